What follows belongs to an exercise in optimizing a design on an open flow for small area, a short achievable clock period and few clock cycles; a production flow would make more cautious choices. Function was checked by simulation only, so behaviour that the tests miss may differ from the original. Order is by start time. A run may have started before the one above it ended, and the first run may already hold edits. Some runs may be left out. An edit can pass the tests and still lose a function that they never use. No activity file was given, so power comes from the tool's default toggle rates.

`flow/config.mk`:
```
export PLATFORM = sky130hd
export DESIGN_NAME = vn_core
export DESIGN_NICKNAME = vn_core
export VERILOG_FILES = /design/flow/design.v
export SDC_FILE = /design/flow/constraint.sdc
export NUM_CORES = 4
export LEC_CHECK = 0
export CAP_MARGIN = 20
export CORE_MARGIN = 2
export CORE_UTILIZATION = 30
export PLACE_DENSITY = 0.5
export SLEW_MARGIN = 20
```
`flow/constraint.sdc`:
```
create_clock -name core_clock -period 10.0 [get_ports {clk}]
set_input_delay 2.0000 -clock core_clock [delete_from_list [all_inputs] [get_ports {clk}]]
set_output_delay 2.0000 -clock core_clock [all_outputs]
set_load 0.01 [all_outputs]
```
`flow/design.v`:
```
module vn_bus_fifo (
    input  wire        clk,
    input  wire        rst_n,
    input  wire        push,
    input  wire [19:0] push_data,
    input  wire        pop,
    output wire [19:0] head
);
    reg [19:0] q0, q1, q2;
    reg [1:0]  count;
    assign head  = q0;
    wire [1:0] count_after_pop = (pop && count != 2'd0) ? count - 2'd1 : count;
    always @(posedge clk) begin
        if (!rst_n) begin
            count <= 2'd0;
        end else begin
            if (pop) begin
                q0 <= q1;
                q1 <= q2;
            end
            if (push) begin
                case (count_after_pop)
                    2'd0: q0 <= push_data;
                    2'd1: q1 <= push_data;
                    default: q2 <= push_data;
                endcase
            end
            count <= count_after_pop + (push ? 2'd1 : 2'd0);
        end
    end
endmodule
module vn_alu (
    input  wire [3:0]  op,
    input  wire [19:0] a,     
    input  wire [19:0] b,     
    output reg  [19:0] y
);
    always @(*) begin
        case (op)
            4'h3:    y = a + b;       
            4'h4:    y = a - b;       
            4'h5:    y = a & b;       
            4'h6:    y = a | b;       
            4'h7:    y = ~a;          
            4'h8:    y = a ^ b;       
            default: y = b;
        endcase
    end
endmodule
module vn_memory (
    input  wire        clk,
    input  wire        we,
    input  wire [6:0]  waddr,
    input  wire [19:0] wdata,
    input  wire [6:0]  raddr,
    output wire [19:0] rdata,
    input  wire [6:0]  obs_addr,
    output wire [19:0] obs_data
);
    localparam MEM_SIZE = 100;
    reg [19:0] mem [0:MEM_SIZE-1];
    always @(posedge clk) begin
        if (we && waddr < MEM_SIZE)
            mem[waddr] <= wdata;
    end
    assign rdata    = (raddr    < MEM_SIZE) ? mem[raddr]    : 20'd0;
    assign obs_data = (obs_addr < MEM_SIZE) ? mem[obs_addr] : 20'd0;
endmodule
module vn_core (
    input  wire        clk,
    input  wire        rst_n,        
    input  wire        tick,         
    input  wire        cancel,       
    output wire        ready,        
    output reg  [2:0]  status,       
    output reg  [1:0]  fault_reason, 
    output reg         fault_phase,  
    input  wire        load_we,
    input  wire [6:0]  load_addr,
    input  wire [19:0] load_data,
    input  wire [6:0]  obs_addr,
    output wire [19:0] obs_data,
    output reg  [19:0] pc,
    output reg  [19:0] mar,
    output reg  [19:0] mdr,
    output reg  [19:0] cir,
    output reg  [19:0] acc,
    output wire        in_req,
    input  wire        in_valid,
    input  wire        in_eoi,
    input  wire [19:0] in_data,
    output wire        out_valid,
    output wire [19:0] out_data
);
    localparam [2:0] ST_RUNNING   = 3'd0,
                     ST_HALTED    = 3'd1,
                     ST_FAULTED   = 3'd2,
                     ST_EXHAUSTED = 3'd3,
                     ST_CANCELLED = 3'd4;
    localparam [1:0] FR_NONE      = 2'd0,
                     FR_OPCODE    = 2'd1,
                     FR_ADDRESS   = 2'd2;
    localparam [3:0] OP_LDA = 4'h1, OP_STA = 4'h2, OP_ADD = 4'h3, OP_SUB = 4'h4,
                     OP_AND = 4'h5, OP_OR  = 4'h6, OP_NOT = 4'h7, OP_XOR = 4'h8,
                     OP_INP = 4'h9, OP_OUT = 4'hA, OP_HLT = 4'hB;
    localparam [4:0] S_IDLE    = 5'd0,
                     S_F1_PUSH = 5'd1,    
                     S_F1_POP  = 5'd2,    
                     S_F2      = 5'd3,    
                     S_F3      = 5'd4,    
                     S_F4      = 5'd5,    
                     S_F5      = 5'd6,    
                     S_F6      = 5'd7,    
                     S_DECODE  = 5'd8,
                     S_EXECUTE = 5'd9,    
                     S_RD_SERVE= 5'd10,   
                     S_RD_POP  = 5'd11,   
                     S_ALU     = 5'd12,   
                     S_ST_PUSH = 5'd13,   
                     S_ST_ADDR = 5'd14,   
                     S_ST_DATA = 5'd15,   
                     S_INP     = 5'd16;   
    reg [4:0]  state;
    reg        fetched_v;
    reg [19:0] fetched;
    reg        decoded_v;
    reg [3:0]  dec_op;
    reg [15:0] dec_opd;
    reg [19:0] m_word;
    reg [19:0] st_addr;
    reg         bus_push;
    reg  [19:0] bus_wdata;
    reg         bus_pop;
    wire [19:0] bus_head;
    vn_bus_fifo u_bus (
        .clk(clk), .rst_n(rst_n),
        .push(bus_push), .push_data(bus_wdata),
        .pop(bus_pop), .head(bus_head)
    );
    wire        addr_ok = (bus_head[19:7] == 13'd0) && (bus_head[6:0] < 7'd100);
    wire        mem_we;
    wire [6:0]  mem_waddr;
    wire [19:0] mem_wdata;
    wire [19:0] mem_rdata;
    wire        st_addr_ok = (st_addr[19:7] == 13'd0) && (st_addr[6:0] < 7'd100);
    wire        store = (state == S_ST_DATA) && st_addr_ok;
    assign mem_we    = store || load_we;
    assign mem_waddr = store ? st_addr[6:0] : load_addr;
    assign mem_wdata = store ? bus_head : load_data;
    vn_memory u_mem (
        .clk(clk),
        .we(mem_we), .waddr(mem_waddr), .wdata(mem_wdata),
        .raddr(bus_head[6:0]), .rdata(mem_rdata),
        .obs_addr(obs_addr), .obs_data(obs_data)
    );
    wire [19:0] alu_y;
    vn_alu u_alu (.op(dec_op), .a(acc), .b(m_word), .y(alu_y));
    wire uses_memory = (dec_op == OP_LDA) || (dec_op == OP_ADD) || (dec_op == OP_SUB) ||
                       (dec_op == OP_AND) || (dec_op == OP_OR)  || (dec_op == OP_XOR);
    assign ready     = (state == S_IDLE);
    assign in_req    = (state == S_INP);
    assign out_valid = (state == S_EXECUTE) && (dec_op == OP_OUT);
    assign out_data  = acc;
    always @(*) begin
        bus_push  = 1'b0;
        bus_wdata = 20'd0;
        bus_pop   = 1'b0;
        case (state)
            S_F1_PUSH: begin bus_push = 1'b1; bus_wdata = pc; end
            S_F1_POP:  bus_pop = 1'b1;
            S_F2:      begin bus_push = 1'b1; bus_wdata = mar; end
            S_F3, S_RD_SERVE: begin
                bus_pop = 1'b1;
                if (addr_ok) begin bus_push = 1'b1; bus_wdata = mem_rdata; end
            end
            S_F4, S_RD_POP: bus_pop = 1'b1;
            S_EXECUTE: if (decoded_v && (uses_memory || dec_op == OP_STA)) begin
                bus_push = 1'b1; bus_wdata = {4'd0, dec_opd};
            end
            S_ST_PUSH: begin bus_push = 1'b1; bus_wdata = acc; end
            S_ST_ADDR, S_ST_DATA: bus_pop = 1'b1;
            default: ;
        endcase
    end
    always @(posedge clk) begin
        if (!rst_n) begin
            state        <= S_IDLE;
            status       <= ST_RUNNING;
            fault_reason <= FR_NONE;
            fault_phase  <= 1'b0;
            pc           <= 20'd0;
            mar          <= 20'd0;
            mdr          <= 20'd0;
            cir          <= 20'd0;
            acc          <= 20'd0;
            fetched_v    <= 1'b0;
            decoded_v    <= 1'b0;
        end else begin
            case (state)
                S_IDLE: begin
                    if (status == ST_RUNNING) begin
                        if (cancel)
                            status <= ST_CANCELLED;
                        else if (tick)
                            state <= S_F1_PUSH;
                    end
                end
                S_F1_PUSH: state <= S_F1_POP;
                S_F1_POP: begin
                    mar   <= bus_head;
                    state <= S_F2;
                end
                S_F2: state <= S_F3;
                S_F3: begin
                    if (addr_ok) begin
                        state <= S_F4;
                    end else begin
                        status       <= ST_FAULTED;
                        fault_reason <= FR_ADDRESS;
                        fault_phase  <= 1'b0;
                        state        <= S_IDLE;
                    end
                end
                S_F4: begin
                    mdr   <= bus_head;
                    state <= S_F5;
                end
                S_F5: begin
                    pc    <= pc + 20'd1;
                    state <= S_F6;
                end
                S_F6: begin
                    fetched   <= mdr;
                    fetched_v <= 1'b1;
                    cir       <= mdr;
                    state     <= S_DECODE;
                end
                S_DECODE: begin
                    if (fetched_v) begin
                        dec_op    <= fetched[19:16];
                        dec_opd   <= fetched[15:0];
                        decoded_v <= 1'b1;
                        fetched_v <= 1'b0;
                    end
                    state <= S_EXECUTE;
                end
                S_EXECUTE: begin
                    if (!decoded_v) begin
                        state <= S_IDLE;
                    end else if (uses_memory) begin
                        state <= S_RD_SERVE;
                    end else begin
                        case (dec_op)
                            OP_STA: state <= S_ST_PUSH;
                            OP_NOT: begin
                                acc       <= alu_y;
                                decoded_v <= 1'b0;
                                state     <= S_IDLE;
                            end
                            OP_INP: state <= S_INP;
                            OP_OUT: begin
                                decoded_v <= 1'b0;
                                state     <= S_IDLE;
                            end
                            OP_HLT: begin
                                status    <= ST_HALTED;
                                decoded_v <= 1'b0;
                                state     <= S_IDLE;
                            end
                            default: begin
                                status       <= ST_FAULTED;
                                fault_reason <= FR_OPCODE;
                                fault_phase  <= 1'b1;
                                decoded_v    <= 1'b0;
                                state        <= S_IDLE;
                            end
                        endcase
                    end
                end
                S_RD_SERVE: begin
                    if (addr_ok) begin
                        state <= S_RD_POP;
                    end else begin
                        status       <= ST_FAULTED;
                        fault_reason <= FR_ADDRESS;
                        fault_phase  <= 1'b1;
                        decoded_v    <= 1'b0;
                        state        <= S_IDLE;
                    end
                end
                S_RD_POP: begin
                    if (dec_op == OP_LDA) begin
                        acc       <= bus_head;
                        decoded_v <= 1'b0;
                        state     <= S_IDLE;
                    end else begin
                        m_word <= bus_head;
                        state  <= S_ALU;
                    end
                end
                S_ALU: begin
                    acc       <= alu_y;
                    decoded_v <= 1'b0;
                    state     <= S_IDLE;
                end
                S_ST_PUSH: state <= S_ST_ADDR;
                S_ST_ADDR: begin
                    st_addr <= bus_head;
                    state   <= S_ST_DATA;
                end
                S_ST_DATA: begin
                    if (!st_addr_ok) begin
                        status       <= ST_FAULTED;
                        fault_reason <= FR_ADDRESS;
                        fault_phase  <= 1'b1;
                    end
                    decoded_v <= 1'b0;
                    state     <= S_IDLE;
                end
                S_INP: begin
                    if (in_valid) begin
                        acc       <= in_data;
                        decoded_v <= 1'b0;
                        state     <= S_IDLE;
                    end else if (in_eoi) begin
                        status    <= ST_EXHAUSTED;
                        decoded_v <= 1'b0;
                        state     <= S_IDLE;
                    end
                end
                default: state <= S_IDLE;
            endcase
        end
    end
endmodule
```
`flow/run.sh`:
```
#!/bin/bash
# synth_recipe.tcl (not shown) runs the flow's synth.tcl, then flattens the netlist and writes it again
# the make line also repeats each setting of config.mk as NAME=value (left out here)
make -C /OpenROAD-flow-scripts/flow DESIGN_CONFIG=/design/flow/config.mk WORK_HOME=/design/flow/orfs CLKGATE_MAP_FILE= SYNTH_SCRIPT=/design/flow/synth_recipe.tcl finish
```
==> flow_summary.yaml, run 1 <==
run_status:
  status: "timing/DRC/antenna clean"
critical_path:
  start_kind: "input pin"
  worstSetupPathType: "input pin to output port"
  crit_arrival_ps: 6210
  rrSetupSlack_ps: 4110
  critical_path_required_ps: 8000
  r2r-start: "state[2]"
  crit_fanout: 43
  reg2reg_to: "u_mem.mem[50][14]"
  end_kind: "output port"
  rr_worst_depth: 7
grt:
  antenna_found_initial: 36
  grt_pass1_wl_um: 525000
  overflow: 0
  grt_max_degree: 105
  grt_pass1_vias: 62800
  grt.total_usage: 0.207
placed_design:
  dpl.hpwl_um: 235000
  placed_cells: 10500
  port_buffers: 209
  place.gp.congestion: 0.881
  place_ws_ps: 1820
timing:
  slew_violations: 0
  hold_violations: 0
  skew_ps: 49.0
  min_period_ps: 8210
  layout_setup_ws_ps: 1790
  rsz0062_at_grt: "false"
  fin_crit_sh: 0.821
  tns_ps: 0
  slew_headroom: 0.168
  tightest_slew_ps: 1240
  fmax_ghz: 0.122
  setup_viol: 0
clock_tree:
  clk-insertion-delay-late_ps: 860
  cts_tree: "done"
  clk_pin_slew_ps: 60
  root_buffer: "clkbuf_16"
  clock_sinks: 2262
  cts_resized: 0
  clockBufferDepth: 4
  cts_setup_buffers: 0
  postCtsHoldBufs: 0
  cts_buffers: 266
  h-tree-depth: 5
floorplanning:
  fp.dieW_um: 601
  die_y_um: 601
  rows: 219
  core_sq_mm: 0.355
  num_io_pins: 210
  dieArea_sq_mm: 0.361
  initial_core_util: 0.301
detailed_routing:
  routedWlPerCell_um: 35.0
  drtIter0Drc: 8011
  viasPerCell: 5.77
  dr.pass1.iters: 8
  antenna_left: 0
  routed_wl_um: 383000
  via_count: 63200
  drc: 0
synth:
  ys_seq_area_frac: 0.624
  ys_async_sr_fraction: 0
  netlist_instances: 5715
  synth.distinct_cells: 83
  ys_ff_latch: 2262
  netlist_area_sq_mm: 0.107
  ys_warn_count: 4
  synthFlopType: "edfxtp_1"
  syn_area_per_cell_sq_um: 18.7
  synth-edff-count: 2140
final_layout:
  drive_gt1_frac: 0.331
  final_cells: 11000
  area_delta_synth_final_pct: 16.1
  utilization: 0.349
  nets: 6111
min_path:
  min_to: "dec_opd[14]"
  whs_path_depth: 0
  worstHoldPathType: "flip-flop to flip-flop"
  min_from: "fetched[14]"
power:
  power.density_mw_per_mm2: 230
  cellLeakagePower_nw: 38.2
  ir_drop_mv: 0.184
flow_run:
  maxCapViolCount: 0
[cells in the final DEF, fill, tap and decap left out, types with 84 or more instances in the layout]
master           netlist  final
edfxtp_1            2140   2140
mux4_2              1207   1207
nand2_1              404    384
clkbuf_16              0    272
buf_4                 45    208
clkdlybuf4s50_1        0    202
a21oi_1              165    165
nor2_1               250    146
dfxtp_1              122    116
mux2i_1               89     89
o21ai_0               85     84
[logic make-up after synthesis]
logic type               Yosys count  synth area share
XOR/XNOR                          49           0.00402
AO/OA/AOI/OAI                    568            0.0351
flip-flops                      2262             0.624
AND/OR/NAND/NOR                  888            0.0363
adder cells (fa/ha/maj)           65           0.00766
multiplexers                    1363             0.270
buffers and inverters            520            0.0232
[sequential cells by signal (all words and copies together) (netlist names), 5 cells and up, named ones only]
name / cells
acc: 20
cir: 20
dec_opd: 16
fetched: 20
m_word: 20
mar: 20
mdr: 20
pc: 20
st_addr: 20
state: 5
u_bus.q0: 20
u_bus.q1: 20
u_bus.q2: 20
u_mem.mem: 2000
[worst max-delay path by stage]
stage	cells past startpoint	slack, ps	end	from
finish	8	1790	obs_data[5]	obs_addr[0]
global route	13	1700	obs_data[18]	obs_addr[0]
CTS	9	1800	obs_data[8]	obs_addr[0]
detailed placement	9	1820	obs_data[8]	obs_addr[0]
global placement	9	1810	obs_data[8]	obs_addr[0]
floorplan	10	3580	obs_data[18]	obs_addr[0]
[Yosys cell counts, types with 13 or more instances]
| master | instances | area [sq um] |
|---|---|---|
| mux4_2 | 1207 | 27200 |
| or3_1 | 14 | 87.6 |
| and2_1 | 25 | 156 |
| a21oi_1 | 165 | 826 |
| o211ai_1 | 15 | 113 |
| nor4_1 | 17 | 106 |
| edfxtp_1 | 2140 | 64300 |
| a211oi_1 | 30 | 225 |
| nor2b_1 | 13 | 81.3 |
| xor2_1 | 16 | 140 |
| a221oi_1 | 28 | 245 |
| and3_1 | 15 | 93.8 |
| nand3_1 | 46 | 230 |
| nor2_1 | 250 | 938 |
| a31oi_1 | 37 | 231 |
| mux2_2 | 67 | 754 |
| buf_2 | 130 | 651 |
| ha_1 | 63 | 788 |
| nand2_1 | 404 | 1520 |
| inv_1 | 69 | 259 |
| nand2b_1 | 16 | 100 |
| buf_6 | 26 | 293 |
| o21ai_0 | 85 | 425 |
| o22ai_1 | 21 | 131 |
| a22oi_1 | 33 | 248 |
| dfxtp_1 | 122 | 2440 |
| mux2i_1 | 89 | 891 |
| o21ai_1 | 23 | 115 |
| buf_1 | 57 | 214 |
| nor3_1 | 40 | 200 |
| clkbuf_1 | 186 | 698 |
| buf_4 | 45 | 338 |
| a222oi_1 | 13 | 130 |
| xnor2_1 | 33 | 289 |
[routing by layer]
metal | vias up | part of all wire | GRT usage
li1 | 24700 | - | -
met1 | 34500 | 0.40 | 0.278
met2 | 3344 | 0.47 | 0.330
met3 | 621 | 0.085 | 0.0426
met4 | 12 | 0.042 | 0.0802
met5 | - | 0.00020 | 0
[layout make-up]
class	count	area, sq um
clock inverter	132	1170
multi-input combinational	2933	38500
clock buffer	321	7020
fill	33100	231000
inverter	76	292
antenna	28	70.1
tap	4751	5940
timing repair buffer	447	4310
sequential	2262	66700
[critical path: stages]
cell and delay (ps):
buf_8 450, buf_4 460, mux4_2 570, mux4_2 500
mux2_2 380, o21ai_1 980, o21ai_0 220, clkdlybuf4s50_1 540
[where the power goes]
part	switching (mW)	internal [mW]	total, mW	leakage [nW]
Combinational	4.79	3.40	8.19	13.9
Sequential	0.374	10.6	10.9	20.3
Clock	3.95	5.48	9.43	4.01
Total	9.11	19.5	28.6	38.2
[per-stage QoR]
| stage | area, sq um | hold WS (ps) | total power [mW] |
|---|---|---|---|
| 4_1_cts | 124000 | 403 | 28.7 |
| 2_1_floorplan | 107000 | 400 | 16.2 |
| 3_5_place_dp | 116000 | 405 | 19.3 |
| 6_report | 124000 | 396 | 28.6 |
| 3_3_place_gp | 116000 | 402 | 19.3 |
| 5_1_grt | 124000 | 419 | 29.4 |
Testbench counts, summed over its fixed seeds: cycles 101,366.
==> inputs of run 2 (changes only) <==
==> flow/design.v (replaced) <==
module vn_alu (
    input  wire [3:0]  op,
    input  wire [19:0] a,     
    input  wire [19:0] b,     
    output reg  [19:0] y
);
    always @(*) begin
        case (op)
            4'h3:    y = a + b;       
            4'h4:    y = a - b;       
            4'h5:    y = a & b;       
            4'h6:    y = a | b;       
            4'h7:    y = ~a;          
            4'h8:    y = a ^ b;       
            default: y = b;
        endcase
    end
endmodule
module vn_memory (
    input  wire        clk,
    input  wire        we,
    input  wire [6:0]  waddr,
    input  wire [19:0] wdata,
    input  wire [6:0]  fa_addr,
    output reg  [19:0] fa_data,
    input  wire [6:0]  fb_addr,
    output reg  [19:0] fb_data,
    input  wire [6:0]  obs_addr,
    output reg  [19:0] obs_data
);
    localparam MEM_SIZE = 100;
    wire [19:0] q [0:MEM_SIZE-1];
    genvar k;
    generate
        for (k = 0; k < MEM_SIZE; k = k + 1) begin : g_word
            reg [19:0] w;
            always @(posedge clk)
                if (we && waddr == k)
                    w <= wdata;
            assign q[k] = w;
        end
    endgenerate
    integer i, j, n;
    always @(*) begin
        fa_data = 20'd0;
        for (i = 0; i < MEM_SIZE; i = i + 1)
            fa_data = fa_data | ({20{fa_addr == i}} & q[i]);
    end
    always @(*) begin
        fb_data = 20'd0;
        for (j = 0; j < MEM_SIZE; j = j + 1)
            fb_data = fb_data | ({20{fb_addr == j}} & q[j]);
    end
    always @(*) begin
        obs_data = 20'd0;
        for (n = 0; n < MEM_SIZE; n = n + 1)
            obs_data = obs_data | ({20{obs_addr == n}} & q[n]);
    end
endmodule
module vn_core (
    input  wire        clk,
    input  wire        rst_n,        
    input  wire        tick,         
    input  wire        cancel,       
    output wire        ready,        
    output reg  [2:0]  status,       
    output reg  [1:0]  fault_reason, 
    output reg         fault_phase,  
    input  wire        load_we,
    input  wire [6:0]  load_addr,
    input  wire [19:0] load_data,
    input  wire [6:0]  obs_addr,
    output wire [19:0] obs_data,
    output wire [19:0] pc,
    output wire [19:0] mar,
    output wire [19:0] mdr,
    output wire [19:0] cir,
    output reg  [19:0] acc,
    output wire        in_req,
    input  wire        in_valid,
    input  wire        in_eoi,
    input  wire [19:0] in_data,
    output wire        out_valid,
    output wire [19:0] out_data
);
    localparam [2:0] ST_RUNNING   = 3'd0,
                     ST_HALTED    = 3'd1,
                     ST_FAULTED   = 3'd2,
                     ST_EXHAUSTED = 3'd3,
                     ST_CANCELLED = 3'd4;
    localparam [1:0] FR_NONE      = 2'd0,
                     FR_OPCODE    = 2'd1,
                     FR_ADDRESS   = 2'd2;
    localparam [3:0] OP_LDA = 4'h1, OP_STA = 4'h2, OP_ADD = 4'h3, OP_SUB = 4'h4,
                     OP_AND = 4'h5, OP_OR  = 4'h6, OP_NOT = 4'h7, OP_XOR = 4'h8,
                     OP_INP = 4'h9, OP_OUT = 4'hA, OP_HLT = 4'hB;
    reg  [6:0]  pc_q;
    reg  [6:0]  mar_q;
    reg  [19:0] cir_q;
    reg         inp_wait;    
    reg  [19:0] ir;          
    assign pc  = {13'd0, pc_q};
    assign mar = {13'd0, mar_q};
    assign mdr = cir_q;
    assign cir = cir_q;
    wire running = (status == ST_RUNNING);
    wire start   = !inp_wait && running && tick && !cancel;
    wire        fetch_ok = (pc_q < 7'd100);
    wire [19:0] word = ir;
    wire [3:0]  op  = word[19:16];
    wire [15:0] opd = word[15:0];
    wire        opd_ok = (opd[15:7] == 9'd0) && (opd[6:0] < 7'd100);
    wire is_mem = (op == OP_LDA) || (op == OP_ADD) || (op == OP_SUB) ||
                  (op == OP_AND) || (op == OP_OR)  || (op == OP_XOR);
    wire        store  = start && fetch_ok && (op == OP_STA) && opd_ok;
    wire        mem_we = store || load_we;
    wire [6:0]  mem_waddr = store ? opd[6:0] : load_addr;
    wire [19:0] mem_wdata = store ? acc : load_data;
    wire [19:0] operand;
    wire        advance = start && fetch_ok;
    wire [6:0]  pc_next = !rst_n ? 7'd0 : advance ? pc_q + 7'd1 : pc_q;
    wire [19:0] next_word;
    vn_memory u_mem (
        .clk(clk),
        .we(mem_we), .waddr(mem_waddr), .wdata(mem_wdata),
        .fa_addr(pc_next), .fa_data(next_word),
        .fb_addr(opd[6:0]), .fb_data(operand),
        .obs_addr(obs_addr), .obs_data(obs_data)
    );
    wire [19:0] alu_y;
    vn_alu u_alu (.op(op), .a(acc), .b(operand), .y(alu_y));
    assign ready     = !inp_wait;
    assign in_req    = inp_wait || (start && fetch_ok && op == OP_INP);
    assign out_valid = start && fetch_ok && (op == OP_OUT);
    assign out_data  = acc;
    always @(posedge clk)
        ir <= (mem_we && mem_waddr == pc_next) ? mem_wdata : next_word;
    always @(posedge clk) begin
        if (!rst_n) begin
            status       <= ST_RUNNING;
            fault_reason <= FR_NONE;
            fault_phase  <= 1'b0;
            pc_q         <= 7'd0;
            mar_q        <= 7'd0;
            cir_q        <= 20'd0;
            acc          <= 20'd0;
            inp_wait     <= 1'b0;
        end else if (inp_wait) begin
            if (in_valid) begin
                acc      <= in_data;
                inp_wait <= 1'b0;
            end else if (in_eoi) begin
                status   <= ST_EXHAUSTED;
                inp_wait <= 1'b0;
            end
        end else if (running && cancel) begin
            status <= ST_CANCELLED;
        end else if (start) begin
            mar_q <= pc_q;
            if (!fetch_ok) begin
                status       <= ST_FAULTED;
                fault_reason <= FR_ADDRESS;
                fault_phase  <= 1'b0;
            end else begin
                cir_q <= word;
                pc_q  <= pc_next;
                if (is_mem || op == OP_STA) begin
                    if (!opd_ok) begin
                        status       <= ST_FAULTED;
                        fault_reason <= FR_ADDRESS;
                        fault_phase  <= 1'b1;
                    end else if (is_mem) begin
                        acc <= alu_y;
                    end
                end else begin
                    case (op)
                        OP_NOT: acc <= alu_y;
                        OP_INP: begin
                            if (in_valid)
                                acc <= in_data;
                            else if (in_eoi)
                                status <= ST_EXHAUSTED;
                            else
                                inp_wait <= 1'b1;
                        end
                        OP_OUT: ;
                        OP_HLT: status <= ST_HALTED;
                        default: begin
                            status       <= ST_FAULTED;
                            fault_reason <= FR_OPCODE;
                            fault_phase  <= 1'b1;
                        end
                    endcase
                end
            end
        end
    end
endmodule
--- a/flow/config.mk
+++ b/flow/config.mk
@@ -7,6 +7,7 @@
 export LEC_CHECK = 0
 export CAP_MARGIN = 20
 export CORE_MARGIN = 2
-export CORE_UTILIZATION = 30
-export PLACE_DENSITY = 0.5
+export CORE_UTILIZATION = 45
+export PLACE_DENSITY = 0.6
+export SETUP_SLACK_MARGIN = 4
 export SLEW_MARGIN = 20
==> run 2 against run 1 <==
- the flow now stops in global routing (5_1_grt)
- synthesized cell count rose by 60%
- synthesized area rose by 0.84%
==> flow_summary.yaml, run 2 <==
synth:
  synth.distinct_cells: 103
  ys_async_sr_fraction: 0
  synth-edff-count: 2000
  synthTopCellsByCount: "2000 x edfxtp_1, 1446 x a22oi_1, 702 x nand3_1, 529 x clkbuf_1, 414 x a22o_1"
  yosysMostFrequentCell: "edfxtp_1"
  synth_top_area_cell: "edfxtp_1"
  ys_seq_area_frac: 0.572
  ys_top_cells_by_area: "edfxtp_1 56%, a22oi_1 10%, a22o_1 3.4%, nand3_1 3.3%, a221oi_1 2.9%"
  ys_ff_latch: 2081
  ys_warn_count: 3
  netlist_area_sq_mm: 0.108
  synthFlopType: "edfxtp_1"
  netlist_instances: 9120
  syn_area_per_cell_sq_um: 11.8
  yosysTopAreaCellShare: 0.557
run_status:
  status: "aborted with a tool error"
  error: "[ERROR GRT-0116] Global routing finished with congestion. Check the congestion regions in the DRC Viewer."
  lastStage: "global routing (5_1_grt)"
clock_tree:
  clockBufferDepth: 3
  cts_buffers: 223
  postCtsHoldBufs: 0
  h-tree-depth: 4
  clock_sinks: 2081
  root_buffer: "clkbuf_16"
placed_design:
  place_area_sq_mm: 0.121
  dpl.hpwl_um: 796000
  placed_cells: 12500
  port_buffers: 183
  place.gp.congestion: 1.51
grt:
  overflow: 18600
  grt_pass1_wl_um: 1730000
  grt_max_degree: 102
  grt_pass1_vias: 149000
  grt.total_usage: 1.05
floorplanning:
  num_io_pins: 210
  initial_core_util: 0.453
  fp.dieW_um: 493
  die_y_um: 493
  rows: 179
[run 2: cell types whose count changed after synthesis, sizes merged, moves of 120 or more]
cell    previous run  this run
nand4             10       405
nor3              41       187
clkbuf           186       530
nand3             46       703
edfxtp          2140      2000
a22oi             33      1446
nor4              17       146
a22o              10       414
a222oi            13       133
mux4            1207         0
a221oi            28       353
[run 2: how the worst max path moves through the flow]
stage / end / slack (ps) / cells after the start
floorplan: u_mem.g_word[0].w[2] / 2990 / 9
detailed placement: obs_data[0] / 1430 / 9
CTS: obs_data[14] / 3670 / 14
global placement: obs_data[0] / 1440 / 9
[run 2: per-layer routing]
metal,GRT overflow,global-route usage
met5,371,0.932
met4,3054,1.03
met3,2903,1.01
met2,8738,1.14
met1,3523,1.02
[run 2: repair_timing]
item	in CTS
pin swaps	275
endpoints found under the hold margin	0
setup buffers	585
resized for setup	1021
gates cloned	21
setup endpoints to repair	1715
[run 2: cell families after synthesis]
| kind of cell | synth area share |
|---|---|
| AOI/OAI and AO/OA | 0.233 |
| and+or+nand+nor | 0.129 |
| DFF | 0.572 |
| buffers and inverters | 0.0387 |
| muxes | 0.0166 |
| adders and majority gates | 0.00727 |
| xor gates and xnor gates | 0.00333 |
| other | 0.0000348 |
[run 2: power groups by stage]
stage | Sequential [mW] | Combinational (mW) | Clock (mW)
floorplan | 9.83 | 1.11 | 0
global placement | 9.90 | 2.54 | 0
detailed placement | 9.90 | 2.57 | 0
CTS | 9.69 | 3.10 | 8.76
[run 2: metrics by stage]
| step | setup WS, ps | hold slack [ps] |
|---|---|---|
| global placement | 1440 | 442 |
| CTS | 3670 | 459 |
| floorplan | 2990 | 432 |
| detailed placement | 1430 | 451 |
Testbench counts for the RTL of run 2, summed over its fixed seeds: cycles 8,676.
==> inputs of run 3 (changes only) <==
--- a/flow/design.v
+++ b/flow/design.v
@@ -22,40 +22,20 @@
     input  wire [6:0]  waddr,
     input  wire [19:0] wdata,
     input  wire [6:0]  fa_addr,
-    output reg  [19:0] fa_data,
+    output wire [19:0] fa_data,
     input  wire [6:0]  fb_addr,
-    output reg  [19:0] fb_data,
+    output wire [19:0] fb_data,
     input  wire [6:0]  obs_addr,
-    output reg  [19:0] obs_data
+    output wire [19:0] obs_data
 );
     localparam MEM_SIZE = 100;
-    wire [19:0] q [0:MEM_SIZE-1];
-    genvar k;
-    generate
-        for (k = 0; k < MEM_SIZE; k = k + 1) begin : g_word
-            reg [19:0] w;
-            always @(posedge clk)
-                if (we && waddr == k)
-                    w <= wdata;
-            assign q[k] = w;
-        end
-    endgenerate
-    integer i, j, n;
-    always @(*) begin
-        fa_data = 20'd0;
-        for (i = 0; i < MEM_SIZE; i = i + 1)
-            fa_data = fa_data | ({20{fa_addr == i}} & q[i]);
-    end
-    always @(*) begin
-        fb_data = 20'd0;
-        for (j = 0; j < MEM_SIZE; j = j + 1)
-            fb_data = fb_data | ({20{fb_addr == j}} & q[j]);
-    end
-    always @(*) begin
-        obs_data = 20'd0;
-        for (n = 0; n < MEM_SIZE; n = n + 1)
-            obs_data = obs_data | ({20{obs_addr == n}} & q[n]);
-    end
+    reg [19:0] mem [0:MEM_SIZE-1];
+    always @(posedge clk)
+        if (we && waddr < MEM_SIZE)
+            mem[waddr] <= wdata;
+    assign fa_data  = (fa_addr  < MEM_SIZE) ? mem[fa_addr]  : 20'd0;
+    assign fb_data  = (fb_addr  < MEM_SIZE) ? mem[fb_addr]  : 20'd0;
+    assign obs_data = (obs_addr < MEM_SIZE) ? mem[obs_addr] : 20'd0;
 endmodule
 module vn_core (
     input  wire        clk,
--- a/flow/config.mk
+++ b/flow/config.mk
@@ -7,7 +7,7 @@
 export LEC_CHECK = 0
 export CAP_MARGIN = 20
 export CORE_MARGIN = 2
-export CORE_UTILIZATION = 45
-export PLACE_DENSITY = 0.6
+export CORE_UTILIZATION = 30
+export PLACE_DENSITY = 0.5
 export SETUP_SLACK_MARGIN = 4
 export SLEW_MARGIN = 20
==> run 3 against run 2 <==
- synthesized area is 9.4% higher
- the run now finishes clean
- synthesized cell count is 3.9% lower
==> flow_summary.yaml, run 3 <==
detailed_routing:
  viasPerCell: 6.53
  m1WireLength_um: 206000
  dr.pass1.iters: 9
  drc: 0
  wl_met3_um: 89100
  routed_wl_um: 578000
  routedWlPerCell_um: 39.8
  via_count: 94800
  drtIter0Drc: 18000
  antenna_left: 0
  highest_layer: "met5"
  dr_wl_met2_um: 239000
critical_path:
  path_delay_family: "multiplexers"
  path_cells: "buf_16, buf_16, buf_16, buf_12, buf_12, mux4_2, mux4_2, mux4_2, nand2b_4, o21ai_4, buf_6"
  cpPeakStageDelay_ps: 630
  slowest_stage: "mux4_2"
  worstSetupPathType: "input pin to output port"
  crit_arrival_ps: 5000
  start_kind: "input pin"
  worst-path-buf-inv: 6
  end_kind: "output port"
  crit_fanout: 7
  critical_path_required_ps: 8000
final_layout:
  top_register: "u_mem.mem"
  area_delta_synth_final_pct: 19.9
  mostFrequentLayoutCells: "2000 x edfxtp_1, 1746 x nand2_1, 1136 x mux4_2"
  largest_reg_flops: 2000
  final_cells: 14500
  final_common_cell: "edfxtp_1"
  fin_area_sq_mm: 0.141
  utilization: 0.361
  drive_gt1_frac: 0.284
  nets: 9212
synth:
  synth_top_area_cell: "edfxtp_1"
  synthTopCellsByCount: "2000 x edfxtp_1, 1762 x nand2_1, 1136 x mux4_2, 382 x nand3_1, 370 x clkbuf_1"
  yosysTopAreaCellShare: 0.509
  synth-edff-count: 2000
  ys_seq_area_frac: 0.523
  ys_top_cells_by_area: "edfxtp_1 51%, mux4_2 22%, nand2_1 5.6%, mux2i_1 3.1%, nand3_1 1.6%"
  syn_area_per_cell_sq_um: 13.5
  synth.distinct_cells: 101
  yosysMostFrequentCell: "edfxtp_1"
  netlist_area_sq_mm: 0.118
  ys_async_sr_fraction: 0
  ys_warn_count: 3
  ys_ff_latch: 2081
  netlist_instances: 8763
  synthFlopType: "edfxtp_1"
power:
  power.density_mw_per_mm2: 160
  cellLeakagePower_nw: 46.9
  ir_drop_mv: 0.154
  p_total_mw: 22.7
timing:
  hold_violations: 0
  slew_violations: 0
  setup_viol: 0
  slew_headroom: 0.109
  tightest_slew_ps: 1330
  tns_ps: 0
  layout_setup_ws_ps: 3000
  hold_slack_ps: 459
  min_period_ps: 7000
  fmax_ghz: 0.143
  skew_ps: 97.5
  rsz0062_at_grt: "true"
  fin_crit_sh: 0.700
clock_tree:
  root_buffer: "clkbuf_16"
  cts_buffers: 229
  h-tree-depth: 4
  clockBufferDepth: 4
  clock_sinks: 2081
  cts_tree: "done"
  clk_pin_slew_ps: 60
  clk-insertion-delay-late_ps: 1000
min_path:
  worstHoldPathType: "flip-flop to flip-flop"
floorplanning:
  rows: 230
  initial_core_util: 0.301
  num_io_pins: 210
  dieArea_sq_mm: 0.398
  fp.dieW_um: 631
  core_sq_mm: 0.392
  die_y_um: 631
grt:
  antenna_found_initial: 58
  grt_max_degree: 102
  grt_pass1_vias: 87600
  grt_pass1_wl_um: 767000
  overflow: 0
  grt.total_usage: 0.278
run_status:
  status: "timing/DRC/antenna clean"
placed_design:
  port_buffers: 183
  place_area_sq_mm: 0.127
  placed_cells: 13800
  place_ws_ps: 1400
  place.gp.congestion: 0.945
  dpl.hpwl_um: 346000
flow_run:
  maxCapViolCount: 0
[run 3: worst paths after layout]
check / depth (start not counted) / slack [ps] / startpoint / to
max: 11 / 3000 / obs_addr[0] / obs_data[7]
min reg2reg: 2 / 460 / ir[12] / cir_q[12]
min: 2 / 460 / ir[12] / cir_q[12]
max reg2reg: 21 / 3020 / ir[0] / acc[19]
[run 3: logic make-up after synthesis]
group / count (synthesis) / synth area share
flip-flops: 2081 / 0.523
buffers and inverters: 896 / 0.0364
other: 1 / 0.0000318
multiplexers: 1548 / 0.255
adder cells (fa/ha/maj): 63 / 0.00675
XOR/XNOR: 43 / 0.00319
AO/OA/AOI/OAI: 1211 / 0.0675
AND/OR/NAND/NOR: 2920 / 0.108
[run 3: metal layers]
layer	vias up	global-route usage
li1	35500	-
met5	-	0
met1	48800	0.359
met4	30	0.167
met3	1733	0.103
met2	8795	0.398
[run 3: layout make-up]
class / count / area, sq um
tap: 5220 / 6530
inverter: 68 / 318
clock inverter: 132 / 1380
antenna: 30 / 75.1
sequential: 2081 / 61700
clock buffer: 290 / 6120
fill: 37000 / 250000
multi-input combinational: 5815 / 54700
timing repair buffer: 893 / 10600
[run 3: repair_timing]
| action | CTS | global route |
|---|---|---|
| gates resized for setup | 449 | 166 |
| endpoints found under the hold margin | 0 | 0 |
| pin swaps | 32 | 48 |
| setup buffers | 151 | 73 |
| setup endpoints to repair | 155 | 436 |
| gates cloned | 46 | 12 |
| hold buffers | 0 | 0 |
[run 3: worst reg2reg max path: stages, from the launching register on]
cell and delay [ps]:
dfxtp_4 450, buf_16 230, buf_4 150, bufbuf_16 410, mux4_2 600, mux4_2 480
nand2b_1 380, o2111ai_2 500, o21ai_0 640, a21oi_4 650, nand2_1 120, o21ai_0 280
xnor2_1 140, ha_1 240, nor3_1 230, o2111ai_2 170, nand2_1 120, xnor2_1 120
and3_1 200, a41o_1 220, a211o_1 270, a211o_1 290
[run 3: power breakdown]
part | leakage (nW) | switching, mW | internal (mW) | total, mW
clock | 3.67 | 3.80 | 4.96 | 8.76
sequential | 18.6 | 0.0540 | 9.58 | 9.63
combinational | 24.6 | 2.67 | 1.59 | 4.26
total | 46.9 | 6.52 | 16.1 | 22.7
Testbench counts for the RTL of run 3, summed over its fixed seeds: cycles 8,676.
==> inputs of run 4 (changes only) <==
--- a/flow/design.v
+++ b/flow/design.v
@@ -22,20 +22,50 @@
     input  wire [6:0]  waddr,
     input  wire [19:0] wdata,
     input  wire [6:0]  fa_addr,
-    output wire [19:0] fa_data,
+    output reg  [19:0] fa_data,
     input  wire [6:0]  fb_addr,
-    output wire [19:0] fb_data,
+    output reg  [19:0] fb_data,
     input  wire [6:0]  obs_addr,
-    output wire [19:0] obs_data
+    output reg  [19:0] obs_data
 );
     localparam MEM_SIZE = 100;
-    reg [19:0] mem [0:MEM_SIZE-1];
-    always @(posedge clk)
-        if (we && waddr < MEM_SIZE)
-            mem[waddr] <= wdata;
-    assign fa_data  = (fa_addr  < MEM_SIZE) ? mem[fa_addr]  : 20'd0;
-    assign fb_data  = (fb_addr  < MEM_SIZE) ? mem[fb_addr]  : 20'd0;
-    assign obs_data = (obs_addr < MEM_SIZE) ? mem[obs_addr] : 20'd0;
+    wire [19:0] q [0:MEM_SIZE-1];
+    genvar k;
+    generate
+        for (k = 0; k < MEM_SIZE; k = k + 1) begin : g_word
+            reg [19:0] w;
+            always @(posedge clk)
+                if (we && waddr == k)
+                    w <= wdata;
+            assign q[k] = w;
+        end
+    endgenerate
+    wire [19:0] ga [0:24];
+    wire [19:0] gb [0:24];
+    wire [19:0] go [0:24];
+    generate
+        for (k = 0; k < 25; k = k + 1) begin : g_grp
+            assign ga[k] = q[4*k + fa_addr[1:0]];
+            assign gb[k] = q[4*k + fb_addr[1:0]];
+            assign go[k] = q[4*k + obs_addr[1:0]];
+        end
+    endgenerate
+    integer i, j, n;
+    always @(*) begin
+        fa_data = 20'd0;
+        for (i = 0; i < 25; i = i + 1)
+            fa_data = fa_data | ({20{fa_addr[6:2] == i}} & ga[i]);
+    end
+    always @(*) begin
+        fb_data = 20'd0;
+        for (j = 0; j < 25; j = j + 1)
+            fb_data = fb_data | ({20{fb_addr[6:2] == j}} & gb[j]);
+    end
+    always @(*) begin
+        obs_data = 20'd0;
+        for (n = 0; n < 25; n = n + 1)
+            obs_data = obs_data | ({20{obs_addr[6:2] == n}} & go[n]);
+    end
 endmodule
 module vn_core (
     input  wire        clk,
--- a/flow/config.mk
+++ b/flow/config.mk
@@ -7,7 +7,8 @@
 export LEC_CHECK = 0
 export CAP_MARGIN = 20
 export CORE_MARGIN = 2
-export CORE_UTILIZATION = 30
-export PLACE_DENSITY = 0.5
+export CORE_UTILIZATION = 35
+export PLACE_DENSITY = 0.55
 export SETUP_SLACK_MARGIN = 4
 export SLEW_MARGIN = 20
+export TNS_END_PERCENT = 5
==> run 4 against run 3 <==
- cell count decreased by 21%
- combinational power fell by 38%
- design area shrank 5.1%
- largest power group unchanged
==> flow_summary.yaml, run 4 <==
run_status:
  status: "timing/DRC/antenna clean"
critical_path:
  crit_top_cell: "buf_4"
  r2r-start: "ir[4]"
  start_kind: "input pin"
  cpPeakStageDelay_ps: 930
  slowest_stage: "mux2i_1"
  path_cells: "clkdlybuf4s50_1, nor4b_4, buf_4, nand4_1, or4_4, mux2i_1, inv_1, nor2_1, nand2_1, buf_4, nor2_4, buf_4"
  critical_path_required_ps: 10550
  rrSetupSlack_ps: 3690
  crit_fanout: 16
  reg2reg_to: "acc[18]"
  end_kind: "flip-flop"
  crit_arrival_ps: 7500
  worstSetupPathType: "input pin to flip-flop"
  rr_worst_depth: 22
clock_tree:
  clk-insertion-delay-late_ps: 990
  root_buffer: "clkbuf_16"
  postCtsHoldBufs: 0
  clock_sinks: 2081
  clk_pin_slew_ps: 60
  clockBufferDepth: 4
  cts_tree: "done"
  h-tree-depth: 4
  cts_buffers: 233
final_layout:
  final_cells: 11500
  mostFrequentLayoutCells: "2000 x edfxtp_1, 1449 x mux4_2, 491 x nand3_1"
  nFillCells: 28600
  final-seq-area_sq_mm: 0.0617
  top_register: "u_mem.g_word.w"
  multiInputGateArea_sq_mm: 0.0499
  area_delta_synth_final_pct: 18.3
  nets: 7103
  drive_gt1_frac: 0.384
  final_common_cell: "edfxtp_1"
  largest_reg_flops: 2000
floorplanning:
  die_y_um: 573
  num_io_pins: 210
  core_sq_mm: 0.323
  dieArea_sq_mm: 0.329
  rows: 209
  fp.dieW_um: 573
  initial_core_util: 0.351
timing:
  fmax_ghz: 0.144
  min_period_ps: 6950
  tightest_slew_ps: 1250
  setup_viol: 0
  skew_ps: 86.7
  rsz0062_at_grt: "true"
  fin_crit_sh: 0.695
  tns_ps: 0
  hold_violations: 0
  slew_violations: 0
  slew_headroom: 0.168
grt:
  grt_max_degree: 118
  grt_pass1_wl_um: 770000
  antenna_found_initial: 53
  grt.total_usage: 0.352
  grt_pass1_vias: 79900
  overflow: 0
synth:
  synthTopCellsByCount: "2000 x edfxtp_1, 1449 x mux4_2, 494 x nand3_1, 437 x a22oi_1, 282 x clkbuf_1"
  netlist_instances: 6582
  ys_seq_area_frac: 0.544
  yosysMostFrequentCell: "edfxtp_1"
  synth_top_area_cell: "edfxtp_1"
  syn_area_per_cell_sq_um: 17.2
  yosysTopAreaCellShare: 0.529
  synth.distinct_cells: 89
  ys_async_sr_fraction: 0
  ys_top_cells_by_area: "edfxtp_1 53%, mux4_2 29%, a22oi_1 2.9%, nand3_1 2.2%, dfxtp_1 1.4%"
  netlist_area_sq_mm: 0.113
  synthFlopType: "edfxtp_1"
  ys_warn_count: 3
  ys_ff_latch: 2081
  synth-edff-count: 2000
placed_design:
  placed_cells: 10800
  dpl.hpwl_um: 367000
  place.gp.congestion: 1.01
  port_buffers: 183
min_path:
  worstHoldPathType: "flip-flop to flip-flop"
  whs_path_depth: 2
  min_from: "mar_q[3]"
  min_to: "mar_q[3]"
detailed_routing:
  via_count: 86900
  drc: 0
  antenna_left: 0
  dr.pass1.iters: 7
  routed_wl_um: 595000
  drtIter0Drc: 17900
  viasPerCell: 7.53
  routedWlPerCell_um: 51.5
power:
  cellLeakagePower_nw: 41.5
  power.density_mw_per_mm2: 156
  ir_drop_mv: 0.186
flow_run:
  maxCapViolCount: 0
run 4: per-layer routing:
metal | vias to the layer above | track usage | part of all wire
met1 | 45200 | 0.425 | 0.33
met2 | 9662 | 0.478 | 0.40
met3 | 2390 | 0.170 | 0.17
li1 | 29600 | - | -
met5 | - | 0.00886 | 0.0013
met4 | 60 | 0.276 | 0.095
run 4: worst max path at each step:
| stage | slack (ps) | endpoint | from | cells after the start |
|---|---|---|---|---|
| 2_1_floorplan | 2970 | u_mem.g_word[0].w[2] | cancel | 8 |
| 3_3_place_gp | 1600 | obs_data[2] | obs_addr[2] | 9 |
| 3_5_place_dp | 1590 | obs_data[2] | obs_addr[2] | 10 |
| 4_1_cts | 3510 | obs_data[3] | obs_addr[0] | 9 |
| 5_1_grt | 3290 | u_mem.g_word[14].w[8] | cancel | 12 |
| 6_report | 3050 | u_mem.g_word[12].w[13] | cancel | 12 |
run 4: through the flow:
step / power, mW / cell area (sq um) / setup WS, ps / util / hold slack [ps]
final: 21.0 / 134000 / 3050 / 0.415 / 459
after global routing: 21.3 / 134000 / 3290 / 0.415 / 482
after CTS: 20.8 / 134000 / 3510 / 0.414 / 463
after detailed placement: 12.1 / 122000 / 1590 / 0.378 / 455
after global placement: 12.1 / 122000 / 1600 / 0.376 / 447
after floorplan: 11.2 / 114000 / 2970 / - / 432
run 4: what timing repair did:
item | CTS | global route
endpoints found under the setup margin | 1291 | 811
setup buffers | 195 | 9
pin swaps | 69 | 6
gates cloned | 49 | 0
gates resized for setup | 331 | 1
hold endpoints to repair | 0 | 0
run 4: report_power, final:
group          internal, mW  leakage [nW]  switching, mW  total, mW
logic                  1.04          19.2           1.59       2.63
registers              9.59          18.6         0.0510       9.64
clock network          4.85          3.62           3.83       8.68
run 4: cell families (layout without fill, tap and decap cells):
group | count (synthesis) | after routing | share of synthesized area
flip-flops | 2081 | 2081 | 0.544
multiplexers | 1514 | 1514 | 0.301
AND/OR/NAND/NOR | 1319 | 1323 | 0.0597
AO/OA/AOI/OAI | 837 | 838 | 0.0527
buffers and inverters | 731 | 1288 | 0.0334
adder cells (fa/ha/maj) | 62 | 62 | 0.00690
XOR/XNOR | 37 | 37 | 0.00286
other | 1 | 74 | 0.0000331
run 4: final cells by class:
cell class	instances	area share
inverters	64	0.00181
clock buffers	283	0.0455
repair buffers	800	0.0708
multi-input cells	3800	0.372
diodes	48	0.000895
well taps	4325	0.0403
clock inverters	141	0.00956
flip-flops and latches	2081	0.459
run 4: critical path, delay by kind of cell:
kind / cells / cell delay, ps
AND/OR/NAND/NOR: 6 / 2530
buffers and inverters: 5 / 1950
multiplexers: 1 / 930
Testbench counts for the RTL of run 4, summed over its fixed seeds: cycles 8,676.
==> inputs of run 5 (changes only) <==
--- a/flow/config.mk
+++ b/flow/config.mk
@@ -7,8 +7,10 @@
 export LEC_CHECK = 0
 export CAP_MARGIN = 20
 export CORE_MARGIN = 2
-export CORE_UTILIZATION = 35
-export PLACE_DENSITY = 0.55
+export CORE_UTILIZATION = 40
+export CTS_CLUSTER_DIAMETER = 60
+export CTS_CLUSTER_SIZE = 24
+export PLACE_DENSITY = 0.6
 export SETUP_SLACK_MARGIN = 4
 export SLEW_MARGIN = 20
 export TNS_END_PERCENT = 5
==> run 5 against run 4 <==
- hold slack improved by 1.9 ps
- utilization up 5.7 points
- design area is 0.67% lower
- largest power group unchanged
- worst setup slack improved by 470 ps
- count of clock-buffer cells in the layout fell by 103
- sequential power about the same
- first-iteration DRC count grew 5.3%
- synthesized cell count stayed put
- global-route usage increased by 4.8 points
- register-to-register slack improved by 360 ps
- cell count down 5.4%
- flip-flop and latch count stayed put
==> flow_summary.yaml, run 5 <==
floorplanning:
  dieArea_sq_mm: 0.288
  initial_core_util: 0.402
  rows: 195
  fp.dieW_um: 537
  num_io_pins: 210
  core_sq_mm: 0.282
  die_y_um: 537
power:
  pwr-share-seq: 0.485
  p_sw_mw: 5.62
  p_comb_frac: 0.137
  power_frac_clock: 0.378
  ir_drop_mv: 0.145
  p_int_mw: 14.3
  p_total_mw: 19.9
  power.density_mw_per_mm2: 149
  cellLeakagePower_nw: 41.0
  switching_share: 0.283
synth:
  yosysMostFrequentCell: "edfxtp_1"
  synthXorXnorAreaFrac: 0.00286
  netlist_area_sq_mm: 0.113
  ys_seq_area_frac: 0.544
  synthSimpleGateAreaFrac: 0.0597
  muxShareOfSynthArea: 0.301
  synth.distinct_cells: 89
  ys_warn_count: 3
  synthAdderAreaFrac: 0.00690
  ys_async_sr_fraction: 0
  ys_ff_latch: 2081
  synthFlopType: "edfxtp_1"
  synth_top_area_cell: "edfxtp_1"
  synth_comb_area_leader: "multiplexers"
  synth_compound_area_frac: 0.0527
  ys_top_cells_by_area: "edfxtp_1 53%, mux4_2 29%, a22oi_1 2.9%, nand3_1 2.2%, dfxtp_1 1.4%"
  synthTopCellsByCount: "2000 x edfxtp_1, 1449 x mux4_2, 494 x nand3_1, 437 x a22oi_1, 282 x clkbuf_1"
  netlist_instances: 6582
  yosysTopAreaCellShare: 0.529
  syn_area_per_cell_sq_um: 17.2
  synth-edff-count: 2000
detailed_routing:
  dr.pass1.iters: 9
  drtIter0Drc: 18900
  routed_wl_um: 595000
  routedWlPerCell_um: 54.5
  drc: 0
  via_count: 87400
  viasPerCell: 8.01
  antenna_left: 0
clock_tree:
  cts_buffers: 172
  clockBufferDepth: 4
  clk_pin_slew_ps: 70
  h-tree-depth: 4
  cts_tree: "done"
  clk-insertion-delay-late_ps: 940
  clock_sinks: 2081
  root_buffer: "clkbuf_16"
placed_design:
  port_buffers: 183
  dpl.hpwl_um: 368000
  place_area_sq_mm: 0.122
  place.gp.congestion: 1.01
  place_ws_ps: 1720
critical_path:
  slowest_stage: "mux4_2"
  path_cells: "buf_16, buf_16, buf_8, buf_12, buf_16, mux4_2, a22oi_1, nand3_1, or3_4, buf_2"
  crit_fanout: 8
  critical_path_required_ps: 8000
  crit_arrival_ps: 4480
  start_kind: "input pin"
  cpPeakStageDelay_ps: 660
  worst-path-buf-inv: 6
  crit_top_cell: "buf_16"
  path_delay_family: "buffers and inverters"
  worstSetupPathType: "input pin to output port"
  end_kind: "output port"
run_status:
  status: "timing/DRC/antenna clean"
flow_run:
  maxCapViolCount: 0
timing:
  skew_ps: 73.7
  tns_ps: 0
  rsz0062_at_grt: "true"
  layout_setup_ws_ps: 3520
  tightest_slew_ps: 1360
  min_period_ps: 6480
  slew_headroom: 0.0947
  fmax_ghz: 0.154
  fin_crit_sh: 0.648
  setup_viol: 0
  slew_violations: 0
  hold_violations: 0
final_layout:
  top_register: "u_mem.g_word.w"
  final_common_cell: "edfxtp_1"
  fin_area_sq_mm: 0.133
  nets: 7068
  nFillCells: 23400
  area_delta_synth_final_pct: 17.6
  largest_reg_flops: 2000
  mostFrequentLayoutCells: "2000 x edfxtp_1, 1449 x mux4_2, 490 x nand3_1"
  drive_gt1_frac: 0.398
min_path:
  worstHoldPathType: "flip-flop to flip-flop"
grt:
  antenna_found_initial: 63
  grt_pass1_vias: 78200
  overflow: 0
  grt_pass1_wl_um: 757000
  grt_max_degree: 114
  grt.total_usage: 0.400
## run 5: final cells by class
| cell class | count | area (sq um) | area share |
|---|---|---|---|
| multi-input combinational | 3798 | 50300 | 0.377 |
| antenna | 96 | 240 | 0.00180 |
| timing repair buffer | 828 | 10300 | 0.0772 |
| clock buffer | 180 | 4340 | 0.0326 |
| inverter | 64 | 244 | 0.00183 |
| clock inverter | 126 | 1580 | 0.0118 |
| sequential | 2081 | 61700 | 0.463 |
| tap | 3743 | 4680 | 0.0351 |
## run 5: timing repair
| item | 4_1_cts | 5_1_grt |
|---|---|---|
| hold endpoints to repair | 0 | 0 |
| endpoints found under the setup margin | 910 | 493 |
| hold buffers | 0 | 0 |
| gates resized for setup | 309 | 157 |
| setup buffers | 136 | 87 |
| gates cloned | 32 | 28 |
| pin swaps | 80 | 70 |
## run 5: worst register-to-register path: cells and delay by family, from the launching register on
family          cells  cell delay [ps]
mux                 1              630
compound gates      4             1190
buf+inv             2              810
xor+xnor            2              240
fa+ha+maj           1              390
flops               1              470
simple gates        6             2140
## run 5: worst paths after layout
kind                             startpoint           to  slack, ps  depth (start not counted)
worst max-delay path            obs_addr[0]  obs_data[1]       3520                         10
worst min-delay path               mar_q[4]     mar_q[4]        460                          2
worst max register to register        ir[0]      acc[19]       4050                         16
worst min register to register     mar_q[4]     mar_q[4]        460                          2
## run 5: power by group through the flow
stage	clock, mW	combinational, mW	sequential [mW]
final	7.52	2.72	9.63
after global routing	7.75	2.73	9.63
after CTS	7.47	2.48	9.63
after detailed placement	0	2.27	9.84
after global placement	0	2.27	9.83
after floorplan	0	1.40	9.82
## run 5: logic make-up (layout without fill, tap and decap cells)
logic type / count (synthesis) / count (layout)
flops: 2081 / 2081
mux: 1514 / 1514
simple gates: 1319 / 1322
compound gates: 837 / 837
buf+inv: 731 / 1198
fa+ha+maj: 62 / 62
xor+xnor: 37 / 37
other cells: 1 / 122
## run 5: metrics by stage
| stage | cells | hold WS, ps | util |
|---|---|---|---|
| final | 10900 | 461 | 0.472 |
| after global routing | 10800 | 488 | 0.472 |
| after CTS | 10700 | 462 | 0.464 |
| after detailed placement | 10200 | 451 | 0.431 |
| after global placement | 10200 | 445 | 0.428 |
| after floorplan | 6607 | 432 | - |
## run 5: routing by layer
metal  up-vias  wire (um)  track usage
met2     10200     242000        0.543
met1     45100     188000        0.481
met4        38      57000        0.307
li1      29500          -            -
met3      2500     108000        0.202
met5         -        896      0.00822
==> inputs of run 6 (changes only) <==
--- a/flow/design.v
+++ b/flow/design.v
@@ -18,8 +18,11 @@
 endmodule
 module vn_memory (
     input  wire        clk,
-    input  wire        we,
-    input  wire [6:0]  waddr,
+    input  wire        st_go,     
+    input  wire        st_ok,     
+    input  wire [6:0]  st_addr,
+    input  wire        ld_we,
+    input  wire [6:0]  ld_addr,
     input  wire [19:0] wdata,
     input  wire [6:0]  fa_addr,
     output reg  [19:0] fa_data,
@@ -34,8 +37,9 @@
     generate
         for (k = 0; k < MEM_SIZE; k = k + 1) begin : g_word
             reg [19:0] w;
+            wire st_hit = st_ok && st_addr == k;
             always @(posedge clk)
-                if (we && waddr == k)
+                if ((st_go && st_hit) || (ld_we && ld_addr == k))
                     w <= wdata;
             assign q[k] = w;
         end
@@ -109,12 +113,14 @@
     reg  [19:0] cir_q;
     reg         inp_wait;    
     reg  [19:0] ir;          
+    reg         ir_stale;    
     assign pc  = {13'd0, pc_q};
     assign mar = {13'd0, mar_q};
     assign mdr = cir_q;
     assign cir = cir_q;
     wire running = (status == ST_RUNNING);
-    wire start   = !inp_wait && running && tick && !cancel;
+    assign ready = !inp_wait && !ir_stale;
+    wire start   = ready && running && tick && !cancel;
     wire        fetch_ok = (pc_q < 7'd100);
     wire [19:0] word = ir;
     wire [3:0]  op  = word[19:16];
@@ -122,29 +128,42 @@
     wire        opd_ok = (opd[15:7] == 9'd0) && (opd[6:0] < 7'd100);
     wire is_mem = (op == OP_LDA) || (op == OP_ADD) || (op == OP_SUB) ||
                   (op == OP_AND) || (op == OP_OR)  || (op == OP_XOR);
-    wire        store  = start && fetch_ok && (op == OP_STA) && opd_ok;
-    wire        mem_we = store || load_we;
-    wire [6:0]  mem_waddr = store ? opd[6:0] : load_addr;
-    wire [19:0] mem_wdata = store ? acc : load_data;
+    wire        st_ok  = fetch_ok && (op == OP_STA) && opd_ok;
+    wire        store  = start && st_ok;
+    wire [19:0] mem_wdata = load_we ? load_data : acc;
     wire [19:0] operand;
     wire        advance = start && fetch_ok;
-    wire [6:0]  pc_next = !rst_n ? 7'd0 : advance ? pc_q + 7'd1 : pc_q;
-    wire [19:0] next_word;
+    wire [6:0]  pc_p1 = pc_q + 7'd1;
+    wire [6:0]  fetch_addr = ir_stale ? pc_q : pc_p1;
+    wire [19:0] fetch_word;
     vn_memory u_mem (
         .clk(clk),
-        .we(mem_we), .waddr(mem_waddr), .wdata(mem_wdata),
-        .fa_addr(pc_next), .fa_data(next_word),
+        .st_go(start), .st_ok(st_ok), .st_addr(opd[6:0]),
+        .ld_we(load_we), .ld_addr(load_addr), .wdata(mem_wdata),
+        .fa_addr(fetch_addr), .fa_data(fetch_word),
         .fb_addr(opd[6:0]), .fb_data(operand),
         .obs_addr(obs_addr), .obs_data(obs_data)
     );
     wire [19:0] alu_y;
     vn_alu u_alu (.op(op), .a(acc), .b(operand), .y(alu_y));
-    assign ready     = !inp_wait;
     assign in_req    = inp_wait || (start && fetch_ok && op == OP_INP);
     assign out_valid = start && fetch_ok && (op == OP_OUT);
     assign out_data  = acc;
-    always @(posedge clk)
-        ir <= (mem_we && mem_waddr == pc_next) ? mem_wdata : next_word;
+    wire        ld_fetch = load_we && load_addr == fetch_addr;
+    wire        ld_pc    = load_we && load_addr == pc_q;
+    wire        st_next  = st_ok && opd[6:0] == pc_p1;
+    always @(posedge clk) begin
+        if (!rst_n) begin
+            ir_stale <= 1'b1;
+        end else if (ir_stale) begin
+            ir       <= ld_fetch ? load_data : fetch_word;
+            ir_stale <= 1'b0;
+        end else if (advance) begin
+            ir <= store && st_next ? acc : ld_fetch ? load_data : fetch_word;
+        end else if (ld_pc) begin
+            ir <= load_data;
+        end
+    end
     always @(posedge clk) begin
         if (!rst_n) begin
             status       <= ST_RUNNING;
@@ -163,6 +182,7 @@
                 status   <= ST_EXHAUSTED;
                 inp_wait <= 1'b0;
             end
+        end else if (ir_stale) begin
         end else if (running && cancel) begin
             status <= ST_CANCELLED;
         end else if (start) begin
@@ -173,7 +193,7 @@
                 fault_phase  <= 1'b0;
             end else begin
                 cir_q <= word;
-                pc_q  <= pc_next;
+                pc_q  <= pc_p1;
                 if (is_mem || op == OP_STA) begin
                     if (!opd_ok) begin
                         status       <= ST_FAULTED;
==> flow/config.mk (replaced) <==
export PLATFORM = sky130hd
export DESIGN_NAME = vn_core
export DESIGN_NICKNAME = vn_core
export VERILOG_FILES = /design/flow/design.v
export SDC_FILE = /design/flow/constraint.sdc
export NUM_CORES = 4
export LEC_CHECK = 0
export CAP_MARGIN = 20
export CORE_MARGIN = 2
export CORE_UTILIZATION = 35
export PLACE_DENSITY = 0.55
export SETUP_SLACK_MARGIN = 4
export SLEW_MARGIN = 20
==> run 6 against run 5 <==
- still clean
- sequential share of layout area is 1.3 points lower
- maximum frequency up 1.5%
- first-iteration DRC count up 10%
- critical path depth unchanged
- power grew 9.0%
- global-route usage decreased by 3.1 points
- via count grew 5.1%
- critical path type unchanged
- critical endpoint is now obs_data[16]
- highest routed layer unchanged
==> flow_summary.yaml, run 6 <==
clock_tree:
  clockBufferDepth: 4
  clk_pin_slew_ps: 50
  clock_sinks: 2082
  root_buffer: "clkbuf_16"
  clk-insertion-delay-late_ps: 1010
  cts_buffers: 233
  postCtsHoldBufs: 0
  h-tree-depth: 4
  cts_tree: "done"
critical_path:
  worstSetupPathType: "input pin to output port"
  end_kind: "output port"
  critical_path_required_ps: 8000
  crit_fanout: 10
  r2r-start: "ir[2]"
  rr_worst_depth: 24
  crit_arrival_ps: 4380
  reg2reg_to: "acc[17]"
  rrSetupSlack_ps: 3930
  start_kind: "input pin"
timing:
  fmax_ghz: 0.157
  hold_violations: 0
  tns_ps: 0
  setup_viol: 0
  slew_violations: 0
  min_period_ps: 6380
  slew_headroom: 0.133
  rsz0062_at_grt: "true"
  tightest_slew_ps: 1300
  skew_ps: 117
  fin_crit_sh: 0.638
synth:
  synthXorXnorAreaFrac: 0.00425
  yosysTopAreaCellShare: 0.536
  synthAdderAreaFrac: 0.00692
  yosysMostFrequentCell: "edfxtp_1"
  synth_compound_area_frac: 0.0694
  synth_comb_area_leader: "multiplexers"
  ys_ff_latch: 2082
  ys_warn_count: 3
  syn_area_per_cell_sq_um: 17.3
  synth-edff-count: 2020
  synthSimpleGateAreaFrac: 0.0437
  ys_top_cells_by_area: "edfxtp_1 54%, mux4_2 30%, a22oi_1 4.0%, clkbuf_1 1.3%, nand2_1 1.2%"
  ys_seq_area_frac: 0.547
  synth_top_area_cell: "edfxtp_1"
  muxShareOfSynthArea: 0.299
  ys_async_sr_fraction: 0
  synthFlopType: "edfxtp_1"
  synth.distinct_cells: 74
  netlist_area_sq_mm: 0.113
  netlist_instances: 6560
  synthTopCellsByCount: "2020 x edfxtp_1, 1500 x mux4_2, 606 x a22oi_1, 382 x clkbuf_1, 348 x nand2_1"
grt:
  grt_pass1_wl_um: 802000
  grt_max_degree: 101
  overflow: 0
  antenna_found_initial: 63
  grt_pass1_vias: 81000
  grt.total_usage: 0.369
detailed_routing:
  drtIter0Drc: 20800
  viasPerCell: 7.83
  antenna_left: 0
  via_count: 91900
  drc: 0
  dr.pass1.iters: 10
  routed_wl_um: 627000
  routedWlPerCell_um: 53.5
flow_run:
  maxCapViolCount: 0
final_layout:
  nets: 7226
  mostFrequentLayoutCells: "2020 x edfxtp_1, 1500 x mux4_2, 548 x a22oi_1"
  utilization: 0.429
  nFillCells: 28000
  final_common_cell: "edfxtp_1"
  final-seq-area_sq_mm: 0.0619
  final_cells: 11700
  largest_reg_flops: 2000
  drive_gt1_frac: 0.414
  top_register: "u_mem.g_word.w"
  multiInputGateArea_sq_mm: 0.0509
  area_delta_synth_final_pct: 21.7
power:
  ir_drop_mv: 0.175
  switching_share: 0.264
  power.density_mw_per_mm2: 157
  p_comb_frac: 0.140
  p_sw_mw: 5.72
  power_frac_clock: 0.414
  p_int_mw: 15.9
  cellLeakagePower_nw: 43.8
  pwr-share-seq: 0.445
min_path:
  min_to: "cir_q[11]"
  whs_path_depth: 2
  min_from: "cir_q[11]"
  worstHoldPathType: "flip-flop to flip-flop"
placed_design:
  place.gp.congestion: 0.993
  placed_cells: 10800
  port_buffers: 183
  dpl.hpwl_um: 366000
floorplanning:
  die_y_um: 573
  core_sq_mm: 0.321
  dieArea_sq_mm: 0.328
  fp.dieW_um: 573
  initial_core_util: 0.352
  num_io_pins: 210
  rows: 208
run_status:
  status: "timing/DRC/antenna clean"
## run 6: worst max-delay path by stage
stage,slack [ps],endpoint,cells past startpoint,startpoint
6_report,3620,obs_data[16],10,obs_addr[0]
5_1_grt,3640,obs_data[17],9,obs_addr[0]
4_1_cts,3610,obs_data[17],10,obs_addr[0]
3_5_place_dp,2070,obs_data[1],8,obs_addr[4]
3_3_place_gp,2120,obs_data[18],8,obs_addr[4]
2_1_floorplan,2730,u_mem.g_word[0].w[10],3,load_we
## run 6: cell type report
| type | instances | share of cell area |
|---|---|---|
| clock buffer | 279 | 0.0437 |
| timing repair buffer | 953 | 0.0828 |
| sequential | 2082 | 0.449 |
| antenna | 134 | 0.00243 |
| multi-input combinational | 3776 | 0.369 |
| clock inverter | 145 | 0.0118 |
| inverter | 57 | 0.00159 |
| tap | 4305 | 0.0391 |
## run 6: per-layer routing
metal	routed length, um	GRT usage	vias to the layer above
li1	-	-	29900
met1	198000	0.429	47300
met2	252000	0.488	11500
met3	118000	0.218	3057
met4	59200	0.288	68
met5	1070	0.0150	-
## run 6: stage by stage
step,instance area (sq um),hold WS [ps],total power [mW],setup slack [ps]
finish,138000,466,21.7,3620
global route,137000,485,21.9,3640
CTS,135000,471,21.3,3610
detailed placement,123000,464,12.3,2070
global placement,123000,461,12.3,2120
floorplan,113000,493,11.4,2730
## run 6: logic make-up (layout without fill, tap and decap cells)
group           count (synthesis)  in the layout
compound gates               1112           1112
xor+xnor                       55             55
fa+ha+maj                      62             62
buf+inv                       727           1434
simple gates                 1009           1009
mux                          1512           1512
other cells                     1            160
flops                        2082           2082
## run 6: worst max-delay path: stages
cell and delay (ps):
buf_16 190, buf_4 150, buf_12 100, buf_16 150
buf_4 130, mux4_2 570, a221oi_2 300, nand4_1 170
or3_4 440, buf_6 150
## run 6: timing repair
item / in CTS / in global routing
resized for setup: 383 / 143
cloned: 54 / 12
endpoints found under the setup margin: 298 / 36
setup buffers: 187 / 130
pin swaps: 78 / 70
## run 6: power by group through the flow
stage	clock network (mW)	registers [mW]	logic (mW)
after floorplan	0	9.85	1.54
after global placement	0	9.84	2.48
after detailed placement	0	9.84	2.47
after CTS	8.91	9.65	2.78
after global routing	9.23	9.65	3.04
final	8.98	9.65	3.04
Testbench counts for the RTL of run 6, summed over its fixed seeds: cycles 8,676.
==> inputs of run 7 (changes only) <==
--- a/flow/config.mk
+++ b/flow/config.mk
@@ -7,7 +7,9 @@
 export LEC_CHECK = 0
 export CAP_MARGIN = 20
 export CORE_MARGIN = 2
-export CORE_UTILIZATION = 35
-export PLACE_DENSITY = 0.55
+export CORE_UTILIZATION = 30
+export CTS_CLUSTER_DIAMETER = 60
+export CTS_CLUSTER_SIZE = 24
+export PLACE_DENSITY = 0.5
 export SETUP_SLACK_MARGIN = 4
 export SLEW_MARGIN = 20
==> run 7 against run 6 <==
- critical path type unchanged
- cell count up 5.2%
- synthesized area did not move
- wire length up 2.2%
- worst setup slack worse by 65 ps
- first-iteration DRC count shrank 12%
- clock skew is 28 ps lower
- still clean on timing, DRC and antenna
- sequential power barely moved
==> flow_summary.yaml, run 7 <==
timing:
  tns_ps: 0
  layout_setup_ws_ps: 3560
  tightest_slew_ps: 1330
  setup_viol: 0
  slew_headroom: 0.111
  slew_violations: 0
  rsz0062_at_grt: "true"
  hold_violations: 0
  fin_crit_sh: 0.644
  min_period_ps: 6440
  skew_ps: 88.2
  fmax_ghz: 0.155
final_layout:
  drive_gt1_frac: 0.430
  nFillCells: 34700
  utilization: 0.369
  top_register: "u_mem.g_word.w"
  final_cells: 12300
  mostFrequentLayoutCells: "2020 x edfxtp_1, 1500 x mux4_2, 499 x a22oi_1"
  fin_area_sq_mm: 0.138
  largest_reg_flops: 2000
  area_delta_synth_final_pct: 22.3
  nets: 7193
  final_common_cell: "edfxtp_1"
min_path:
  worstHoldPathType: "flip-flop to flip-flop"
synth:
  synth_top_area_cell: "edfxtp_1"
  synth.distinct_cells: 74
  netlist_instances: 6560
  yosysTopAreaCellShare: 0.536
  synthFlopType: "edfxtp_1"
  syn_area_per_cell_sq_um: 17.3
  synth-edff-count: 2020
  ys_top_cells_by_area: "edfxtp_1 54%, mux4_2 30%, a22oi_1 4.0%, clkbuf_1 1.3%, nand2_1 1.2%"
  yosysMostFrequentCell: "edfxtp_1"
  synthTopCellsByCount: "2020 x edfxtp_1, 1500 x mux4_2, 606 x a22oi_1, 382 x clkbuf_1, 348 x nand2_1"
  ys_async_sr_fraction: 0
  ys_warn_count: 3
  netlist_area_sq_mm: 0.113
  ys_seq_area_frac: 0.547
  ys_ff_latch: 2082
grt:
  grt_pass1_vias: 80200
  antenna_found_initial: 79
  grt.total_usage: 0.326
  grt_max_degree: 103
  overflow: 0
  grt_pass1_wl_um: 817000
run_status:
  status: "timing/DRC/antenna clean"
critical_path:
  crit_fanout: 7
  crit_arrival_ps: 4440
  worstSetupPathType: "input pin to output port"
  start_kind: "input pin"
  critical_path_required_ps: 8000
  end_kind: "output port"
clock_tree:
  root_buffer: "clkbuf_16"
  clk_pin_slew_ps: 70
  postCtsHoldBufs: 0
  clockBufferDepth: 4
  clock_sinks: 2082
  clk-insertion-delay-late_ps: 980
  cts_buffers: 202
  cts_tree: "done"
  h-tree-depth: 4
detailed_routing:
  drtIter0Drc: 18300
  viasPerCell: 7.21
  drc: 0
  via_count: 89000
  routed_wl_um: 641000
  routedWlPerCell_um: 52.0
  antenna_left: 0
  dr.pass1.iters: 6
floorplanning:
  die_y_um: 618
  fp.dieW_um: 618
  dieArea_sq_mm: 0.382
  rows: 225
  initial_core_util: 0.301
  num_io_pins: 210
  core_sq_mm: 0.376
flow_run:
  maxCapViolCount: 0
placed_design:
  dpl.hpwl_um: 388000
  place.gp.congestion: 0.983
  place_ws_ps: 2040
  place_area_sq_mm: 0.124
  placed_cells: 11500
  port_buffers: 183
power:
  ir_drop_mv: 0.155
  cellLeakagePower_nw: 43.6
  power.density_mw_per_mm2: 153
## run 7: cell count changes in the layout (fill, tap and decap cells not counted), moves of 27 or more
cell       before  now
clkbuf_16     245  218
diode_2       134  107
clkinv_1       47   10
clkbuf_1       44   13
clkinv_2       43   13
buf_6          50   79
inv_6           2   29
a22oi_1       548  499
a22oi_2        58  107
## run 7: final timing paths
kind                               endpoint  slack (ps)  cells after the start        start
worst max register to register       ir[10]        3900                     13      pc_q[1]
worst min register to register    cir_q[11]         470                      2    cir_q[11]
worst max-delay path            obs_data[3]        3560                     10  obs_addr[0]
worst min-delay path              cir_q[11]         470                      2    cir_q[11]
## run 7: cells by family after synthesis
kind of cell,synth area share
other cells,0.0000331
buf+inv,0.0295
fa+ha+maj,0.00692
simple gates,0.0437
flops,0.547
compound gates,0.0694
mux,0.299
xor+xnor,0.00425
## run 7: worst max-delay path, stage by stage
cell and delay (ps):
buf_16 200, buf_12 170, buf_12 120, buf_16 130, buf_4 140, mux4_2 550
a22oi_1 310, nand4_1 190, or3_4 460, buf_6 160
## run 7: per-stage QoR
stage          hold slack (ps)  total power [mW]
2_1_floorplan              493              11.4
3_3_place_gp               462              12.4
3_5_place_dp               467              12.4
4_1_cts                    476              21.0
5_1_grt                    508              21.5
6_report                   474              21.2
## run 7: power breakdown
| part | switching, mW | total [mW] | internal (mW) |
|---|---|---|---|
| logic | 1.82 | 3.08 | 1.26 |
| registers | 0.0339 | 9.64 | 9.60 |
| clock network | 4.15 | 8.49 | 4.34 |
## run 7: metal layers
layer	share of wire	track usage	wire length (um)
met3	0.17	0.160	111000
met4	0.087	0.245	55800
met1	0.34	0.398	216000
met5	0.0013	0.0117	839
met2	0.40	0.438	258000
## run 7: what timing repair did
action                                  4_1_cts  5_1_grt
pin swaps                                    97       82
cloned                                       51       12
gates resized for setup                     477      182
endpoints found under the setup margin       46       47
setup buffers                               229       93
## run 7: cell type report
class                      count  area, sq um  area share
clock buffer                 219         5200      0.0376
multi-input combinational   3776        51200       0.370
antenna                      107          268     0.00193
tap                         4994         6250      0.0451
sequential                  2082        61900       0.447
timing repair buffer         951        11400      0.0826
clock inverter               155         1920      0.0139
inverter                      57          223     0.00161

==> re-timing with driven ports <==
How much do the figures lean on ideal ports? The routed layouts below were timed once more, with nothing changed but the port constraints. Step 1 assumes that a clkbuf_16 drives the clock port and a buf_2 every other input. Step 2, shift: input delay + t, output delay - t, t = (earliest + latest rising clock arrival at the registers) / 2. This alone moves slack from input paths to output paths. a / b / c = no drivers / after step 1 / after step 2; a / b = the first two.
run	shift t [ns]	setup WS [ns]	worst setup path at the end
run 1	0.941	1.790 / 1.707 / 1.707	input to output
run 3	1.061	3.000 / 2.508 / 2.508	input to output
run 4	1.054	3.051 / 3.080 / 2.077	input to register
run 5	1.015	3.522 / 3.194 / 2.613	input to register
run 6	1.047	3.621 / 2.931 / 2.931	input to output
run 7	1.034	3.555 / 3.129 / 3.040	input to register
After both steps every run listed still meets setup and hold. For run 4, which loses most, drivers alone change the setup slack by +0.029 ns; drivers and shift together by -0.974 ns.
